From an optimization exercise on the open Yosys and OpenROAD flow, aimed at small area; shortcuts taken in it are not production practice.
In this exercise RTL edits were held to simulation tests only and were not proved equivalent to the original.
Runs are listed by start time; runs that overlapped did not see each other's results, and the first one shown may already differ from the original design.
The series may have gaps, and a smaller design here may also do less where the tests do not look.
No activity file was given, so power comes from the tool's default toggle rates.

==> flow/design.v <==
module canhk_frame_fifo #(
    parameter BYTES  = 64,    
    parameter FRAMES = 10,    
    parameter AW     = 6,     
    parameter FW     = 4      
) (
    input  wire          clk,
    input  wire          rst,
    input  wire          wr_en,     
    input  wire [7:0]    wr_data,
    input  wire          wr_end,    
    output wire          rd_valid,
    output wire [7:0]    rd_data,
    output wire          rd_last,
    input  wire          rd_ready,
    output reg  [FW-1:0] frames,
    output reg  [15:0]   drops
);
    reg [8:0]  mem [0:BYTES-1];    
    reg [AW:0] rd_ptr;             
    reg [AW:0] wr_ptr;             
    reg [AW:0] cm_ptr;             
    reg        ovf;                
    wire [AW:0] used    = wr_ptr - rd_ptr;
    wire        space   = (used != BYTES);
    wire        wr_ok   = wr_en && space && !ovf;
    wire        ovf_now = ovf || (wr_en && !space);
    wire        push_ok = wr_end && !ovf_now && (frames != FRAMES);
    wire        drop    = wr_end && !push_ok;
    wire [8:0]  head    = mem[rd_ptr[AW-1:0]];
    assign rd_valid = (rd_ptr != cm_ptr);
    assign rd_data  = head[7:0];
    assign rd_last  = head[8];
    wire pop      = rd_valid && rd_ready;
    wire pop_last = pop && head[8];
    always @(posedge clk) begin
        if (wr_ok)
            mem[wr_ptr[AW-1:0]] <= {wr_end, wr_data};
    end
    always @(posedge clk) begin
        if (rst) begin
            rd_ptr <= 0;
            wr_ptr <= 0;
            cm_ptr <= 0;
            ovf    <= 1'b0;
            frames <= 0;
            drops  <= 16'd0;
        end else begin
            if (pop)
                rd_ptr <= rd_ptr + 1'b1;
            if (wr_end) begin
                ovf <= 1'b0;
                if (push_ok) begin
                    wr_ptr <= wr_ptr + 1'b1;
                    cm_ptr <= wr_ptr + 1'b1;
                end else begin
                    wr_ptr <= cm_ptr;
                end
            end else begin
                if (wr_ok)
                    wr_ptr <= wr_ptr + 1'b1;
                if (wr_en && !space)
                    ovf <= 1'b1;
            end
            if (push_ok && !pop_last)
                frames <= frames + 1'b1;
            else if (!push_ok && pop_last)
                frames <= frames - 1'b1;
            if (drop)
                drops <= drops + 1'b1;
        end
    end
endmodule
module canhk_rx_engine (
    input  wire        clk,
    input  wire        rst,         
    input  wire        rx_valid,    
    input  wire [7:0]  rx_data,
    input  wire        rx_err,      
    input  wire        stop,        
    output wire        cq_valid,
    output wire [7:0]  cq_data,
    output wire        cq_last,
    input  wire        cq_ready,
    output wire        mq_valid,
    output wire [7:0]  mq_data,
    output wire        mq_last,
    input  wire        mq_ready,
    output wire [3:0]  cq_frames,
    output wire [4:0]  mq_frames,
    output wire [15:0] drop_c,
    output wire [15:0] drop_m,
    output wire        running,
    output wire        fatal,
    output wire        rx_busy
);
    localparam [7:0] CMD_MESSAGE     = 8'h40;
    localparam [7:0] CMD_SYNC        = 8'hA5;
    localparam [7:0] CMD_SYNC_ANSWER = 8'h5A;
    localparam [16:0] HLEN_SHORT     = 17'd4;
    localparam [16:0] HLEN_LONG      = 17'd6;
    reg        run;
    reg        fatal_r;
    reg [16:0] cnt;       
    reg [16:0] total;     
    reg [7:0]  b0;        
    reg [7:0]  len_lo;    
    wire byte_in = run && rx_valid && !rx_err;
    wire skip0   = (cnt == 17'd0) && (rx_data == 8'h00);
    wire take    = byte_in && !skip0;
    wire        first   = (cnt == 17'd0);
    wire [7:0]  c0      = first ? rx_data : b0;
    wire        is_msg  = (c0 == CMD_MESSAGE);
    wire        is_sync = (c0 == CMD_SYNC) || (c0 == CMD_SYNC_ANSWER);
    wire [16:0] hlen    = is_msg ? HLEN_LONG : HLEN_SHORT;
    wire [16:0] cnt_n   = cnt + 17'd1;
    wire [16:0] plen    = is_sync ? 17'd0 :
                          is_msg  ? {1'b0, rx_data, len_lo} :
                                    {9'd0, rx_data};
    wire [16:0] total_n = first            ? hlen :
                          (cnt_n == hlen)  ? hlen + plen :
                                             total;
    wire        done    = (cnt_n >= hlen) && (cnt_n == total_n);
    always @(posedge clk) begin
        if (rst) begin
            run     <= 1'b1;
            fatal_r <= 1'b0;
            cnt     <= 17'd0;
            total   <= 17'd0;
            b0      <= 8'd0;
            len_lo  <= 8'd0;
        end else begin
            if (run && rx_err) begin
                run     <= 1'b0;
                fatal_r <= 1'b1;
            end else if (stop) begin
                run <= 1'b0;
            end
            if (take) begin
                if (first)
                    b0 <= rx_data;
                if (cnt == 17'd4)
                    len_lo <= rx_data;
                total <= total_n;
                cnt   <= done ? 17'd0 : cnt_n;
            end
        end
    end
    canhk_frame_fifo #(.BYTES(64), .FRAMES(10), .AW(6), .FW(4)) u_cq (
        .clk      (clk),
        .rst      (rst),
        .wr_en    (take && !is_msg),
        .wr_data  (rx_data),
        .wr_end   (take && !is_msg && done),
        .rd_valid (cq_valid),
        .rd_data  (cq_data),
        .rd_last  (cq_last),
        .rd_ready (cq_ready),
        .frames   (cq_frames),
        .drops    (drop_c)
    );
    canhk_frame_fifo #(.BYTES(128), .FRAMES(16), .AW(7), .FW(5)) u_mq (
        .clk      (clk),
        .rst      (rst),
        .wr_en    (take && is_msg),
        .wr_data  (rx_data),
        .wr_end   (take && is_msg && done),
        .rd_valid (mq_valid),
        .rd_data  (mq_data),
        .rd_last  (mq_last),
        .rd_ready (mq_ready),
        .frames   (mq_frames),
        .drops    (drop_m)
    );
    assign running = run;
    assign fatal   = fatal_r;
    assign rx_busy = (cnt != 17'd0);
endmodule
==> flow/run.sh <==
#!/bin/bash
# synth_recipe.tcl (not shown) runs the flow's synth.tcl, then flattens the netlist and writes it again
# the make line also repeats each setting of config.mk as NAME=value (left out here)
make -C /OpenROAD-flow-scripts/flow DESIGN_CONFIG=/design/flow/config.mk WORK_HOME=/design/flow/orfs CLKGATE_MAP_FILE= SYNTH_SCRIPT=/design/flow/synth_recipe.tcl finish
==> flow/config.mk <==
export PLATFORM = sky130hd
export DESIGN_NAME = canhk_rx_engine
export DESIGN_NICKNAME = canhk_rx_engine
export VERILOG_FILES = /design/flow/design.v
export SDC_FILE = /design/flow/constraint.sdc
export NUM_CORES = 4
export LEC_CHECK = 0
export CAP_MARGIN = 20
export CORE_MARGIN = 2
export CORE_UTILIZATION = 40
export SLEW_MARGIN = 20
==> flow/constraint.sdc <==
create_clock -name core_clock -period 10.0 [get_ports {clk}]
set_input_delay 2.0000 -clock core_clock [delete_from_list [all_inputs] [get_ports {clk}]]
set_output_delay 2.0000 -clock core_clock [all_outputs]
set_load 0.01 [all_outputs]
==> flow_metrics.env, run 1 <==
export IMPL_place_area_um2=79300
export IMPL_areaGrowthSynthToFinish_pct=12.5
export IMPL_yosys_area_top_type="edfxtp_1"
export IMPL_place_hpwl_um=109000
export IMPL_port_buffers=78
export IMPL_setup_viol=0
export IMPL_critPathKind="in -> reg"
export IMPL_avgSynthCellArea_um2=19.5
export IMPL_rsz0062_at_grt="false"
export IMPL_synth_mux_area_frac=0.174
export IMPL_max_freq_mhz=128
export IMPL_synth_compound_area_frac=0.0208
export IMPL_cts_buffers=183
export IMPL_reg2reg_to="u_mq.frames[4]$_SDFFE_PP0P_"
export IMPL_clk_pin_slew_ns=0.06
export IMPL_ys_top_cells_by_count="1728 x edfxtp_1, 567 x mux4_2, 319 x nor2_1"
export IMPL_powerDensity_nw_per_um2=181
export IMPL_drc_errors=0
export IMPL_cts_setup_buffers=0
export IMPL_slew_violations=0
export IMPL_yosys_area_share_simple=0.0481
export IMPL_drv_cap=0
export IMPL_synth_edff_count=1728
export IMPL_initial_core_util=0.403
export IMPL_min_period_over_period=0.779
export IMPL_grt_max_degree=157
export IMPL_synth_area_leaders="edfxtp_1 69%, mux4_2 17%, dfxtp_1 4.1%"
export IMPL_clk_insertion_delay_late_ns=0.82
export IMPL_finalHoldViolCount=0
export IMPL_fin_setup_tns_ns=0
export IMPL_drtAntennaViolNets=0
export IMPL_start_kind="primary input"
export IMPL_worst_pin_slew_ns=1.16
export IMPL_synth_area_um2=75600
export IMPL_die_h_um=439
export IMPL_yosysSeqAreaShare=0.727
export IMPL_crit_path_end="u_mq.frames[4]$_SDFFE_PP0P_"
export IMPL_r2r_start="cnt[8]$_SDFFE_PP0P_"
export IMPL_ir_worst_vdd_mv=0.154
export IMPL_synth_adder_area_share=0.00550
export IMPL_synth_top_area_share=0.686
export IMPL_cts_resized=0
export IMPL_min_period_ns=7.79
export IMPL_synth_most_common_cell="edfxtp_1"
export IMPL_hold_buffers=0
export IMPL_viasPerCell=5.70
export IMPL_synthArstFlopShare=0
export IMPL_design_area_um2=85000
export IMPL_fin_ws_ns=2.21
export IMPL_layout_drive_gt1_share=0.234
export IMPL_ys_warnings_count=3
export IMPL_slew_headroom=0.223
export IMPL_drt_wl_total_um=180000
export IMPL_coreArea_um2=188000
export IMPL_synth_xor_area_frac=0.0117
export IMPL_first_iter_violations=4151
export IMPL_die_w_um=439
export IMPL_power_leakage_nw=24.7
export IMPL_antenna_found_initial=6
export IMPL_status="no timing/DRC/antenna violations"
export IMPL_finish_utilization=0.453
export IMPL_crit_required_ns=10.74
export IMPL_dp_slack_ns=1.48
export IMPL_cts_sink_count=1881
export IMPL_end_kind="register"
export IMPL_pin_count=79
export IMPL_r2r_slack_ns=2.73
export IMPL_std_cell_rows=159
export IMPL_first_pass_iters=7
export IMPL_ys_seq_elements=1881
export IMPL_grt_pass1_wl_um=265000
export IMPL_syn_inst=3886
export IMPL_clock_root_buffer="clkbuf_16"
export IMPL_tritoncts="built"
export IMPL_gr_total_overflow=0
export IMPL_worst_clock_skew_ns=0.0289
export IMPL_syn_num_nets=3933
export IMPL_synth_comb_area_leader="multiplexers"
export IMPL_clk_path_buf_depth=3
export IMPL_crit_fanout=47
export IMPL_grt_use_total=0.187
export IMPL_synthDistinctLibCells=82
export IMPL_htreeDepth=4
export IMPL_crit_start="rx_data[3]"
export IMPL_gp_congestion=0.824
export IMPL_design_die_area_um2=192000
export IMPL_grt_pass1_vias=37800
export IMPL_whs_ns=0.457
export IMPL_num_vias=37900
export IMPL_nNetsFinal=4049
export IMPL_arrival_ns=8.53
export IMPL_worst_r2r_path_depth=22
export IMPL_fill_cells=15900
export IMPL_wl_per_cell_um=27.1
export IMPL_hold_path_class="reg -> reg"
export IMPL_synthFlopType="edfxtp_1"
state kept, by name, indices dropped and copies added, names as in the netlist, named ones only:
name and count:
u_mq.mem 1152, u_cq.mem 576, cnt 17, total 17, u_cq.drops 16, u_mq.drops 16, b0 8, len_lo 8
u_mq.cm_ptr 8, u_mq.rd_ptr 8, u_mq.wr_ptr 8, u_cq.cm_ptr 7, u_cq.rd_ptr 7, u_cq.wr_ptr 7, u_mq.frames 5, u_cq.frames 4
fatal_r 1, run 1, u_cq.ovf 1, u_mq.ovf 1
cell families (layout without fill, tap and decap cells):
family,after synthesis,count (layout)
flops,1881,1881
other cells,0,5
buf+inv,259,522
xor+xnor,101,101
mux,601,601
simple gates,768,768
compound gates,244,244
fa+ha+maj,32,32
per-stage QoR:
step / power [W] / std cells
finish: 0.0154 / 6649
floorplan: 0.00880 / 3886
CTS: 0.0155 / 6640
global placement: 0.00896 / 6307
global route: 0.0158 / 6644
detailed placement: 0.00896 / 6308
worst min-delay path by stage:
stage                             end  slack [ns]                    from  depth (start not counted)
3_3_place_gp   len_lo[0]$_SDFFE_PP0P_        0.44  len_lo[0]$_SDFFE_PP0P_                          2
2_1_floorplan  total[10]$_SDFFE_PP0P_        0.43  total[10]$_SDFFE_PP0P_                          2
3_5_place_dp    total[8]$_SDFFE_PP0P_        0.45   total[8]$_SDFFE_PP0P_                          2
6_report        total[8]$_SDFFE_PP0P_        0.46   total[8]$_SDFFE_PP0P_                          2
4_1_cts         total[8]$_SDFFE_PP0P_        0.46   total[8]$_SDFFE_PP0P_                          2
5_1_grt        len_lo[0]$_SDFFE_PP0P_        0.48  len_lo[0]$_SDFFE_PP0P_                          2
metal layers:
layer / track usage / wire [um] / up-vias
met5: 0 / 20 / -
met4: 0.0456 / 3770 / 2
met3: 0.0341 / 12300 / 231
met2: 0.289 / 84200 / 1345
met1: 0.276 / 79800 / 20200
li1: - / - / 16200
layout by cell type, fill, tap and decap left out, types with 21 or more instances in the layout:
master           count
or3_1               25
xor2_1              40
nor4_1              38
mux2i_1             21
nor2_1             298
dfxtp_1            145
clkbuf_16          186
clkinv_2            33
a21oi_1             88
o21ai_0             40
edfxtp_1          1728
clkbuf_1            40
clkinv_1            43
nand3_1             66
ha_1                30
nor3_1              35
inv_1               38
buf_4               64
nor2_2              21
clkdlybuf4s50_1     69
nand2_1            156
xnor2_1             61
nand4_1             21
mux4_2             567
worst max-delay path: stages:
cell,delay [ns]
buf_6,0.33
or3_1,0.30
nor3_1,0.15
mux2i_2,0.60
clkinv_4,0.33
ha_1,0.37
nand2_1,0.06
nor2_1,0.17
nand4_1,0.79
o41ai_1,0.74
o211ai_1,0.18
a211oi_2,0.22
nand3_2,0.13
buf_4,0.29
nor2_1,0.17
ha_1,0.20
inv_1,0.10
fa_1,0.42
a21o_1,0.18
a21oi_1,0.18
xnor2_1,0.09
or3_1,0.30
a21oi_1,0.13
power by group:
part / leakage (nW) / internal (W) / switching, W
clock network: 2.76 / 0.00370 / 0.00293
logic: 5.50 / 0.0000407 / 0.000180
registers: 16.5 / 0.00857 / 0.00000450
area by class of cell:
cell class	count	area [um^2]	share of cell area
flip-flops and latches	1881	55000	0.646
multi-input cells	1746	19700	0.232
clock buffers	226	4800	0.0565
well taps	2495	3120	0.0367
repair buffers	148	1400	0.0165
clock inverters	106	857	0.0101
inverters	42	165	0.00194
diodes	5	12.5	0.000147
==> inputs of run 2 (changes only) <==
--- a/flow/design.v
+++ b/flow/design.v
@@ -3,5 +3,6 @@
     parameter FRAMES = 10,    
     parameter AW     = 6,     
-    parameter FW     = 4      
+    parameter FW     = 4,     
+    parameter MSG    = 0      
 ) (
     input  wire          clk,
@@ -17,24 +18,71 @@
     output reg  [15:0]   drops
 );
-    reg [8:0]  mem [0:BYTES-1];    
+    reg [7:0]  mem [0:BYTES-1];
     reg [AW:0] rd_ptr;             
     reg [AW:0] wr_ptr;             
     reg [AW:0] cm_ptr;             
     reg        ovf;                
-    wire [AW:0] used    = wr_ptr - rd_ptr;
-    wire        space   = (used != BYTES);
-    wire        wr_ok   = wr_en && space && !ovf;
-    wire        ovf_now = ovf || (wr_en && !space);
+    wire        full    = (wr_ptr[AW-1:0] == rd_ptr[AW-1:0]) && (wr_ptr[AW] != rd_ptr[AW]);
+    wire        wr_ok   = wr_en && !full && !ovf;
+    wire        ovf_now = ovf || (wr_en && full);
     wire        push_ok = wr_end && !ovf_now && (frames != FRAMES);
     wire        drop    = wr_end && !push_ok;
-    wire [8:0]  head    = mem[rd_ptr[AW-1:0]];
-    assign rd_valid = (rd_ptr != cm_ptr);
-    assign rd_data  = head[7:0];
-    assign rd_last  = head[8];
+    wire [7:0] rd_mem;
+    genvar gi;
+    generate for (gi = 0; gi < BYTES; gi = gi + 1) begin : g_row
+        always @(posedge clk) begin
+            if (!full && wr_ptr[AW-1:0] == gi)
+                mem[gi] <= wr_data;
+        end
+    end endgenerate
+    integer ri;
+    reg [7:0] rd_or;
+    always @(*) begin
+        rd_or = 8'd0;
+        for (ri = 0; ri < BYTES; ri = ri + 1)
+            rd_or = rd_or | (mem[ri] & {8{rd_ptr[AW-1:0] == ri}});
+    end
+    assign rd_mem = rd_or;
+    localparam HL = MSG ? 6 : 4;
+    localparam RW = MSG ? 7 : 8;
+    reg [2:0]    pos;
+    reg [RW-1:0] rem;
+    reg          sync;
+    assign rd_valid = (frames != 0);
+    assign rd_data  = rd_mem;
+    wire at_len = (pos == HL - 1);
+    wire in_pay = (pos == 3'd7);
+    generate if (MSG) begin : g_msg
+        assign rd_last = (at_len || in_pay) && (rem == 0);
+    end else begin : g_ctl
+        assign rd_last = (at_len && (sync || rd_data == 8'h00)) ||
+                         (in_pay && rem == 0);
+    end endgenerate
     wire pop      = rd_valid && rd_ready;
-    wire pop_last = pop && head[8];
+    wire pop_last = pop && rd_last;
     always @(posedge clk) begin
-        if (wr_ok)
-            mem[wr_ptr[AW-1:0]] <= {wr_end, wr_data};
+        if (rst) begin
+            pos  <= 3'd0;
+            rem  <= {RW{1'b0}};
+            sync <= 1'b0;
+        end else if (pop) begin
+            if (rd_last) begin
+                pos <= 3'd0;
+            end else if (at_len) begin
+                pos <= 3'd7;
+                if (!MSG)
+                    rem <= rd_data - 1'b1;
+                else
+                    rem <= rem - 1'b1;
+            end else if (in_pay) begin
+                rem <= rem - 1'b1;
+            end else begin
+                pos <= pos + 1'b1;
+                if (pos == 3'd0)
+                    sync <= (rd_data == 8'h5A) || (rd_data == 8'hA5);
+                if (MSG && pos == 3'd4)
+                    rem <= rd_data[RW-1:0];
+            end
+        end
     end
     always @(posedge clk) begin
@@ -60,5 +108,5 @@
                 if (wr_ok)
                     wr_ptr <= wr_ptr + 1'b1;
-                if (wr_en && !space)
+                if (wr_en && full)
                     ovf <= 1'b1;
             end
@@ -98,36 +146,27 @@
     localparam [7:0] CMD_SYNC        = 8'hA5;
     localparam [7:0] CMD_SYNC_ANSWER = 8'h5A;
-    localparam [16:0] HLEN_SHORT     = 17'd4;
-    localparam [16:0] HLEN_LONG      = 17'd6;
     reg        run;
     reg        fatal_r;
-    reg [16:0] cnt;       
-    reg [16:0] total;     
-    reg [7:0]  b0;        
-    reg [7:0]  len_lo;    
+    reg [2:0]  pos;
+    reg        msg;       
+    reg        sync;      
+    reg [15:0] rem;
     wire byte_in = run && rx_valid && !rx_err;
-    wire skip0   = (cnt == 17'd0) && (rx_data == 8'h00);
-    wire take    = byte_in && !skip0;
-    wire        first   = (cnt == 17'd0);
-    wire [7:0]  c0      = first ? rx_data : b0;
-    wire        is_msg  = (c0 == CMD_MESSAGE);
-    wire        is_sync = (c0 == CMD_SYNC) || (c0 == CMD_SYNC_ANSWER);
-    wire [16:0] hlen    = is_msg ? HLEN_LONG : HLEN_SHORT;
-    wire [16:0] cnt_n   = cnt + 17'd1;
-    wire [16:0] plen    = is_sync ? 17'd0 :
-                          is_msg  ? {1'b0, rx_data, len_lo} :
-                                    {9'd0, rx_data};
-    wire [16:0] total_n = first            ? hlen :
-                          (cnt_n == hlen)  ? hlen + plen :
-                                             total;
-    wire        done    = (cnt_n >= hlen) && (cnt_n == total_n);
+    wire first   = (pos == 3'd0);
+    wire take    = byte_in && !(first && rx_data == 8'h00);
+    wire is_msg  = first ? (rx_data == CMD_MESSAGE) : msg;
+    wire in_pay  = (pos == 3'd7);
+    wire done    = in_pay ? (rem == 16'd1) :
+                   msg    ? (pos == 3'd5 && rx_data == 8'h00 && rem[7:0] == 8'h00) :
+                            (pos == 3'd3 && (sync || rx_data == 8'h00));
+    wire at_len  = msg ? (pos == 3'd5) : (pos == 3'd3);
     always @(posedge clk) begin
         if (rst) begin
             run     <= 1'b1;
             fatal_r <= 1'b0;
-            cnt     <= 17'd0;
-            total   <= 17'd0;
-            b0      <= 8'd0;
-            len_lo  <= 8'd0;
+            pos     <= 3'd0;
+            msg     <= 1'b0;
+            sync    <= 1'b0;
+            rem     <= 16'd0;
         end else begin
             if (run && rx_err) begin
@@ -138,14 +177,27 @@
             end
             if (take) begin
-                if (first)
-                    b0 <= rx_data;
-                if (cnt == 17'd4)
-                    len_lo <= rx_data;
-                total <= total_n;
-                cnt   <= done ? 17'd0 : cnt_n;
-            end
-        end
-    end
-    canhk_frame_fifo #(.BYTES(64), .FRAMES(10), .AW(6), .FW(4)) u_cq (
+                if (done) begin
+                    pos <= 3'd0;
+                end else if (in_pay) begin
+                    rem <= rem - 1'b1;
+                end else if (at_len) begin
+                    pos <= 3'd7;
+                    if (msg)
+                        rem[15:8] <= rx_data;
+                    else
+                        rem <= {8'd0, rx_data};
+                end else begin
+                    pos <= pos + 1'b1;
+                    if (first) begin
+                        msg  <= (rx_data == CMD_MESSAGE);
+                        sync <= (rx_data == CMD_SYNC) || (rx_data == CMD_SYNC_ANSWER);
+                    end
+                    if (pos == 3'd4)
+                        rem[7:0] <= rx_data;
+                end
+            end
+        end
+    end
+    canhk_frame_fifo #(.BYTES(64), .FRAMES(10), .AW(6), .FW(4), .MSG(0)) u_cq (
         .clk      (clk),
         .rst      (rst),
@@ -160,5 +212,5 @@
         .drops    (drop_c)
     );
-    canhk_frame_fifo #(.BYTES(128), .FRAMES(16), .AW(7), .FW(5)) u_mq (
+    canhk_frame_fifo #(.BYTES(128), .FRAMES(16), .AW(7), .FW(5), .MSG(1)) u_mq (
         .clk      (clk),
         .rst      (rst),
@@ -175,4 +227,4 @@
     assign running = run;
     assign fatal   = fatal_r;
-    assign rx_busy = (cnt != 17'd0);
+    assign rx_busy = !first;
 endmodule
==> flow_metrics.env, run 2 <==
export IMPL_syn_inst=4403
export IMPL_hold_buffers=0
export IMPL_avgSynthCellArea_um2=14.8
export IMPL_fin_ws_ns=1.80
export IMPL_cts_sink_count=1669
export IMPL_reg2reg_to="u_cq.frames[3]$_SDFFE_PP0P_"
export IMPL_clk_path_buf_depth=3
export IMPL_max_freq_mhz=122
export IMPL_drt_wl_total_um=300000
export IMPL_r2r_start="u_cq.rd_ptr[1]$_SDFFE_PP0P_"
export IMPL_final_cells=7075
export IMPL_start_kind="register"
export IMPL_areaGrowthSynthToFinish_pct=16.6
export IMPL_grt_pass1_vias=42900
export IMPL_cts_setup_buffers=0
export IMPL_ys_seq_elements=1669
export IMPL_min_period_ns=8.20
export IMPL_coreArea_um2=161000
export IMPL_synthArstFlopShare=0
export IMPL_finish_utilization=0.471
export IMPL_drv_cap=0
export IMPL_cts_buffers=174
export IMPL_std_cell_rows=147
export IMPL_tritoncts="built"
export IMPL_finalHoldViolCount=0
export IMPL_design_die_area_um2=166000
export IMPL_wl_per_cell_um=42.4
export IMPL_placed_cells=6742
export IMPL_dp_slack_ns=2.83
export IMPL_min_from="u_mq.cm_ptr[1]$_SDFFE_PP0P_"
export IMPL_crit_required_ns=8.00
export IMPL_arrival_ns=6.20
export IMPL_grt_use_total=0.353
export IMPL_nNetsFinal=4827
export IMPL_power_leakage_nw=24.7
export IMPL_clk_pin_slew_ns=0.07
export IMPL_largest_register_ffs=1024
export IMPL_synthDistinctLibCells=78
export IMPL_grt_max_degree=142
export IMPL_die_h_um=407
export IMPL_fill_cells=14100
export IMPL_synth_edff_count=1536
export IMPL_ir_worst_vdd_mv=0.177
export IMPL_drtAntennaViolNets=0
export IMPL_clk_insertion_delay_late_ns=0.86
export IMPL_layout_drive_gt1_share=0.145
export IMPL_num_vias=46800
export IMPL_clock_root_buffer="clkbuf_16"
export IMPL_synth_top_area_share=0.709
export IMPL_viasPerCell=6.61
export IMPL_slew_headroom=0.0972
export IMPL_min_path_cells=2
export IMPL_yosysSeqAreaShare=0.750
export IMPL_critPathKind="reg -> out"
export IMPL_pin_count=79
export IMPL_crit_fanout=8
export IMPL_drc_errors=0
export IMPL_first_iter_violations=9010
export IMPL_port_buffers=78
export IMPL_synth_area_um2=65000
export IMPL_powerDensity_nw_per_um2=188
export IMPL_antenna_found_initial=16
export IMPL_first_pass_iters=12
export IMPL_yosys_area_top_type="edfxtp_1"
export IMPL_grt_pass1_wl_um=393000
export IMPL_setup_viol=0
export IMPL_whs_endpoint="u_mq.cm_ptr[1]$_SDFFE_PP0P_"
export IMPL_hold_path_class="reg -> reg"
export IMPL_initial_core_util=0.404
export IMPL_gp_congestion=1.08
export IMPL_synthFlopType="edfxtp_1"
export IMPL_layout_common_cells="1536 x edfxtp_1, 585 x a22oi_1, 416 x nor2_1"
export IMPL_cts_resized=0
export IMPL_worst_clock_skew_ns=0.0675
export IMPL_r2r_slack_ns=3.44
export IMPL_slew_violations=0
export IMPL_place_hpwl_um=206000
export IMPL_synth_area_leaders="edfxtp_1 71%, a22oi_1 6.8%, dfxtp_1 4.1%"
export IMPL_seqCellArea_um2=48800
export IMPL_fin_setup_tns_ns=0
export IMPL_ys_warnings_count=5
export IMPL_worst_r2r_path_depth=21
export IMPL_whs_ns=0.455
export IMPL_layout_commonest_cell="edfxtp_1"
export IMPL_syn_num_nets=4467
export IMPL_synth_most_common_cell="edfxtp_1"
export IMPL_die_w_um=407
export IMPL_status="no timing/DRC/antenna violations"
export IMPL_htreeDepth=4
export IMPL_end_kind="output pin"
export IMPL_ys_top_cells_by_count="1536 x edfxtp_1, 586 x a22oi_1, 517 x nor2_1"
export IMPL_min_period_over_period=0.820
export IMPL_gr_total_overflow=0
export IMPL_worst_pin_slew_ns=1.34
export IMPL_rsz0062_at_grt="false"
export IMPL_multi_input_area_um2=15800
[run 2: cell type report]
type / instances / area share
Clock inverter: 115 / 0.0131
Sequential cell: 1669 / 0.643
Timing Repair Buffer: 350 / 0.0377
Antenna cell: 9 / 0.000297
Tap cell: 2160 / 0.0356
Clock buffer: 204 / 0.0601
Inverter: 45 / 0.00223
Multi-Input combinational cell: 2523 / 0.208
[run 2: layer usage]
metal	vias up	global-route usage	part of all wire
met5	-	0.00431	0.00074
met4	22	0.236	0.081
met3	889	0.119	0.13
met2	3956	0.519	0.43
li1	18200	-	-
met1	23700	0.441	0.36
[run 2: critical path, stage by stage (launching register included)]
cell             delay (ns)
dfxtp_1                0.48
inv_1                  0.11
ha_1                   0.26
or3b_2                 0.43
nor2_1                 0.12
buf_4                  0.22
a22oi_1                0.93
nand2_1                0.11
nor4_1                 0.95
nand4_1                0.62
or2_2                  0.48
clkdlybuf4s50_1        0.62
[run 2: through the flow]
stage	power, W	instance area (um^2)
3_3_place_gp	0.00802	70100
4_1_cts	0.0143	75700
3_5_place_dp	0.00803	70200
6_report	0.0143	75900
5_1_grt	0.0146	75800
2_1_floorplan	0.00783	65000
[run 2: power by group]
| part | internal (W) | switching (W) |
|---|---|---|
| Sequential | 0.00762 | 0.00000475 |
| Clock | 0.00350 | 0.00291 |
| Combinational | 0.0000435 | 0.000215 |
[run 2: kinds of logic after synthesis]
| kind of cell | after synthesis | synth area share |
|---|---|---|
| mux | 40 | 0.00639 |
| compound gates | 945 | 0.107 |
| flops | 1669 | 0.750 |
| xor+xnor | 82 | 0.0110 |
| buf+inv | 211 | 0.0134 |
| simple gates | 1407 | 0.102 |
| fa+ha+maj | 49 | 0.00966 |
[run 2: how the worst max path moves through the flow]
stage,start,end,slack [ns]
after floorplan,rx_data[1],u_cq.frames[3]$_SDFFE_PP0P_,4.70
after global placement,u_cq.rd_ptr[2]$_SDFFE_PP0P_,cq_last,2.90
after detailed placement,u_cq.rd_ptr[2]$_SDFFE_PP0P_,cq_last,2.83
after CTS,u_cq.rd_ptr[2]$_SDFFE_PP0P_,cq_last,1.93
after global routing,u_cq.rd_ptr[2]$_SDFFE_PP0P_,cq_last,1.69
final,u_mq.rd_ptr[1]$_SDFFE_PP0P_,mq_data[4],1.80
==> inputs of run 3 (changes only) <==
--- a/flow/config.mk
+++ b/flow/config.mk
@@ -9,3 +9,6 @@
 export CORE_MARGIN = 2
 export CORE_UTILIZATION = 40
+export CTS_BUF_LIST = sky130_fd_sc_hd__clkbuf_16
+export CTS_CLUSTER_DIAMETER = 80
+export CTS_CLUSTER_SIZE = 28
 export SLEW_MARGIN = 20
==> flow_metrics.env, run 3 <==
export IMPL_final_cells=6911
export IMPL_power_clock_fraction=0.362
export IMPL_largest_register_ffs=1024
export IMPL_tritoncts="built"
export IMPL_antenna_found_initial=20
export IMPL_layout_drive_gt1_share=0.126
export IMPL_status="no timing/DRC/antenna violations"
export IMPL_hold_buffers=0
export IMPL_grt_pass1_vias=42000
export IMPL_clk_path_buf_depth=3
export IMPL_synthFlopType="edfxtp_1"
export IMPL_nNetsFinal=4743
export IMPL_die_w_um=407
export IMPL_layout_common_cells="1536 x edfxtp_1, 586 x a22oi_1, 417 x nor2_1"
export IMPL_cts_setup_buffers=0
export IMPL_worst_pin_slew_ns=1.34
export IMPL_design_die_area_um2=166000
export IMPL_gr_total_overflow=0
export IMPL_yosys_area_top_type="edfxtp_1"
export IMPL_critPathKind="reg -> out"
export IMPL_synth_most_common_cell="edfxtp_1"
export IMPL_hold_path_class="reg -> reg"
export IMPL_slew_headroom=0.106
export IMPL_syn_inst=4403
export IMPL_wl_per_cell_um=43.0
export IMPL_arrival_ns=6.19
export IMPL_power_frac_seq=0.617
export IMPL_drt_wl_total_um=297000
export IMPL_htreeDepth=3
export IMPL_first_pass_iters=8
export IMPL_synth_top_area_share=0.709
export IMPL_whs_ns=0.462
export IMPL_power_leakage_nw=23.5
export IMPL_port_buffers=78
export IMPL_layout_commonest_cell="edfxtp_1"
export IMPL_coreArea_um2=161000
export IMPL_cp_cell_sequence="nand3b_1 -> nor2_1 -> buf_4 -> a22oi_1 -> nand4_1 -> nor3_1 -> nand4_1 -> or2_2 -> clkdlybuf4s50_1"
export IMPL_num_vias=45800
export IMPL_critPathMaxStageDelay_ns=0.90
export IMPL_grt_use_total=0.349
export IMPL_pin_count=79
export IMPL_place_hpwl_um=206000
export IMPL_start_kind="register"
export IMPL_synthArstFlopShare=0
export IMPL_grt_pass1_wl_um=389000
export IMPL_placed_cells=6742
export IMPL_ys_warnings_count=5
export IMPL_max_freq_mhz=122
export IMPL_ir_worst_vdd_mv=0.173
export IMPL_path_buf_inv=2
export IMPL_setup_viol=0
export IMPL_cts_resized=0
export IMPL_clk_pin_slew_ns=0.10
export IMPL_viasPerCell=6.63
export IMPL_rsz0062_at_grt="false"
export IMPL_intPower_w=0.00953
export IMPL_finalHoldViolCount=0
export IMPL_cts_buffers=89
export IMPL_min_period_over_period=0.819
export IMPL_areaGrowthSynthToFinish_pct=12.8
export IMPL_synthDistinctLibCells=78
export IMPL_first_iter_violations=8528
export IMPL_place_area_um2=70200
export IMPL_worst_clock_skew_ns=0.0593
export IMPL_cpMostUsedCell="nand4_1"
export IMPL_slew_violations=0
export IMPL_end_kind="output pin"
export IMPL_crit_required_ns=8.00
export IMPL_yosysSeqAreaShare=0.750
export IMPL_fin_setup_tns_ns=0
export IMPL_clk_insertion_delay_late_ns=0.79
export IMPL_synth_area_um2=65000
export IMPL_avgSynthCellArea_um2=14.8
export IMPL_cts_sink_count=1669
export IMPL_clock_root_buffer="clkbuf_16"
export IMPL_fill_cells=14300
export IMPL_switching_share=0.228
export IMPL_cp_top_family="simple AND/OR/NAND/NOR gates"
export IMPL_comb_power_share=0.021
export IMPL_initial_core_util=0.404
export IMPL_design_area_um2=73400
export IMPL_powerDensity_nw_per_um2=168
export IMPL_syn_num_nets=4467
export IMPL_min_period_ns=8.19
export IMPL_power_switching_w=0.00282
export IMPL_std_cell_rows=147
export IMPL_crit_slowest_cell="nand3b_1"
export IMPL_synth_edff_count=1536
export IMPL_drc_errors=0
export IMPL_synth_area_leaders="edfxtp_1 71%, a22oi_1 6.8%, dfxtp_1 4.1%"
export IMPL_drv_cap=0
export IMPL_grt_max_degree=142
export IMPL_gp_congestion=1.08
export IMPL_drtAntennaViolNets=0
export IMPL_die_h_um=407
export IMPL_ys_top_cells_by_count="1536 x edfxtp_1, 586 x a22oi_1, 517 x nor2_1"
export IMPL_finalPower_w=0.0123
export IMPL_crit_fanout=16
export IMPL_ys_seq_elements=1669
-- run 3: layout make-up --
cell class / count / area [um^2] / share of cell area
antenna: 7 / 17.5 / 0.000239
clock inverter: 64 / 787 / 0.0107
sequential: 1669 / 48800 / 0.665
multi-input combinational: 2523 / 15700 / 0.214
inverter: 45 / 169 / 0.00230
timing repair buffer: 351 / 2860 / 0.0390
clock buffer: 92 / 2300 / 0.0314
tap: 2160 / 2700 / 0.0368
-- run 3: path summary, 6_finish.rpt --
| path | start | to | slack (ns) | depth (start not counted) |
|---|---|---|---|---|
| max | u_mq.rd_ptr[4]$_SDFFE_PP0P_ | mq_data[4] | 1.81 | 9 |
| max reg2reg | u_cq.rd_ptr[2]$_SDFFE_PP0P_ | u_cq.frames[3]$_SDFFE_PP0P_ | 3.41 | 20 |
| min reg2reg | u_mq.cm_ptr[1]$_SDFFE_PP0P_ | u_mq.cm_ptr[1]$_SDFFE_PP0P_ | 0.46 | 2 |
| min | u_mq.cm_ptr[1]$_SDFFE_PP0P_ | u_mq.cm_ptr[1]$_SDFFE_PP0P_ | 0.46 | 2 |
-- run 3: power groups by stage --
stage                     registers, W  clock network (W)  logic [W]
after floorplan                0.00777                  0  0.0000534
after global placement         0.00778                  0   0.000247
after detailed placement       0.00778                  0   0.000251
after CTS                      0.00762            0.00445   0.000250
after global routing           0.00762            0.00468   0.000263
final                          0.00762            0.00447   0.000257
-- run 3: worst min-delay path, stage by stage (launching register included) --
cell and delay (ns):
dfxtp_1 0.32, nand2_1 0.05, a21oi_1 0.05
-- run 3: logic make-up after synthesis --
kind of cell	synth area share
muxes	0.00639
buffers and inverters	0.0134
AOI/OAI and AO/OA	0.107
xor gates and xnor gates	0.0110
adders and majority gates	0.00966
and+or+nand+nor	0.102
DFF	0.750
-- run 3: through the flow --
| stage | setup WS, ns | util |
|---|---|---|
| 6_report | 1.81 | 0.456 |
| 5_1_grt | 1.73 | 0.456 |
| 4_1_cts | 2.01 | 0.455 |
| 3_5_place_dp | 2.83 | 0.436 |
| 3_3_place_gp | 2.90 | 0.435 |
| 2_1_floorplan | 4.70 | - |
-- run 3: routing by layer --
| metal | part of all wire | track usage |
|---|---|---|
| met1 | 0.35 | 0.433 |
| met2 | 0.43 | 0.516 |
| met5 | 0.00069 | 0.00201 |
| met4 | 0.084 | 0.232 |
| met3 | 0.13 | 0.122 |
==> inputs of run 4 (changes only) <==
--- a/flow/design.v
+++ b/flow/design.v
@@ -19,9 +19,10 @@
 );
     reg [7:0]  mem [0:BYTES-1];
-    reg [AW:0] rd_ptr;             
-    reg [AW:0] wr_ptr;             
-    reg [AW:0] cm_ptr;             
-    reg        ovf;                
-    wire        full    = (wr_ptr[AW-1:0] == rd_ptr[AW-1:0]) && (wr_ptr[AW] != rd_ptr[AW]);
+    reg [AW-1:0] rd_ptr;           
+    reg [AW-1:0] wr_ptr;           
+    reg [AW-1:0] cm_ptr;           
+    reg          ovf;              
+    reg          inp;              
+    wire        full    = (wr_ptr == rd_ptr) && (frames != 0 || inp);
     wire        wr_ok   = wr_en && !full && !ovf;
     wire        ovf_now = ovf || (wr_en && full);
@@ -31,8 +32,9 @@
     genvar gi;
     generate for (gi = 0; gi < BYTES; gi = gi + 1) begin : g_row
-        always @(posedge clk) begin
-            if (!full && wr_ptr[AW-1:0] == gi)
-                mem[gi] <= wr_data;
-        end
+        wire sel  = !full && (wr_ptr == gi);
+        wire keep = !sel;
+        wire put  = sel && wr_en;
+        always @(posedge clk)
+            mem[gi] <= (mem[gi] & {8{keep}}) | (wr_data & {8{put}});
     end endgenerate
     integer ri;
@@ -41,5 +43,5 @@
         rd_or = 8'd0;
         for (ri = 0; ri < BYTES; ri = ri + 1)
-            rd_or = rd_or | (mem[ri] & {8{rd_ptr[AW-1:0] == ri}});
+            rd_or = rd_or | (mem[ri] & {8{rd_ptr == ri}});
     end
     assign rd_mem = rd_or;
@@ -64,6 +66,4 @@
         if (rst) begin
             pos  <= 3'd0;
-            rem  <= {RW{1'b0}};
-            sync <= 1'b0;
         end else if (pop) begin
             if (rd_last) begin
@@ -92,4 +92,5 @@
             cm_ptr <= 0;
             ovf    <= 1'b0;
+            inp    <= 1'b0;
             frames <= 0;
             drops  <= 16'd0;
@@ -99,4 +100,5 @@
             if (wr_end) begin
                 ovf <= 1'b0;
+                inp <= 1'b0;
                 if (push_ok) begin
                     wr_ptr <= wr_ptr + 1'b1;
@@ -106,6 +108,8 @@
                 end
             end else begin
-                if (wr_ok)
+                if (wr_ok) begin
                     wr_ptr <= wr_ptr + 1'b1;
+                    inp    <= 1'b1;
+                end
                 if (wr_en && full)
                     ovf <= 1'b1;
@@ -166,7 +170,4 @@
             fatal_r <= 1'b0;
             pos     <= 3'd0;
-            msg     <= 1'b0;
-            sync    <= 1'b0;
-            rem     <= 16'd0;
         end else begin
             if (run && rx_err) begin
==> flow/flow/run.sh (new file) <==
#!/bin/bash
# Own layout flow: the standard flow, except that the synthesised netlist
# comes from the standard synthesis script with an area-oriented ABC mapping
# (flow/area_synth.tcl). The standard synthesis runs first; its netlist is
# replaced only when both have the same registers.
set -euo pipefail
W=$(pwd)
R=$W/orfs/results/$FLOW_PLATFORM/canhk_rx_engine/base

bash standard.sh synth > $W/synth_standard.log 2>&1
cp $R/1_2_yosys.v $W/standard_1_2_yosys.v

sed -e "s#SYNTH_SCRIPT=[^ ]*#SYNTH_SCRIPT=$W/flow/area_synth.tcl#" \
    -e "s#WORK_HOME=[^ ]*#WORK_HOME=$W/orfs_area#" standard.sh > $W/area_synth.sh
bash $W/area_synth.sh synth > $W/synth_area.log 2>&1
A=$W/orfs_area/results/$FLOW_PLATFORM/canhk_rx_engine/base/1_2_yosys.v

if python3 $W/flow/regs.py $R/1_2_yosys.v $A > $W/regs_check.log 2>&1; then
  cp $A $R/1_2_yosys.v
  touch $R/1_2_yosys.v
fi

bash standard.sh finish > $W/layout.log 2>&1
==> flow/flow/area.abc (new file) <==
&get -n
&st
&syn2
&dch
&nf -R 1000 -F 8 -p
&put
==> flow/flow/area_synth.tcl (new file) <==
# The standard synthesis script (synth_recipe.tcl), with one change: the
# combinational logic is mapped by an area-oriented ABC script (area.abc)
# instead of ORFS's delay-oriented one. Registers are not touched by ABC, so
# they keep the standard synthesis's names and cell types.
set ::area_abc [file join [file dirname [file normalize [info script]]] area.abc]
proc abc {args} {
  set i [lsearch -exact $args -script]
  if { $i >= 0 } {
    set args [lreplace $args [expr {$i + 1}] [expr {$i + 1}] $::area_abc]
  }
  yosys abc {*}$args
}
proc synth {args} { yosys synth -nofsm -noshare {*}$args }
source $::env(SCRIPTS_DIR)/synth.tcl
# left out here: clear keep_hierarchy, flatten, clean up, hide names made inside functions, write 1_2_yosys.v
==> flow/flow/regs.py (new file) <==
# regs.py A.v B.v: exit 0 when both netlists have the same registers
# (instance name and cell type without its drive strength).
import re, sys
def regs(path):
    out = set()
    for m in re.finditer(r'^\s*sky130_fd_sc_hd__(\w+?)_\d+\s+(\S+)\s*\(', open(path).read(), re.M):
        cell, name = m.groups()
        if re.match(r'(e|s)?df|dl', cell):
            out.add((cell, name))
    return out
a, b = regs(sys.argv[1]), regs(sys.argv[2])
print(f"registers: {len(a)} standard, {len(b)} own, {len(a ^ b)} differ")
sys.exit(0 if a == b and a else 1)
==> flow/standard.sh (new file) <==
#!/bin/bash
# synth_recipe.tcl (not shown) runs the flow's synth.tcl, then flattens the netlist and writes it again
# the make line also repeats each setting of config.mk as NAME=value (left out here)
make -C /OpenROAD-flow-scripts/flow DESIGN_CONFIG=/design/flow/config.mk WORK_HOME=/design/flow/orfs CLKGATE_MAP_FILE= SYNTH_SCRIPT=/design/flow/synth_recipe.tcl "${@:-finish}"
removed: flow/run.sh
==> flow_metrics.env, run 4 <==
export IMPL_port_buffers=78
export IMPL_std_cell_rows=142
export IMPL_worst_clock_skew_ns=0.0602
export IMPL_worst_r2r_path_depth=20
export IMPL_die_w_um=393
export IMPL_finish_utilization=0.454
export IMPL_first_pass_iters=7
export IMPL_cts_buffers=87
export IMPL_pin_count=79
export IMPL_clock_root_buffer="clkbuf_16"
export IMPL_layout_drive_gt1_share=0.0451
export IMPL_die_h_um=393
export IMPL_grt_max_degree=79
export IMPL_crit_start="u_cq.rd_ptr[2]$_SDFFE_PP0P_"
export IMPL_min_period_ns=8.49
export IMPL_setup_viol=0
export IMPL_first_iter_violations=5293
export IMPL_power_leakage_nw=27.9
export IMPL_layout_commonest_cell="dfxtp_1"
export IMPL_end_kind="output pin"
export IMPL_gp_congestion=0.945
export IMPL_r2r_start="u_cq.rd_ptr[2]$_SDFFE_PP0P_"
export IMPL_crit_path_end="cq_last"
export IMPL_rsz0062_at_grt="false"
export IMPL_syn_inst=6924
export IMPL_coreArea_um2=150000
export IMPL_clk_path_buf_depth=3
export IMPL_layout_common_cells="1631 x dfxtp_1, 1406 x nor2_1, 1117 x a21oi_1"
export IMPL_powerDensity_nw_per_um2=169
export IMPL_antenna_found_initial=5
export IMPL_num_vias=53100
export IMPL_crit_required_ns=8.00
export IMPL_syn_num_nets=6988
export IMPL_avgSynthCellArea_um2=8.76
export IMPL_worst_pin_slew_ns=1.15
export IMPL_cts_setup_buffers=0
export IMPL_drtAntennaViolNets=0
export IMPL_fin_setup_tns_ns=0
export IMPL_cts_resized=0
export IMPL_slew_headroom=0.211
export IMPL_slew_violations=0
export IMPL_min_period_over_period=0.849
export IMPL_tritoncts="built"
export IMPL_grt_pass1_vias=48400
export IMPL_grt_pass1_wl_um=311000
export IMPL_r2r_slack_ns=2.93
export IMPL_finalHoldViolCount=0
export IMPL_hold_buffers=0
export IMPL_placed_cells=9135
export IMPL_critPathKind="reg -> out"
export IMPL_place_hpwl_um=143000
export IMPL_drt_wl_total_um=208000
export IMPL_final_cells=9283
export IMPL_nNetsFinal=7275
export IMPL_ir_worst_vdd_mv=0.135
export IMPL_areaGrowthSynthToFinish_pct=12.3
export IMPL_htreeDepth=3
export IMPL_status="no timing/DRC/antenna violations"
export IMPL_viasPerCell=5.72
export IMPL_wl_per_cell_um=22.4
export IMPL_crit_fanout=15
export IMPL_arrival_ns=6.49
export IMPL_hold_path_class="reg -> reg"
export IMPL_cts_sink_count=1665
export IMPL_design_die_area_um2=155000
export IMPL_drv_cap=0
export IMPL_gr_total_overflow=0
export IMPL_synth_area_um2=60700
export IMPL_initial_core_util=0.404
export IMPL_ys_warnings_count=5
export IMPL_fill_cells=14700
export IMPL_reg2reg_to="u_cq.frames[3]$_SDFFE_PP0P_"
export IMPL_clk_pin_slew_ns=0.11
export IMPL_largest_register_ffs=1024
export IMPL_clk_insertion_delay_late_ns=0.77
export IMPL_drc_errors=0
export IMPL_start_kind="register"
export IMPL_grt_use_total=0.259
export IMPL_max_freq_mhz=118
## run 4: how the worst min path moves through the flow
stage / start / endpoint / slack [ns] / cells after the start
6_report: u_cq.mem[55][0]$_DFF_P_ / u_cq.mem[55][0]$_DFF_P_ / 0.46 / 2
5_1_grt: u_mq.mem[0][0]$_DFF_P_ / u_mq.mem[0][0]$_DFF_P_ / 0.48 / 2
4_1_cts: u_cq.mem[55][0]$_DFF_P_ / u_cq.mem[55][0]$_DFF_P_ / 0.46 / 2
3_5_place_dp: u_cq.mem[51][4]$_DFF_P_ / u_cq.mem[51][4]$_DFF_P_ / 0.44 / 2
3_3_place_gp: u_cq.mem[32][2]$_DFF_P_ / u_cq.mem[32][2]$_DFF_P_ / 0.43 / 2
2_1_floorplan: u_cq.mem[20][7]$_DFF_P_ / u_cq.mem[20][7]$_DFF_P_ / 0.42 / 2
## run 4: final cells by class
type / count / area, um^2 / area share
sequential: 1665 / 33700 / 0.494
clock inverter: 56 / 822 / 0.0121
timing repair buffer: 198 / 1680 / 0.0246
antenna: 1 / 2.50 / 0.0000367
inverter: 42 / 158 / 0.00231
tap: 2016 / 2520 / 0.0370
clock buffer: 88 / 2200 / 0.0323
multi-input combinational: 5217 / 27100 / 0.397
## run 4: report_power, final
group,leakage (nW),total [W],internal [W],switching (W)
clock network,1.47,0.00435,0.00185,0.00250
registers,13.5,0.00688,0.00679,0.0000855
logic,12.9,0.000321,0.000121,0.000200
## run 4: metal layers
metal | vias to the layer above | GRT usage | wire (um)
met2 | 1861 | 0.413 | 94100
met4 | 2 | 0.0978 | 8550
met1 | 25200 | 0.354 | 90300
met3 | 355 | 0.0396 | 15400
li1 | 25600 | - | -
met5 | - | 0 | 7
## run 4: per-stage QoR
| step | power, W | setup WS, ns | cell area [um^2] | hold slack (ns) |
|---|---|---|---|---|
| floorplan | 0.00719 | 4.27 | 60700 | 0.424 |
| global placement | 0.00733 | 2.63 | 65000 | 0.433 |
| detailed placement | 0.00735 | 2.53 | 65000 | 0.442 |
| CTS | 0.0116 | 1.68 | 68000 | 0.464 |
| global route | 0.0119 | 1.30 | 68100 | 0.483 |
| finish | 0.0115 | 1.51 | 68100 | 0.460 |
## run 4: critical path, cell delays in order (launching register included)
cell and delay (ns):
dfxtp_1 0.64, or2_0 0.82, nor2_1 0.42, a222oi_1 0.73, nand4_1 0.19, or4_1 0.63, nor4_1 0.89, nand2_1 0.22
nor3_1 0.24, a41o_1 0.20, a22oi_1 0.13, clkinv_1 0.08, clkdlybuf4s50_1 0.53
==> inputs of run 5 (changes only) <==
--- a/flow/flow/run.sh
+++ b/flow/flow/run.sh
@@ -2,6 +2,7 @@
 # Own layout flow: the standard flow, except that the synthesised netlist
 # comes from the standard synthesis script with an area-oriented ABC mapping
-# (flow/area_synth.tcl). The standard synthesis runs first; its netlist is
-# replaced only when both have the same registers.
+# (flow/area_synth.tcl), and two layout arguments differ (below). The
+# standard synthesis runs first; its netlist is replaced only when both have
+# the same registers.
 set -euo pipefail
 W=$(pwd)
@@ -21,3 +22,5 @@
 fi
 
+export CTS_ARGS="-sink_clustering_enable -repair_clock_nets -sink_clustering_size 16 -sink_clustering_max_diameter 60 -buf_list sky130_fd_sc_hd__clkbuf_8 -dont_use_dummy_load"
+export BUFFER_PORTS_ARGS="-buffer_cell sky130_fd_sc_hd__buf_1"
 bash standard.sh finish > $W/layout.log 2>&1
--- a/flow/config.mk
+++ b/flow/config.mk
@@ -9,6 +9,7 @@
 export CORE_MARGIN = 2
 export CORE_UTILIZATION = 40
-export CTS_BUF_LIST = sky130_fd_sc_hd__clkbuf_16
-export CTS_CLUSTER_DIAMETER = 80
-export CTS_CLUSTER_SIZE = 28
+export CTS_BUF_LIST = sky130_fd_sc_hd__clkbuf_8
+export CTS_CLUSTER_DIAMETER = 60
+export CTS_CLUSTER_SIZE = 16
+export GPL_TIMING_DRIVEN = 0
 export SLEW_MARGIN = 20
==> flow_metrics.env, run 5 <==
export IMPL_status="no timing/DRC/antenna violations"
export IMPL_critPathMaxStageDelay_ns=0.95
export IMPL_finalPower_w=0.0106
export IMPL_tritoncts="built"
export IMPL_arrival_ns=7.12
export IMPL_crit_required_ns=8.00
export IMPL_rsz0062_at_grt="false"
export IMPL_num_vias=52800
export IMPL_hold_path_class="reg -> reg"
export IMPL_end_kind="output pin"
export IMPL_ys_warnings_count=5
export IMPL_placed_cells=9062
export IMPL_std_cell_rows=142
export IMPL_wl_per_cell_um=21.8
export IMPL_place_hpwl_um=138000
export IMPL_clk_pin_slew_ns=0.10
export IMPL_avgSynthCellArea_um2=8.76
export IMPL_start_kind="register"
export IMPL_first_iter_violations=5734
export IMPL_port_buffers=78
export IMPL_nNetsFinal=7251
export IMPL_final_cells=9204
export IMPL_cts_buffers=136
export IMPL_grt_use_total=0.249
export IMPL_gp_congestion=0.935
export IMPL_finalHoldViolCount=0
export IMPL_setup_viol=0
export IMPL_crit_slowest_cell="nor4_1"
export IMPL_power_leakage_nw=27.2
export IMPL_drtAntennaViolNets=0
export IMPL_worst_clock_skew_ns=0.118
export IMPL_cp_cell_sequence="or2_0 -> nor2_1 -> a222oi_1 -> nand4_1 -> nor3_1 -> nand4_1 -> nor4_1 -> clkinv_1 -> nor3_1 -> a41o_1 -> a22oi_1 -> clkinv_1 -> buf_1"
export IMPL_grt_pass1_vias=47500
export IMPL_layout_drive_gt1_share=0.0392
export IMPL_die_h_um=393
export IMPL_pin_count=79
export IMPL_place_area_um2=64500
export IMPL_grt_pass1_wl_um=300000
export IMPL_slew_violations=0
export IMPL_crit_fanout=15
export IMPL_finish_utilization=0.443
export IMPL_drt_wl_total_um=200000
export IMPL_fin_setup_tns_ns=0
export IMPL_synth_area_um2=60700
export IMPL_min_period_ns=9.12
export IMPL_layout_common_cells="1631 x dfxtp_1, 1402 x nor2_1, 1116 x a21oi_1"
export IMPL_coreArea_um2=150000
export IMPL_drv_cap=0
export IMPL_syn_num_nets=6988
export IMPL_cts_resized=0
export IMPL_min_period_over_period=0.912
export IMPL_drc_errors=0
export IMPL_viasPerCell=5.73
export IMPL_cts_setup_buffers=0
export IMPL_die_w_um=393
export IMPL_clk_path_buf_depth=3
export IMPL_worst_pin_slew_ns=1.25
export IMPL_initial_core_util=0.404
export IMPL_r2r_slack_ns=2.17
export IMPL_cts_sink_count=1665
export IMPL_max_freq_mhz=110
export IMPL_slew_headroom=0.146
export IMPL_clock_root_buffer="clkbuf_8"
export IMPL_clk_insertion_delay_late_ns=0.92
export IMPL_hold_buffers=0
export IMPL_antenna_found_initial=6
export IMPL_design_die_area_um2=155000
export IMPL_gr_total_overflow=0
export IMPL_htreeDepth=4
export IMPL_min_from="u_cq.cm_ptr[5]$_SDFFE_PP0P_"
export IMPL_ir_worst_vdd_mv=0.117
export IMPL_design_area_um2=66600
export IMPL_grt_max_degree=65
export IMPL_layout_commonest_cell="dfxtp_1"
export IMPL_crit_start="u_cq.rd_ptr[2]$_SDFFE_PP0P_"
export IMPL_cp_top_family="simple AND/OR/NAND/NOR gates"
export IMPL_critPathKind="reg -> out"
export IMPL_path_buf_inv=3
export IMPL_r2r_start="u_cq.rd_ptr[2]$_SDFFE_PP0P_"
export IMPL_largest_register_ffs=1024
export IMPL_first_pass_iters=7
export IMPL_areaGrowthSynthToFinish_pct=9.72
export IMPL_powerDensity_nw_per_um2=159
export IMPL_syn_inst=6924
[run 5: area by class of cell]
type                    instances  area, um^2
diodes                          3        7.51
clock buffers                 136        1870
fillers                     14900       83600
inverters                      42         158
multi-input cells            5217       27200
flip-flops and latches       1665       33700
well taps                    2016        2520
repair buffers                125        1100
[run 5: power breakdown]
group | switching, W | internal [W]
registers | 0.0000741 | 0.00679
logic | 0.000206 | 0.000111
clock network | 0.00215 | 0.00122
total | 0.00243 | 0.00812
[run 5: per-layer routing]
metal / track usage / wire (um) / vias up
met5: 0 / 38 / -
met4: 0.0955 / 7620 / 6
met3: 0.0405 / 14100 / 379
met2: 0.400 / 91400 / 1804
met1: 0.335 / 87300 / 25100
li1: - / - / 25500
[run 5: worst register-to-register path, cell delays in order, from the launching register on]
cell      delay, ns
dfxtp_1        0.70
or2_0          0.81
nor2_1         0.44
a222oi_1       0.56
nand4_1        0.33
nor3_1         0.60
nand4_1        0.39
nor4_1         0.96
clkinv_1       0.50
nor3_1         0.30
a41o_1         0.22
a22oi_1        0.16
nor2_1         0.27
clkinv_1       0.11
ha_1           0.24
clkinv_1       0.09
ha_1           0.23
a21o_1         0.18
a21oi_1        0.17
xnor2_1        0.09
or3_1          0.30
a21oi_1        0.12
[run 5: worst paths after layout]
path / to / depth (start not counted)
worst max-delay path: cq_last / 13
worst min-delay path: u_cq.wr_ptr[5]$_SDFFE_PP0P_ / 2
worst max register to register: u_cq.frames[3]$_SDFFE_PP0P_ / 21
worst min register to register: u_cq.wr_ptr[5]$_SDFFE_PP0P_ / 2
[run 5: stage by stage]
| stage | setup WS [ns] | hold WS [ns] |
|---|---|---|
| floorplan | 4.27 | 0.424 |
| global placement | 1.16 | 0.432 |
| detailed placement | 1.80 | 0.442 |
| CTS | 0.773 | 0.448 |
| global route | 0.621 | 0.479 |
| finish | 0.881 | 0.438 |
==> inputs of run 6 (changes only) <==
--- a/flow/design.v
+++ b/flow/design.v
@@ -47,5 +47,5 @@
     assign rd_mem = rd_or;
     localparam HL = MSG ? 6 : 4;
-    localparam RW = MSG ? 7 : 8;
+    localparam RW = MSG ? 7 : 6;    
     reg [2:0]    pos;
     reg [RW-1:0] rem;
==> flow_metrics.env, run 6 <==
export IMPL_status="no timing/DRC/antenna violations"
export IMPL_arrival_ns=6.60
export IMPL_setup_viol=0
export IMPL_met2WireLength_um=93700
export IMPL_clock_root_buffer="clkbuf_8"
export IMPL_design_area_um2=66600
export IMPL_cts_setup_buffers=0
export IMPL_critPathKind="reg -> out"
export IMPL_hold_path_class="reg -> reg"
export IMPL_clk_path_buf_depth=3
export IMPL_wl_met3_um=20500
export IMPL_r2r_slack_ns=2.73
export IMPL_power_leakage_nw=27.2
export IMPL_tritoncts="built"
export IMPL_dp_slack_ns=2.42
export IMPL_powerDensity_nw_per_um2=158
export IMPL_min_period_over_period=0.860
export IMPL_ir_worst_vdd_mv=0.132
export IMPL_whs_ns=0.452
export IMPL_syn_num_nets=6951
export IMPL_slew_violations=0
export IMPL_hold_buffers=0
export IMPL_routed_top_layer="met5"
export IMPL_fin_setup_tns_ns=0
export IMPL_crit_slowest_cell="a2111oi_1"
export IMPL_rsz0062_at_grt="false"
export IMPL_fin_ws_ns=1.40
export IMPL_end_kind="output pin"
export IMPL_cts_resized=0
export IMPL_coreArea_um2=150000
export IMPL_cts_sink_count=1663
export IMPL_drtAntennaViolNets=0
export IMPL_max_freq_mhz=116
export IMPL_first_pass_iters=8
export IMPL_syn_inst=6887
export IMPL_path_buf_inv=2
export IMPL_wl_met1_um=93700
export IMPL_grt_pass1_wl_um=317000
export IMPL_first_iter_violations=6462
export IMPL_slew_headroom=0.136
export IMPL_start_kind="register"
export IMPL_pin_count=79
export IMPL_clk_insertion_delay_late_ns=0.93
export IMPL_cp_cell_sequence="clkinv_1 -> ha_1 -> nand3_1 -> nor2_1 -> a222oi_1 -> nand4_1 -> a2111oi_1 -> nand4_1 -> nor4_1 -> nand3_1 -> buf_1"
export IMPL_largest_register_ffs=1024
export IMPL_drv_cap=0
export IMPL_port_buffers=78
export IMPL_die_w_um=393
export IMPL_areaGrowthSynthToFinish_pct=9.90
export IMPL_switching_share=0.232
export IMPL_grt_max_degree=65
export IMPL_intPower_w=0.00809
export IMPL_drt_wl_total_um=217000
export IMPL_grt_use_total=0.274
export IMPL_design_die_area_um2=155000
export IMPL_comb_power_share=0.028
export IMPL_power_clock_fraction=0.323
export IMPL_htreeDepth=4
export IMPL_place_area_um2=64600
export IMPL_power_switching_w=0.00244
export IMPL_nNetsFinal=7226
export IMPL_initial_core_util=0.404
export IMPL_finalHoldViolCount=0
export IMPL_fill_cells=14800
export IMPL_std_cell_rows=142
export IMPL_finish_utilization=0.443
export IMPL_power_frac_seq=0.649
export IMPL_cp_top_family="simple AND/OR/NAND/NOR gates"
export IMPL_ys_warnings_count=5
export IMPL_grt_pass1_vias=48000
export IMPL_gr_total_overflow=0
export IMPL_min_period_ns=8.60
export IMPL_critPathMaxStageDelay_ns=1.01
export IMPL_die_h_um=393
export IMPL_layout_commonest_cell="dfxtp_1"
export IMPL_viasPerCell=5.87
export IMPL_layout_drive_gt1_share=0.0418
export IMPL_clk_pin_slew_ns=0.10
export IMPL_num_vias=53800
export IMPL_drc_errors=0
export IMPL_wl_per_cell_um=23.7
export IMPL_crit_required_ns=8.00
export IMPL_crit_fanout=8
export IMPL_cts_buffers=137
export IMPL_worst_pin_slew_ns=1.29
export IMPL_antenna_found_initial=10
export IMPL_gp_congestion=0.967
export IMPL_place_hpwl_um=150000
export IMPL_synth_area_um2=60600
export IMPL_layout_common_cells="1631 x dfxtp_1, 1390 x nor2_1, 1093 x a21oi_1"
export IMPL_worst_clock_skew_ns=0.115
export IMPL_avgSynthCellArea_um2=8.80
## run 6: cell types whose count changed in the layout (fill, tap and decap cells not counted), sizes merged, moves of 15 or more
| cell | previous run | this run |
|---|---|---|
| a222oi | 113 | 60 |
| a22oi | 299 | 315 |
| a21oi | 1118 | 1094 |
| nand4 | 148 | 133 |
| a221oi | 94 | 154 |
| nand2 | 793 | 746 |
| a22o | 128 | 167 |
## run 6: path summary, 6_finish.rpt
kind                                from                     endpoint  cells past startpoint
max          u_mq.rd_ptr[0]$_SDFFE_PP0P_                   mq_data[0]                     11
min               u_mq.mem[3][5]$_DFF_P_       u_mq.mem[3][5]$_DFF_P_                      2
max reg2reg  u_cq.rd_ptr[2]$_SDFFE_PP0P_  u_cq.frames[3]$_SDFFE_PP0P_                     21
min reg2reg       u_mq.mem[3][5]$_DFF_P_       u_mq.mem[3][5]$_DFF_P_                      2
## run 6: worst min-delay path: stages, from the launching register on
cell and delay [ns]:
dfxtp_1 0.31, nand2_1 0.05, o21ai_0 0.06
## run 6: power by group through the flow
stage | logic (W) | clock network, W | registers (W)
3_5_place_dp | 0.000287 | 0 | 0.00698
4_1_cts | 0.000288 | 0.00346 | 0.00683
2_1_floorplan | 0.000175 | 0 | 0.00697
5_1_grt | 0.000327 | 0.00369 | 0.00684
6_report | 0.000294 | 0.00340 | 0.00683
3_3_place_gp | 0.000264 | 0 | 0.00698
## run 6: cell type report
class / count / area, um^2 / area share
flip-flops and latches: 1663 / 33600 / 0.505
multi-input cells: 5190 / 27200 / 0.409
well taps: 2016 / 2520 / 0.0379
clock buffers: 137 / 1890 / 0.0283
repair buffers: 136 / 1180 / 0.0177
inverters: 34 / 128 / 0.00192
diodes: 3 / 7.51 / 0.000113
## run 6: layer usage
metal | vias to the layer above | track usage
li1 | 25500 | -
met1 | 25600 | 0.376
met2 | 2276 | 0.412
met3 | 462 | 0.0618
met4 | 2 | 0.115
met5 | - | 0
## run 6: through the flow
| step | total power (W) | instances |
|---|---|---|
| 2_1_floorplan | 0.00714 | 6887 |
| 3_3_place_gp | 0.00724 | 8981 |
| 3_5_place_dp | 0.00727 | 9037 |
| 4_1_cts | 0.0106 | 9174 |
| 5_1_grt | 0.0109 | 9177 |
| 6_report | 0.0105 | 9179 |
==> inputs of run 7 (changes only) <==
--- a/flow/config.mk
+++ b/flow/config.mk
@@ -8,8 +8,9 @@
 export CAP_MARGIN = 20
 export CORE_MARGIN = 2
-export CORE_UTILIZATION = 40
+export CORE_UTILIZATION = 55
 export CTS_BUF_LIST = sky130_fd_sc_hd__clkbuf_8
 export CTS_CLUSTER_DIAMETER = 60
 export CTS_CLUSTER_SIZE = 16
 export GPL_TIMING_DRIVEN = 0
+export PLACE_DENSITY = 0.75
 export SLEW_MARGIN = 20
==> flow_metrics.env, run 7 <==
export IMPL_status="no timing/DRC/antenna violations"
export IMPL_crit_required_ns=8.00
export IMPL_clk_pin_slew_ns=0.10
export IMPL_arrival_ns=6.75
export IMPL_port_buffers=78
export IMPL_worst_pin_slew_ns=1.26
export IMPL_cts_setup_buffers=0
export IMPL_min_period_over_period=0.875
export IMPL_antenna_found_initial=5
export IMPL_syn_num_nets=6951
export IMPL_grt_use_total=0.359
export IMPL_crit_fanout=12
export IMPL_die_h_um=336
export IMPL_first_iter_violations=7738
export IMPL_viasPerCell=6.38
export IMPL_clock_root_buffer="clkbuf_8"
export IMPL_drv_cap=0
export IMPL_use_met2=0.530
export IMPL_die_w_um=336
export IMPL_first_pass_iters=12
export IMPL_layout_common_cells="1631 x dfxtp_1, 1388 x nor2_1, 1093 x a21oi_1"
export IMPL_wl_per_cell_um=24.3
export IMPL_largest_register_ffs=1024
export IMPL_finalPower_w=0.0104
export IMPL_critPathKind="reg -> out"
export IMPL_pin_count=79
export IMPL_grt_util_met1=0.480
export IMPL_power_leakage_nw=27.0
export IMPL_layout_commonest_cell="dfxtp_1"
export IMPL_gp_congestion=1.01
export IMPL_grt_pass1_wl_um=305000
export IMPL_design_die_area_um2=113000
export IMPL_ir_worst_vdd_mv=0.119
export IMPL_areaGrowthSynthToFinish_pct=8.15
export IMPL_grt_max_degree=65
export IMPL_end_kind="output pin"
export IMPL_hold_buffers=0
export IMPL_drtAntennaViolNets=0
export IMPL_slew_headroom=0.155
export IMPL_grt_pass1_vias=48400
export IMPL_coreArea_um2=109000
export IMPL_fin_setup_tns_ns=0
export IMPL_drc_errors=0
export IMPL_hold_path_class="reg -> reg"
export IMPL_setup_viol=0
export IMPL_place_hpwl_um=143000
export IMPL_layout_drive_gt1_share=0.0389
export IMPL_htreeDepth=4
export IMPL_grt_busiest_layer="met2"
export IMPL_grt_util_met3=0.0916
export IMPL_cts_sink_count=1663
export IMPL_clk_insertion_delay_late_ns=0.91
export IMPL_worst_r2r_path_depth=21
export IMPL_avgSynthCellArea_um2=8.80
export IMPL_num_vias=54600
export IMPL_clk_path_buf_depth=3
export IMPL_tritoncts="built"
export IMPL_start_kind="register"
export IMPL_ys_warnings_count=5
export IMPL_syn_inst=6887
export IMPL_cts_resized=0
export IMPL_slew_violations=0
export IMPL_nNetsFinal=7207
export IMPL_powerDensity_nw_per_um2=159
export IMPL_finalHoldViolCount=0
export IMPL_max_freq_mhz=114
export IMPL_initial_core_util=0.556
export IMPL_min_period_ns=8.75
export IMPL_drt_wl_total_um=208000
export IMPL_rsz0062_at_grt="false"
export IMPL_synth_area_um2=60600
export IMPL_gr_total_overflow=0
export IMPL_cts_buffers=131
export IMPL_min_path_cells=2
export IMPL_std_cell_rows=121
export IMPL_worst_clock_skew_ns=0.125
-- run 7: per-layer routing --
metal / vias to the layer above / wire length (um)
li1: 25500 / -
met1: 25800 / 82500
met2: 2793 / 88200
met3: 573 / 24200
met4: 6 / 13000
met5: - / 36
-- run 7: layout make-up --
type	instances	area [um^2]
sequential	1663	33600
inverter	34	128
multi-input combinational	5190	27200
tap	1414	1770
clock buffer	131	1800
antenna	3	7.51
fill	9582	43500
timing repair buffer	123	965
-- run 7: per-stage QoR --
step | setup WS, ns | hold slack [ns] | util | instances | cell area [um^2]
CTS | 1.37 | 0.459 | 0.600 | 8552 | 65400
global placement | 1.19 | 0.433 | 0.575 | 8379 | 62600
finish | 1.25 | 0.455 | 0.601 | 8558 | 65500
global route | 1.09 | 0.472 | 0.601 | 8556 | 65500
floorplan | 4.49 | 0.424 | - | 6887 | 60600
detailed placement | 2.29 | 0.442 | 0.583 | 8421 | 63600
-- run 7: power breakdown --
group	internal (W)	switching [W]	leakage, nW
registers	0.00676	0.0000663	13.5
logic	0.0000939	0.000191	12.5
clock network	0.00118	0.00211	0.942
-- run 7: final timing paths --
check / from / to / slack (ns)
max: u_cq.rd_ptr[2]$_SDFFE_PP0P_ / cq_last / 1.25
min: u_cq.cm_ptr[4]$_SDFFE_PP0P_ / u_cq.wr_ptr[4]$_SDFFE_PP0P_ / 0.46
max reg2reg: u_cq.rd_ptr[2]$_SDFFE_PP0P_ / u_cq.frames[3]$_SDFFE_PP0P_ / 2.00
min reg2reg: u_cq.cm_ptr[4]$_SDFFE_PP0P_ / u_cq.wr_ptr[4]$_SDFFE_PP0P_ / 0.46
-- run 7: critical path: stages, from the launching register on --
cell and delay (ns):
dfxtp_1 0.66, or2_0 0.85, nor2_1 0.50, a22oi_1 0.65, nand4_1 0.36, or4_1 0.70
nor3_1 0.68, clkinv_1 0.31, nor3_1 0.29, nand2_1 0.08, o21bai_1 0.14, a22oi_1 0.31
clkinv_1 0.14, buf_1 0.16
==> inputs of run 8 (changes only) <==
--- a/flow/config.mk
+++ b/flow/config.mk
@@ -8,9 +8,9 @@
 export CAP_MARGIN = 20
 export CORE_MARGIN = 2
-export CORE_UTILIZATION = 55
+export CORE_UTILIZATION = 65
 export CTS_BUF_LIST = sky130_fd_sc_hd__clkbuf_8
 export CTS_CLUSTER_DIAMETER = 60
 export CTS_CLUSTER_SIZE = 16
 export GPL_TIMING_DRIVEN = 0
-export PLACE_DENSITY = 0.75
+export PLACE_DENSITY = 0.85
 export SLEW_MARGIN = 20
==> flow_metrics.env, run 8 <==
export IMPL_crit_path_end="mq_data[0]"
export IMPL_power_clock_fraction=0.306
export IMPL_clk_path_buf_depth=3
export IMPL_port_buffers=78
export IMPL_r2r_start="u_cq.rd_ptr[2]$_SDFFE_PP0P_"
export IMPL_fill_cells=7103
export IMPL_finalHoldViolCount=0
export IMPL_drt_wl_total_um=202000
export IMPL_reg2reg_to="u_cq.frames[3]$_SDFFE_PP0P_"
export IMPL_die_h_um=309
export IMPL_worst_pin_slew_ns=1.42
export IMPL_routed_top_layer="met5"
export IMPL_setup_viol=0
export IMPL_ir_worst_vdd_mv=0.133
export IMPL_num_vias=56100
export IMPL_first_pass_iters=9
export IMPL_r2r_slack_ns=1.88
export IMPL_fin_setup_tns_ns=0
export IMPL_largest_register_ffs=1024
export IMPL_wl_met3_um=29500
export IMPL_cts_setup_buffers=0
export IMPL_areaGrowthSynthToFinish_pct=7.49
export IMPL_drv_cap=0
export IMPL_placed_cells=8243
export IMPL_end_kind="output pin"
export IMPL_switching_share=0.227
export IMPL_min_period_ns=8.90
export IMPL_clock_root_buffer="clkbuf_8"
export IMPL_crit_fanout=8
export IMPL_final_cells=8376
export IMPL_tritoncts="built"
export IMPL_die_w_um=309
export IMPL_layout_drive_gt1_share=0.0358
export IMPL_crit_required_ns=8.00
export IMPL_initial_core_util=0.658
export IMPL_cts_buffers=120
export IMPL_first_iter_violations=8962
export IMPL_htreeDepth=3
export IMPL_min_period_over_period=0.890
export IMPL_drtAntennaViolNets=0
export IMPL_hold_buffers=0
export IMPL_arrival_ns=6.90
export IMPL_grt_max_degree=65
export IMPL_slew_headroom=0.0505
export IMPL_layout_commonest_cell="dfxtp_1"
export IMPL_grt_pass1_vias=49900
export IMPL_coreArea_um2=92100
export IMPL_cts_resized=0
export IMPL_cts_sink_count=1663
export IMPL_ys_warnings_count=5
export IMPL_synth_area_um2=60600
export IMPL_rsz0062_at_grt="false"
export IMPL_clk_insertion_delay_late_ns=0.90
export IMPL_gr_total_overflow=0
export IMPL_slew_violations=0
export IMPL_hold_path_class="reg -> reg"
export IMPL_worst_clock_skew_ns=0.160
export IMPL_power_frac_seq=0.666
export IMPL_design_die_area_um2=95700
export IMPL_powerDensity_nw_per_um2=158
export IMPL_intPower_w=0.00792
export IMPL_wl_met1_um=74700
export IMPL_power_switching_w=0.00233
export IMPL_critPathKind="reg -> out"
export IMPL_gp_congestion=1.06
export IMPL_wl_per_cell_um=24.1
export IMPL_power_leakage_nw=26.9
export IMPL_nNetsFinal=7191
export IMPL_drc_errors=0
export IMPL_grt_pass1_wl_um=299000
export IMPL_start_kind="register"
export IMPL_avgSynthCellArea_um2=8.80
export IMPL_antenna_found_initial=10
export IMPL_max_freq_mhz=112
export IMPL_pin_count=79
export IMPL_crit_start="u_mq.rd_ptr[0]$_SDFFE_PP0P_"
export IMPL_status="no timing/DRC/antenna violations"
export IMPL_met2WireLength_um=83800
export IMPL_worst_r2r_path_depth=21
export IMPL_syn_inst=6887
export IMPL_viasPerCell=6.69
export IMPL_std_cell_rows=111
export IMPL_clk_pin_slew_ns=0.10
export IMPL_syn_num_nets=6951
export IMPL_comb_power_share=0.028
export IMPL_layout_common_cells="1631 x dfxtp_1, 1393 x nor2_1, 1093 x a21oi_1"
export IMPL_place_hpwl_um=138000
export IMPL_grt_use_total=0.409
[run 8: how the worst min path moves through the flow]
stage,cells after the start,startpoint,endpoint
detailed placement,2,u_cq.mem[60][7]$_DFF_P_,u_cq.mem[60][7]$_DFF_P_
CTS,2,u_mq.mem[3][4]$_DFF_P_,u_mq.mem[3][4]$_DFF_P_
finish,2,u_mq.mem[3][4]$_DFF_P_,u_mq.mem[3][4]$_DFF_P_
global route,2,u_mq.mem[32][4]$_DFF_P_,u_mq.mem[32][4]$_DFF_P_
floorplan,2,u_cq.mem[25][1]$_DFF_P_,u_cq.mem[25][1]$_DFF_P_
global placement,2,u_mq.mem[32][6]$_DFF_P_,u_mq.mem[32][6]$_DFF_P_
[run 8: routing by layer]
layer | up-vias | GRT usage
met5 | - | 0.00404
met4 | 12 | 0.248
met3 | 826 | 0.126
met2 | 3756 | 0.594
met1 | 26000 | 0.536
li1 | 25400 | -
[run 8: power by group through the flow]
stage	clock [W]	combinational, W	sequential [W]
2_1_floorplan	0	0.000175	0.00697
3_3_place_gp	0	0.000253	0.00698
3_5_place_dp	0	0.000278	0.00698
4_1_cts	0.00310	0.000279	0.00683
5_1_grt	0.00333	0.000318	0.00684
6_report	0.00313	0.000291	0.00683
[run 8: cell type report]
| cell class | instances | area (um^2) | area share |
|---|---|---|---|
| diodes | 8 | 20.0 | 0.000307 |
| clock buffers | 120 | 1650 | 0.0254 |
| inverters | 34 | 128 | 0.00196 |
| multi-input cells | 5190 | 27200 | 0.418 |
| flip-flops and latches | 1663 | 33600 | 0.516 |
| well taps | 1243 | 1560 | 0.0239 |
| repair buffers | 118 | 950 | 0.0146 |
[run 8: worst max-delay path, stage by stage, from the launching register on]
cell       delay [ns]
dfxtp_1          0.51
clkinv_1         0.16
ha_1             0.27
nand3_1          0.72
nor2_1           0.38
a222oi_1         0.49
nand4_1          0.35
a2111oi_1        1.04
nand4_1          0.58
nor4_1           0.90
nand3_1          0.41
buf_1            0.23
[run 8: stage by stage]
step           utilization  hold WS [ns]  power (W)  instance area, um^2  worst slack, ns
6_report             0.707         0.452     0.0103                65100             1.10
5_1_grt              0.707         0.475     0.0105                65100             1.35
4_1_cts              0.705         0.458     0.0102                64900             1.46
3_5_place_dp         0.687         0.442    0.00726                63300             2.39
3_3_place_gp         0.678         0.432    0.00723                62400             1.43
2_1_floorplan            -         0.424    0.00714                60600             4.49
==> inputs of run 9 (changes only) <==
--- a/flow/config.mk
+++ b/flow/config.mk
@@ -6,5 +6,5 @@
 export NUM_CORES = 4
 export LEC_CHECK = 0
-export CAP_MARGIN = 20
+export CAP_MARGIN = 10
 export CORE_MARGIN = 2
 export CORE_UTILIZATION = 65
@@ -14,3 +14,3 @@
 export GPL_TIMING_DRIVEN = 0
 export PLACE_DENSITY = 0.85
-export SLEW_MARGIN = 20
+export SLEW_MARGIN = 10
==> flow_metrics.env, run 9 <==
export IMPL_coreArea_um2=92100
export IMPL_grt_use_total=0.410
export IMPL_crit_required_ns=8.00
export IMPL_nNetsFinal=7190
export IMPL_cts_setup_buffers=0
export IMPL_min_period_over_period=0.881
export IMPL_cts_buffers=120
export IMPL_hold_path_class="reg -> reg"
export IMPL_cts_resized=0
export IMPL_fin_ws_ns=1.19
export IMPL_power_switching_w=0.00233
export IMPL_intPower_w=0.00793
export IMPL_initial_core_util=0.658
export IMPL_largest_register_ffs=1024
export IMPL_crit_fanout=8
export IMPL_worst_pin_slew_ns=1.43
export IMPL_die_h_um=309
export IMPL_comb_power_share=0.028
export IMPL_slew_headroom=0.0450
export IMPL_num_vias=56100
export IMPL_drc_errors=0
export IMPL_avgSynthCellArea_um2=8.80
export IMPL_design_area_um2=65000
export IMPL_wl_per_cell_um=24.2
export IMPL_place_area_um2=63300
export IMPL_synth_area_um2=60600
export IMPL_htreeDepth=3
export IMPL_end_kind="output pin"
export IMPL_place_hpwl_um=138000
export IMPL_min_path_cells=2
export IMPL_cts_sink_count=1663
export IMPL_whs_ns=0.451
export IMPL_die_w_um=309
export IMPL_drv_cap=0
export IMPL_layout_drive_gt1_share=0.0292
export IMPL_arrival_ns=6.81
export IMPL_fin_setup_tns_ns=0
export IMPL_fill_cells=7109
export IMPL_min_period_ns=8.81
export IMPL_std_cell_rows=111
export IMPL_max_freq_mhz=114
export IMPL_gp_congestion=1.06
export IMPL_setup_viol=0
export IMPL_status="no timing/DRC/antenna violations"
export IMPL_powerDensity_nw_per_um2=158
export IMPL_power_frac_seq=0.666
export IMPL_finalHoldViolCount=0
export IMPL_first_pass_iters=12
export IMPL_grt_pass1_wl_um=299000
export IMPL_worst_clock_skew_ns=0.124
export IMPL_power_clock_fraction=0.306
export IMPL_syn_num_nets=6951
export IMPL_worst_r2r_path_depth=21
export IMPL_antenna_found_initial=9
export IMPL_gr_total_overflow=0
export IMPL_design_die_area_um2=95700
export IMPL_grt_pass1_vias=50000
export IMPL_finish_utilization=0.706
export IMPL_layout_commonest_cell="dfxtp_1"
export IMPL_tritoncts="built"
export IMPL_slew_violations=0
export IMPL_clock_root_buffer="clkbuf_8"
export IMPL_port_buffers=78
export IMPL_layout_common_cells="1631 x dfxtp_1, 1434 x nor2_1, 1094 x a21oi_1"
export IMPL_areaGrowthSynthToFinish_pct=7.30
export IMPL_rsz0062_at_grt="false"
export IMPL_power_leakage_nw=26.9
export IMPL_pin_count=79
export IMPL_syn_inst=6887
export IMPL_ir_worst_vdd_mv=0.146
export IMPL_critPathKind="reg -> out"
export IMPL_drt_wl_total_um=203000
export IMPL_hold_buffers=0
export IMPL_first_iter_violations=9249
export IMPL_viasPerCell=6.70
export IMPL_start_kind="register"
export IMPL_clk_path_buf_depth=3
export IMPL_clk_insertion_delay_late_ns=0.88
export IMPL_grt_max_degree=69
export IMPL_drtAntennaViolNets=0
export IMPL_dp_slack_ns=2.45
export IMPL_ys_warnings_count=5
export IMPL_clk_pin_slew_ns=0.10
export IMPL_switching_share=0.227
[run 9: layout make-up]
type / count / area [um^2] / area share
multi-input cells: 5190 / 27000 / 0.416
repair buffers: 117 / 988 / 0.0152
clock buffers: 120 / 1650 / 0.0254
inverters: 34 / 128 / 0.00196
flip-flops and latches: 1663 / 33600 / 0.517
well taps: 1243 / 1560 / 0.0239
diodes: 10 / 25.0 / 0.000385
[run 9: through the flow]
step	power, W	cells
2_1_floorplan	0.00714	6887
3_3_place_gp	0.00723	8208
3_5_place_dp	0.00726	8245
4_1_cts	0.0102	8365
5_1_grt	0.0105	8369
6_report	0.0103	8377
[run 9: final timing paths]
check	endpoint	from	slack [ns]
worst min-delay path	u_mq.mem[3][4]$_DFF_P_	u_mq.mem[3][4]$_DFF_P_	0.45
worst max-delay path	mq_data[0]	u_mq.rd_ptr[0]$_SDFFE_PP0P_	1.19
worst max register to register	u_cq.frames[3]$_SDFFE_PP0P_	u_cq.rd_ptr[2]$_SDFFE_PP0P_	1.62
worst min register to register	u_mq.mem[3][4]$_DFF_P_	u_mq.mem[3][4]$_DFF_P_	0.45
[run 9: critical path: stages, from the launching register on]
cell	delay (ns)
dfxtp_1	0.49
clkinv_1	0.17
ha_1	0.27
nand3_1	0.72
nor2_1	0.40
a222oi_1	0.49
nand4_1	0.35
a2111oi_1	1.02
nand4_1	0.54
nor4_1	0.88
nand3_1	0.38
buf_1	0.23
[run 9: routing by layer]
metal | vias to the layer above | GRT usage | wire, um
met3 | 816 | 0.127 | 28900
met2 | 3744 | 0.598 | 84200
met5 | - | 0 | 49
li1 | 25400 | - | -
met4 | 8 | 0.243 | 14000
met1 | 26200 | 0.535 | 75300
[run 9: power by group through the flow]
stage          registers, W  clock network, W  logic, W
6_report            0.00683           0.00313  0.000290
5_1_grt             0.00684           0.00333  0.000316
4_1_cts             0.00683           0.00310  0.000280
3_5_place_dp        0.00698                 0  0.000278
3_3_place_gp        0.00698                 0  0.000253
2_1_floorplan       0.00697                 0  0.000175
==> inputs of run 10 (changes only) <==
--- a/flow/config.mk
+++ b/flow/config.mk
@@ -8,9 +8,9 @@
 export CAP_MARGIN = 10
 export CORE_MARGIN = 2
-export CORE_UTILIZATION = 65
+export CORE_UTILIZATION = 72
 export CTS_BUF_LIST = sky130_fd_sc_hd__clkbuf_8
 export CTS_CLUSTER_DIAMETER = 60
 export CTS_CLUSTER_SIZE = 16
 export GPL_TIMING_DRIVEN = 0
-export PLACE_DENSITY = 0.85
+export PLACE_DENSITY = 0.9
 export SLEW_MARGIN = 10
==> flow_metrics.env, run 10 <==
export IMPL_status="complete, but fails checks"
export IMPL_so_faults="capacitance limit, slew limit"
export IMPL_cts_buffers=117
export IMPL_synth_area_um2=60600
export IMPL_pin_count=79
export IMPL_use_met2=0.653
export IMPL_layout_common_cells="1631 x dfxtp_1, 1436 x nor2_1, 1094 x a21oi_1"
export IMPL_syn_num_nets=6951
export IMPL_port_buffers=78
export IMPL_clk_path_buf_depth=3
export IMPL_ir_worst_vdd_mv=0.141
export IMPL_design_area_um2=64700
export IMPL_power_leakage_nw=26.8
export IMPL_viasPerCell=6.93
export IMPL_setup_viol=0
export IMPL_nNetsFinal=7182
export IMPL_areaGrowthSynthToFinish_pct=6.80
export IMPL_clock_root_buffer="clkbuf_8"
export IMPL_cts_setup_buffers=0
export IMPL_place_area_um2=63000
export IMPL_max_freq_mhz=114
export IMPL_initial_core_util=0.726
export IMPL_fin_ws_ns=1.24
export IMPL_num_vias=56900
export IMPL_grt_util_met3=0.151
export IMPL_slew_headroom=-0.0238
export IMPL_clk_insertion_delay_late_ns=0.85
export IMPL_htreeDepth=3
export IMPL_min_from="u_cq.mem[51][7]$_DFF_P_"
export IMPL_layout_drive_gt1_share=0.0281
export IMPL_end_kind="output pin"
export IMPL_clk_pin_slew_ns=0.10
export IMPL_grt_util_met1=0.593
export IMPL_grt_pass1_wl_um=301000
export IMPL_path_buf_inv=3
export IMPL_cp_top_family="simple AND/OR/NAND/NOR gates"
export IMPL_antenna_found_initial=15
export IMPL_tritoncts="built"
export IMPL_coreArea_um2=83400
export IMPL_cp_cell_sequence="or2_0 -> nor2_1 -> a22o_1 -> a221oi_1 -> nand4_1 -> nor3_1 -> clkinv_1 -> nor3_1 -> nand2_1 -> o21bai_1 -> a22oi_1 -> clkinv_1 -> buf_1"
export IMPL_min_period_ns=8.76
export IMPL_crit_fanout=12
export IMPL_grt_use_total=0.456
export IMPL_grt_busiest_layer="met2"
export IMPL_die_w_um=294
export IMPL_drv_cap=2
export IMPL_dp_slack_ns=2.42
export IMPL_design_die_area_um2=86500
export IMPL_fin_setup_tns_ns=0
export IMPL_avgSynthCellArea_um2=8.80
export IMPL_powerDensity_nw_per_um2=158
export IMPL_worst_pin_slew_ns=1.53
export IMPL_ys_warnings_count=5
export IMPL_crit_start="u_cq.rd_ptr[2]$_SDFFE_PP0P_"
export IMPL_cts_resized=0
export IMPL_grt_pass1_vias=50700
export IMPL_crit_required_ns=8.00
export IMPL_first_pass_iters=9
export IMPL_largest_register_ffs=1024
export IMPL_hold_buffers=0
export IMPL_layout_commonest_cell="dfxtp_1"
export IMPL_hold_path_class="reg -> reg"
export IMPL_r2r_start="u_cq.rd_ptr[2]$_SDFFE_PP0P_"
export IMPL_drt_wl_total_um=204000
export IMPL_wl_per_cell_um=24.9
export IMPL_critPathKind="reg -> out"
export IMPL_finalHoldViolCount=0
export IMPL_rsz0062_at_grt="false"
export IMPL_drtAntennaViolNets=0
export IMPL_drc_errors=0
export IMPL_critPathMaxStageDelay_ns=0.86
export IMPL_arrival_ns=6.76
export IMPL_cts_sink_count=1663
export IMPL_gr_total_overflow=0
export IMPL_slew_violations=18
export IMPL_syn_inst=6887
export IMPL_place_hpwl_um=140000
export IMPL_grt_max_degree=72
export IMPL_gp_congestion=1.07
export IMPL_min_period_over_period=0.876
export IMPL_std_cell_rows=106
export IMPL_first_iter_violations=8989
export IMPL_crit_slowest_cell="a221oi_1"
export IMPL_start_kind="register"
export IMPL_worst_clock_skew_ns=0.0943
export IMPL_die_h_um=294
[run 10: cell types whose count changed in the layout (fill, tap and decap cells not counted), moves of 2 or more]
cell       before   now
buf_12         15    11
nor2_1       1434  1436
nand2_2         8     6
diode_2        10    12
a2111oi_1       2     0
nor2b_2         4     6
clkbuf_8      120   117
buf_6           9     7
a2111oi_0       2     4
nand2_4         8    10
nor2_2         13    11
nor2b_1        16    14
[run 10: layout make-up]
class	count	area (um^2)
Clock buffer	117	1610
Tap cell	1080	1350
Antenna cell	12	30.0
Multi-Input combinational cell	5190	27100
Sequential cell	1663	33600
Inverter	34	128
Timing Repair Buffer	112	918
Fill cell	5839	18700
[run 10: routing by layer]
metal,vias up,part of all wire
met3,942,0.15
met5,-,0.00031
met1,26500,0.36
li1,25400,-
met4,10,0.077
met2,4017,0.41
[run 10: stage by stage]
stage,cells,hold WS (ns),utilization,total power (W)
final,8208,0.462,0.776,0.0102
after global routing,8197,0.476,0.775,0.0104
after CTS,8195,0.461,0.775,0.0102
after detailed placement,8078,0.442,0.755,0.00726
after global placement,8045,0.433,0.746,0.00723
after floorplan,6887,0.424,-,0.00714
[run 10: final timing paths]
| check | endpoint | slack (ns) | depth (start not counted) |
|---|---|---|---|
| min reg2reg | u_cq.mem[51][7]$_DFF_P_ | 0.46 | 2 |
| max reg2reg | u_cq.frames[3]$_SDFFE_PP0P_ | 1.52 | 21 |
| min | u_cq.mem[51][7]$_DFF_P_ | 0.46 | 2 |
| max | cq_last | 1.24 | 13 |
[run 10: worst min-delay path, stage by stage (launching register included)]
cell and delay [ns]:
dfxtp_1 0.33, nand2_1 0.04, o21ai_0 0.05
[run 10: power breakdown]
part	internal [W]	switching (W)
Combinational	0.0000952	0.000199
Sequential	0.00676	0.0000685
Clock	0.00104	0.00205
==> inputs of run 11 (changes only) <==
--- a/flow/config.mk
+++ b/flow/config.mk
@@ -6,5 +6,5 @@
 export NUM_CORES = 4
 export LEC_CHECK = 0
-export CAP_MARGIN = 10
+export CAP_MARGIN = 20
 export CORE_MARGIN = 2
 export CORE_UTILIZATION = 72
@@ -14,3 +14,3 @@
 export GPL_TIMING_DRIVEN = 0
 export PLACE_DENSITY = 0.9
-export SLEW_MARGIN = 10
+export SLEW_MARGIN = 20
==> flow_metrics.env, run 11 <==
export IMPL_slew_headroom=0.128
export IMPL_power_leakage_nw=26.8
export IMPL_htreeDepth=3
export IMPL_whs_ns=0.462
export IMPL_wl_met1_um=73900
export IMPL_first_iter_violations=8905
export IMPL_fin_setup_tns_ns=0
export IMPL_critPathKind="reg -> out"
export IMPL_design_die_area_um2=86500
export IMPL_syn_num_nets=6951
export IMPL_clk_insertion_delay_late_ns=0.85
export IMPL_crit_fanout=12
export IMPL_arrival_ns=6.77
export IMPL_design_area_um2=64800
export IMPL_powerDensity_nw_per_um2=157
export IMPL_layout_commonest_cell="dfxtp_1"
export IMPL_syn_inst=6887
export IMPL_die_h_um=294
export IMPL_largest_register_ffs=1024
export IMPL_drc_errors=0
export IMPL_setup_viol=0
export IMPL_placed_cells=8080
export IMPL_num_vias=56600
export IMPL_final_cells=8207
export IMPL_drv_cap=0
export IMPL_clk_pin_slew_ns=0.10
export IMPL_synth_area_um2=60600
export IMPL_std_cell_rows=106
export IMPL_finalHoldViolCount=0
export IMPL_routed_top_layer="met5"
export IMPL_fill_cells=5742
export IMPL_place_hpwl_um=139000
export IMPL_min_period_over_period=0.877
export IMPL_clk_path_buf_depth=3
export IMPL_clock_root_buffer="clkbuf_8"
export IMPL_crit_required_ns=8.00
export IMPL_antenna_found_initial=16
export IMPL_coreArea_um2=83400
export IMPL_port_buffers=78
export IMPL_initial_core_util=0.726
export IMPL_slew_violations=0
export IMPL_layout_common_cells="1631 x dfxtp_1, 1401 x nor2_1, 1093 x a21oi_1"
export IMPL_start_kind="register"
export IMPL_gp_congestion=1.07
export IMPL_max_freq_mhz=114
export IMPL_grt_max_degree=67
export IMPL_end_kind="output pin"
export IMPL_tritoncts="built"
export IMPL_wl_met3_um=31500
export IMPL_multi_input_area_um2=27200
export IMPL_hold_path_class="reg -> reg"
export IMPL_place_area_um2=63100
export IMPL_pin_count=79
export IMPL_cts_resized=0
export IMPL_gr_total_overflow=0
export IMPL_first_pass_iters=9
export IMPL_areaGrowthSynthToFinish_pct=6.94
export IMPL_ys_warnings_count=5
export IMPL_nNetsFinal=7182
export IMPL_seqCellArea_um2=33600
export IMPL_met2WireLength_um=84800
export IMPL_drt_wl_total_um=204000
export IMPL_grt_pass1_vias=50500
export IMPL_worst_clock_skew_ns=0.0693
export IMPL_ir_worst_vdd_mv=0.168
export IMPL_wl_per_cell_um=24.9
export IMPL_status="no timing/DRC/antenna violations"
export IMPL_grt_pass1_wl_um=302000
export IMPL_cts_buffers=115
export IMPL_die_w_um=294
export IMPL_grt_use_total=0.457
export IMPL_worst_pin_slew_ns=1.30
export IMPL_avgSynthCellArea_um2=8.80
export IMPL_drtAntennaViolNets=0
export IMPL_min_period_ns=8.77
export IMPL_finalPower_w=0.0102
export IMPL_cts_setup_buffers=0
export IMPL_viasPerCell=6.90
export IMPL_hold_buffers=0
export IMPL_rsz0062_at_grt="false"
export IMPL_cts_sink_count=1663
export IMPL_layout_drive_gt1_share=0.0336
## run 11: cell type report
type | count | share of cell area
Antenna cell | 11 | 0.000425
Sequential cell | 1663 | 0.519
Multi-Input combinational cell | 5190 | 0.420
Timing Repair Buffer | 114 | 0.0137
Clock buffer | 115 | 0.0244
Tap cell | 1080 | 0.0209
Inverter | 34 | 0.00197
## run 11: power breakdown
group / leakage [nW] / switching [W] / internal (W)
Combinational: 12.5 / 0.000199 / 0.0000940
Sequential: 13.5 / 0.0000698 / 0.00676
Clock: 0.827 / 0.00204 / 0.00103
## run 11: metrics by stage
stage / setup slack [ns] / util
after floorplan: 4.49 / -
after global placement: 1.22 / 0.746
after detailed placement: 2.35 / 0.756
after CTS: 1.88 / 0.775
after global routing: 1.30 / 0.776
final: 1.23 / 0.777
## run 11: worst paths after layout
kind	startpoint	to	slack, ns	depth (start not counted)
worst max-delay path	u_cq.rd_ptr[2]$_SDFFE_PP0P_	cq_last	1.23	13
worst min-delay path	u_mq.mem[1][4]$_DFF_P_	u_mq.mem[1][4]$_DFF_P_	0.46	2
worst max register to register	u_cq.rd_ptr[2]$_SDFFE_PP0P_	u_cq.frames[3]$_SDFFE_PP0P_	1.53	21
worst min register to register	u_mq.mem[1][4]$_DFF_P_	u_mq.mem[1][4]$_DFF_P_	0.46	2
## run 11: worst max-delay path, stage by stage (launching register included)
cell and delay [ns]:
dfxtp_1 0.68, or2_0 0.82, nor2_1 0.56, a22o_1 0.37, a221oi_1 0.83, nand4_1 0.53
nor3_1 0.72, clkinv_1 0.32, nor3_1 0.29, nand2_1 0.09, o21bai_1 0.16, a22oi_1 0.31
clkinv_1 0.11, buf_1 0.15
## run 11: metal layers
layer,GRT usage,up-vias
li1,-,25400
met1,0.597,26400
met2,0.659,3965
met3,0.158,866
met4,0.262,8
met5,0,-

## re-timing with driven ports
Ports are ideal in the flow. The routed layouts listed here were re-timed in OpenROAD.
Step 1 (the two cells are an assumption about what drives the block):
set clk [get_ports {clk}]
set_driving_cell -lib_cell sky130_fd_sc_hd__clkbuf_16 $clk
set_driving_cell -lib_cell sky130_fd_sc_hd__buf_2 [delete_from_list [all_inputs] $clk]
Step 2 adds t to the input delays and takes it off the output delays; t is the mean of the earliest and latest rising clock arrival at the registers after step 1. Input paths then give back, and output paths get back, about the clock's delay inside the block.
Slacks: ideal / step 1 / step 2; pairs: ideal / step 1.
run	t (ns)	setup WS [ns]	worst hold slack (ns)	worst register clock-pin slew, ns
run 1	0.882	2.209 / 2.245 / 1.363	0.457 / 0.457 / 0.457	0.07 / 0.07
run 2	0.923	1.797 / 1.707 / 2.630	0.455 / 0.455 / 0.455	0.07 / 0.07
run 3	0.851	1.811 / 1.716 / 2.567	0.462 / 0.462 / 0.462	0.12 / 0.12
run 4	0.829	1.514 / 1.423 / 2.251	0.460 / 0.460 / 0.460	0.11 / 0.11
run 5	0.953	0.881 / 0.802 / 1.755	0.438 / 0.438 / 0.438	0.12 / 0.12
run 6	0.978	1.398 / 1.314 / 2.292	0.452 / 0.452 / 0.452	0.11 / 0.11
run 7	0.917	1.248 / 1.176 / 2.000	0.455 / 0.455 / 0.455	0.11 / 0.11
run 8	0.885	1.097 / 1.029 / 1.881	0.452 / 0.452 / 0.452	0.11 / 0.11
run 9	0.888	1.192 / 1.122 / 1.621	0.451 / 0.451 / 0.451	0.11 / 0.11
run 10	0.873	1.245 / 1.174 / 1.524	0.462 / 0.462 / 0.462	0.11 / 0.11
run 11	0.883	1.232 / 1.155 / 1.527	0.462 / 0.462 / 0.462	0.11 / 0.11
The setup slack of run 1, which loses most, moves by +0.036 ns with the drivers and by -0.846 ns with both steps.
